Source: an optimization exercise on an open RTL-to-GDS flow (aim: small area, a short achievable clock period and few clock cycles). Production flows keep margins and buffers that such runs may drop. RTL that was checked went through simulation tests only; none was proved equivalent to the original. Runs are listed by start time; runs that overlapped did not see each other's results, and the first one shown may already differ from the original design. The series may have gaps, and a smaller design here may also do less where the tests do not look. Only the layout flow was run in runs 1 and 2; the RTL was not checked for function there. Power is estimated from default activity; no workload was simulated.

===== flow/run.sh =====
#!/bin/bash
# synth_recipe.tcl (not shown) runs the flow's synth.tcl, then flattens the netlist and writes it again
# the make line also repeats each setting of config.mk as NAME=value (left out here)
make -C /OpenROAD-flow-scripts/flow DESIGN_CONFIG=/design/flow/config.mk WORK_HOME=/design/flow/orfs CLKGATE_MAP_FILE= SYNTH_SCRIPT=/design/flow/synth_recipe.tcl finish

===== flow/constraint.sdc =====
create_clock -name core_clock -period 8.0 [get_ports {clk}]
set_input_delay 1.6000 -clock core_clock [delete_from_list [all_inputs] [get_ports {clk}]]
set_output_delay 1.6000 -clock core_clock [all_outputs]
set_load 0.01 [all_outputs]

===== flow/design.v =====
module probe_engine (
    input  wire        clk,
    input  wire        rst,           
    input  wire        verbose_in,
    input  wire [7:0]  pin_in,        
    output wire [7:0]  pin_dir,       
    output wire [7:0]  pin_pull,      
    output wire [7:0]  pin_out,       
    output reg         ev_valid,
    output reg  [2:0]  ev_kind,       
    output reg  [2:0]  ev_pin,
    output wire        ev_bit,        
    output reg         rep_valid,
    output reg  [1:0]  rep_kind,      
    output reg  [1:0]  rep_finder,    
    output wire [2:0]  rep_p0,
    output wire [2:0]  rep_p1,
    output wire [2:0]  rep_p2,
    output wire [2:0]  rep_p3,
    output reg         rep_p3_valid,
    output reg  [31:0] rep_value,
    output reg         rep_found,
    output wire        done,
    output reg         found_id,
    output reg         found_by,
    output reg         found_sw
);
    localparam NPINS = 8;
    localparam RSV_A = 1;
    localparam RSV_B = 2;
    localparam [15:0] SWD_SWITCH  = 16'h79E7;
    localparam [15:0] SWD_REQUEST = 16'h00A5;
    localparam EV_CFGIN = 3'd1, EV_CFGOUT = 3'd2, EV_SET = 3'd3, EV_CLR = 3'd4, EV_READ = 3'd5;
    localparam RK_CAND = 2'd0, RK_MATCH = 2'd1, RK_RESULT = 2'd2;
    localparam F_ID = 2'd0, F_BY = 2'd1, F_SW = 2'd2;
    localparam [5:0]
        S_VERB      = 6'd0,
        S_ID_CHK    = 6'd1,
        S_ID_ADV    = 6'd2,
        S_ID_CAND   = 6'd3,
        S_CFGALL    = 6'd4,
        S_CFGOUT_C  = 6'd5,
        S_CFGOUT_M  = 6'd6,
        S_CFGOUT_D  = 6'd7,
        S_SRST      = 6'd8,
        S_IT_SETTMS = 6'd9,
        S_IT_LOOP   = 6'd10,
        S_IT_LATCH  = 6'd11,
        S_IT_GATE   = 6'd12,
        S_ID_DCHK   = 6'd13,
        S_ID_DADV   = 6'd14,
        S_ID_DCAND  = 6'd15,
        S_TD_CFGOUT = 6'd16,
        S_TD_FLUSH  = 6'd17,
        S_TD_SRST   = 6'd18,
        S_TD_MEAS   = 6'd19,
        S_TD_VERD   = 6'd20,
        S_TD_CFGIN  = 6'd21,
        S_TD_MATCH  = 6'd22,
        S_ID_RES    = 6'd23,
        S_BY_CHK    = 6'd24,
        S_BY_ADV    = 6'd25,
        S_BY_CAND   = 6'd26,
        S_BT_SETTMS = 6'd27,
        S_BT_CLRTDI = 6'd28,
        S_BT_ADV    = 6'd29,
        S_BT_FLUSH  = 6'd30,
        S_BT_CLRTMS = 6'd31,
        S_BT_MEAS   = 6'd32,
        S_BT_VERD   = 6'd33,
        S_BT_ACC    = 6'd34,
        S_BY_RES    = 6'd35,
        S_SW_CHK    = 6'd36,
        S_SW_ADV    = 6'd37,
        S_SW_CAND   = 6'd38,
        S_ST_LVL    = 6'd39,
        S_ST_PULSE  = 6'd40,
        S_ST_SHIFT  = 6'd41,
        S_ST_SEGEND = 6'd42,
        S_ST_CLRCLK = 6'd43,
        S_ST_CLRDIO = 6'd44,
        S_ST_CFGIN  = 6'd45,
        S_ST_RD     = 6'd46,
        S_ST_VERD   = 6'd47,
        S_ST_MATCH  = 6'd48,
        S_SW_RES    = 6'd49,
        S_IDLE      = 6'd50;
    localparam [1:0] TT_ID = 2'd0, TT_BY = 2'd1, TT_SW = 2'd2;
    reg  [5:0]  st;
    reg  [1:0]  tt;           
    reg  [9:0]  cnt;          
    reg  [1:0]  ph;           
    reg  [2:0]  seg;          
    reg  [15:0] pat;          
    reg  [2:0]  c, m, o, d;   
    reg         verbose;
    reg         accept;
    reg         prev;
    reg  [15:0] tog;
    reg  [31:0] acc;
    reg  [31:0] cap;
    wire [NPINS-1:0] dir_r, pull_r, out_r;
    function usable;
        input [2:0] p;
        usable = (p != RSV_A) && (p != RSV_B);
    endfunction
    wire trip_ok = usable(c) && usable(m) && usable(o) && (m != c) && (o != c) && (o != m);
    wire d_ok    = usable(d) && (d != c) && (d != m) && (d != o);
    wire pair_ok = usable(c) && usable(m) && (m != c);
    wire       seg_level = (seg == 3'd1) || (seg == 3'd4);
    wire [9:0] seg_count = seg_level ? 10'd50 : 10'd8;
    always @(*) begin
        ev_valid = 1'b0;
        ev_kind  = 3'd0;
        ev_pin   = 3'd0;
        case (st)
            S_CFGALL: if (usable(cnt[2:0])) begin
                ev_valid = 1'b1; ev_kind = EV_CFGIN; ev_pin = cnt[2:0];
            end
            S_CFGOUT_C: begin ev_valid = 1'b1; ev_kind = EV_CFGOUT; ev_pin = c; end
            S_CFGOUT_M: begin ev_valid = 1'b1; ev_kind = EV_CFGOUT; ev_pin = m; end
            S_CFGOUT_D: begin ev_valid = 1'b1; ev_kind = EV_CFGOUT; ev_pin = d; end
            S_IT_SETTMS: begin ev_valid = 1'b1; ev_kind = EV_SET; ev_pin = m; end
            S_IT_LOOP: begin
                ev_valid = 1'b1;
                case (ph)
                    2'd0: begin ev_kind = EV_SET; ev_pin = c; end
                    2'd1: begin ev_kind = (cnt == 10'd5) ? EV_SET : EV_CLR; ev_pin = m; end
                    2'd2: begin ev_kind = EV_CLR; ev_pin = c; end
                    default: begin ev_kind = EV_READ; ev_pin = o; end
                endcase
            end
            S_TD_CFGOUT: begin ev_valid = 1'b1; ev_kind = EV_CFGOUT; ev_pin = d; end
            S_TD_FLUSH: begin
                ev_valid = 1'b1;
                ev_kind  = (ph == 2'd0) ? EV_SET : EV_CLR;
                ev_pin   = c;
            end
            S_TD_MEAS: begin
                ev_valid = 1'b1;
                case (ph)
                    2'd0: begin ev_kind = EV_SET; ev_pin = c; end
                    2'd1: begin ev_kind = (cnt < 10'd32 && !cnt[0]) ? EV_SET : EV_CLR; ev_pin = d; end
                    2'd2: begin ev_kind = EV_CLR; ev_pin = c; end
                    default: begin ev_kind = EV_READ; ev_pin = o; end
                endcase
            end
            S_TD_CFGIN: begin ev_valid = 1'b1; ev_kind = EV_CFGIN; ev_pin = d; end
            S_BT_SETTMS: begin ev_valid = 1'b1; ev_kind = EV_SET; ev_pin = m; end
            S_BT_CLRTDI: begin ev_valid = 1'b1; ev_kind = EV_CLR; ev_pin = d; end
            S_BT_ADV: begin
                ev_valid = 1'b1;
                case (ph)
                    2'd0: begin ev_kind = EV_SET; ev_pin = c; end
                    2'd1: begin ev_kind = (cnt == 10'd6) ? EV_SET : EV_CLR; ev_pin = m; end
                    default: begin ev_kind = EV_CLR; ev_pin = c; end
                endcase
            end
            S_BT_FLUSH: begin
                ev_valid = 1'b1;
                ev_kind  = (ph == 2'd0) ? EV_SET : EV_CLR;
                ev_pin   = c;
            end
            S_BT_CLRTMS: begin ev_valid = 1'b1; ev_kind = EV_CLR; ev_pin = m; end
            S_BT_MEAS: begin
                ev_valid = 1'b1;
                case (ph)
                    2'd0: begin ev_kind = EV_SET; ev_pin = c; end
                    2'd1: begin ev_kind = (cnt[1:0] == 2'd0) ? EV_SET : EV_CLR; ev_pin = d; end
                    2'd2: begin ev_kind = EV_CLR; ev_pin = c; end
                    default: begin ev_kind = EV_READ; ev_pin = o; end
                endcase
            end
            S_BT_ACC: if (accept) begin ev_valid = 1'b1; ev_kind = EV_SET; ev_pin = m; end
            S_ST_LVL: begin ev_valid = 1'b1; ev_kind = seg_level ? EV_SET : EV_CLR; ev_pin = m; end
            S_ST_PULSE: begin
                ev_valid = 1'b1;
                ev_kind  = (ph == 2'd0) ? EV_CLR : EV_SET;
                ev_pin   = c;
            end
            S_ST_SHIFT: begin
                ev_valid = 1'b1;
                case (ph)
                    2'd0: begin ev_kind = EV_CLR; ev_pin = c; end
                    2'd1: begin ev_kind = pat[15] ? EV_SET : EV_CLR; ev_pin = m; end
                    default: begin ev_kind = EV_SET; ev_pin = c; end
                endcase
            end
            S_ST_SEGEND: begin ev_valid = 1'b1; ev_kind = EV_CLR; ev_pin = c; end
            S_ST_CLRCLK: begin ev_valid = 1'b1; ev_kind = EV_CLR; ev_pin = c; end
            S_ST_CLRDIO: begin ev_valid = 1'b1; ev_kind = EV_CLR; ev_pin = m; end
            S_ST_CFGIN:  begin ev_valid = 1'b1; ev_kind = EV_CFGIN; ev_pin = m; end
            S_ST_RD: begin
                if (ph == 2'd0) begin
                    ev_valid = 1'b1; ev_kind = EV_CLR; ev_pin = c;
                end else if (ph == 2'd1) begin
                    ev_valid = 1'b1; ev_kind = EV_SET; ev_pin = c;
                end else if (cnt >= 10'd3 && cnt <= 10'd34) begin
                    ev_valid = 1'b1; ev_kind = EV_READ; ev_pin = m;
                end
            end
            default: ;
        endcase
    end
    assign ev_bit = dir_r[ev_pin] ? out_r[ev_pin] : pin_in[ev_pin];
    wire is_read = ev_valid && (ev_kind == EV_READ);
    assign rep_p0 = c;
    assign rep_p1 = m;
    assign rep_p2 = o;
    assign rep_p3 = d;
    always @(*) begin
        rep_valid    = 1'b0;
        rep_kind     = RK_CAND;
        rep_finder   = F_ID;
        rep_p3_valid = 1'b0;
        rep_value    = 32'd0;
        rep_found    = 1'b0;
        case (st)
            S_ID_CAND:  if (verbose) begin rep_valid = 1'b1; end
            S_ID_DCAND: if (verbose) begin rep_valid = 1'b1; rep_p3_valid = 1'b1; end
            S_TD_MATCH: if (accept) begin
                rep_valid = 1'b1; rep_kind = RK_MATCH; rep_p3_valid = 1'b1; rep_value = cap;
            end
            S_ID_RES: begin rep_valid = 1'b1; rep_kind = RK_RESULT; rep_found = found_id; end
            S_BY_CAND: if (verbose) begin rep_valid = 1'b1; rep_finder = F_BY; rep_p3_valid = 1'b1; end
            S_BT_ACC: if (accept) begin
                rep_valid = 1'b1; rep_kind = RK_MATCH; rep_finder = F_BY; rep_p3_valid = 1'b1; rep_value = acc;
            end
            S_BY_RES: begin rep_valid = 1'b1; rep_kind = RK_RESULT; rep_finder = F_BY; rep_found = found_by; end
            S_SW_CAND: if (verbose) begin rep_valid = 1'b1; rep_finder = F_SW; end
            S_ST_MATCH: if (accept) begin
                rep_valid = 1'b1; rep_kind = RK_MATCH; rep_finder = F_SW; rep_value = acc;
            end
            S_SW_RES: begin rep_valid = 1'b1; rep_kind = RK_RESULT; rep_finder = F_SW; rep_found = found_sw; end
            default: ;
        endcase
    end
    assign done = (st == S_IDLE);
    genvar gp;
    generate
        for (gp = 0; gp < NPINS; gp = gp + 1) begin : g_pin
            if (gp == RSV_A || gp == RSV_B) begin : g_rsv
                assign dir_r[gp]  = 1'b0;
                assign pull_r[gp] = 1'b0;
                assign out_r[gp]  = 1'b0;
            end else begin : g_use
                reg dir_q, pull_q, out_q;
                always @(posedge clk) begin
                    if (rst) begin
                        dir_q  <= 1'b0;
                        pull_q <= 1'b1;
                        out_q  <= 1'b1;
                    end else if (ev_valid && ev_pin == gp) begin
                        case (ev_kind)
                            EV_CFGIN:  begin dir_q <= 1'b0; pull_q <= 1'b1; out_q <= 1'b1; end
                            EV_CFGOUT: begin dir_q <= 1'b1; pull_q <= 1'b0; out_q <= 1'b0; end
                            EV_SET:    out_q <= 1'b1;
                            EV_CLR:    out_q <= 1'b0;
                            default: ;
                        endcase
                    end
                end
                assign dir_r[gp]  = dir_q;
                assign pull_r[gp] = pull_q;
                assign out_r[gp]  = out_q;
            end
        end
    endgenerate
    assign pin_dir  = dir_r;
    assign pin_pull = pull_r;
    assign pin_out  = out_r;
    wire do_srst = (st == S_SRST) || (st == S_TD_SRST);
    always @(posedge clk) begin
        if (do_srst) begin
            prev <= 1'b0;
            tog  <= 16'd0;
            acc  <= 32'd0;
        end else if (is_read) begin
            if (ev_bit != prev) tog <= tog + 16'd1;
            prev <= ev_bit;
            acc  <= {ev_bit, acc[31:1]};
        end
        if (st == S_IT_LATCH) cap <= acc;
    end
    always @(posedge clk) begin
        if (rst) begin
            st       <= S_VERB;
            tt       <= TT_ID;
            cnt      <= 10'd0;
            ph       <= 2'd0;
            seg      <= 3'd0;
            c        <= 3'd0;
            m        <= 3'd0;
            o        <= 3'd0;
            d        <= 3'd0;
            verbose  <= 1'b0;
            accept   <= 1'b0;
            found_id <= 1'b0;
            found_by <= 1'b0;
            found_sw <= 1'b0;
        end else begin
            case (st)
                S_VERB: begin
                    verbose  <= verbose_in;
                    found_id <= 1'b0;
                    c <= 3'd0; m <= 3'd0; o <= 3'd0;
                    st <= S_ID_CHK;
                end
                S_ID_CHK: st <= trip_ok ? S_ID_CAND : S_ID_ADV;
                S_ID_ADV: begin
                    {c, m, o} <= {c, m, o} + 9'd1;
                    st <= ({c, m, o} == 9'h1FF) ? S_ID_RES : S_ID_CHK;
                end
                S_ID_CAND: begin
                    tt <= TT_ID; cnt <= 10'd0; st <= S_CFGALL;
                end
                S_CFGALL: begin
                    cnt <= cnt + 10'd1;
                    if (cnt == NPINS - 1) st <= S_CFGOUT_C;
                end
                S_CFGOUT_C: st <= S_CFGOUT_M;
                S_CFGOUT_M: st <= (tt == TT_BY) ? S_CFGOUT_D : S_SRST;
                S_CFGOUT_D: st <= S_SRST;
                S_SRST: begin
                    cnt <= 10'd0;
                    ph  <= 2'd0;
                    seg <= 3'd0;
                    case (tt)
                        TT_ID:   st <= S_IT_SETTMS;
                        TT_BY:   st <= S_BT_SETTMS;
                        default: st <= S_ST_LVL;
                    endcase
                end
                S_IT_SETTMS: st <= S_IT_LOOP;
                S_IT_LOOP: begin
                    case (ph)
                        2'd0: ph <= (cnt == 10'd4 || cnt == 10'd5 || cnt == 10'd6) ? 2'd1 : 2'd2;
                        2'd1: ph <= 2'd2;
                        2'd2: begin
                            if (cnt >= 10'd8) ph <= 2'd3;
                            else begin ph <= 2'd0; cnt <= cnt + 10'd1; end
                        end
                        default: begin
                            ph <= 2'd0;
                            cnt <= cnt + 10'd1;
                            if (cnt == 10'd39) st <= S_IT_LATCH;
                        end
                    endcase
                end
                S_IT_LATCH: st <= S_IT_GATE;
                S_IT_GATE: begin
                    d <= 3'd0;
                    st <= (tog > 16'd7) ? S_ID_DCHK : S_ID_ADV;
                end
                S_ID_DCHK: st <= d_ok ? S_ID_DCAND : S_ID_DADV;
                S_ID_DADV: begin
                    d  <= d + 3'd1;
                    st <= (d == 3'd7) ? S_ID_ADV : S_ID_DCHK;
                end
                S_ID_DCAND: st <= S_TD_CFGOUT;
                S_TD_CFGOUT: begin cnt <= 10'd0; ph <= 2'd0; st <= S_TD_FLUSH; end
                S_TD_FLUSH: begin
                    if (ph == 2'd0) ph <= 2'd1;
                    else begin
                        ph  <= 2'd0;
                        cnt <= cnt + 10'd1;
                        if (cnt == 10'd511) st <= S_TD_SRST;
                    end
                end
                S_TD_SRST: begin cnt <= 10'd0; ph <= 2'd0; st <= S_TD_MEAS; end
                S_TD_MEAS: begin
                    ph <= ph + 2'd1;
                    if (ph == 2'd3) begin
                        cnt <= cnt + 10'd1;
                        if (cnt == 10'd511) st <= S_TD_VERD;
                    end
                end
                S_TD_VERD: begin
                    accept <= (tog > 16'd29) && (tog < 16'd35);
                    st <= S_TD_CFGIN;
                end
                S_TD_CFGIN: st <= S_TD_MATCH;
                S_TD_MATCH: begin
                    if (accept) found_id <= 1'b1;
                    st <= S_ID_DADV;
                end
                S_ID_RES: begin
                    found_by <= 1'b0;
                    c <= 3'd0; m <= 3'd0; o <= 3'd0; d <= 3'd0;
                    st <= S_BY_CHK;
                end
                S_BY_CHK: st <= (trip_ok && d_ok) ? S_BY_CAND : S_BY_ADV;
                S_BY_ADV: begin
                    {c, m, o, d} <= {c, m, o, d} + 12'd1;
                    st <= ({c, m, o, d} == 12'hFFF) ? S_BY_RES : S_BY_CHK;
                end
                S_BY_CAND: begin
                    tt <= TT_BY; cnt <= 10'd0; st <= S_CFGALL;
                end
                S_BT_SETTMS: st <= S_BT_CLRTDI;
                S_BT_CLRTDI: begin cnt <= 10'd0; ph <= 2'd0; st <= S_BT_ADV; end
                S_BT_ADV: begin
                    case (ph)
                        2'd0: ph <= (cnt == 10'd5 || cnt == 10'd6 || cnt == 10'd7) ? 2'd1 : 2'd2;
                        2'd1: ph <= 2'd2;
                        default: begin
                            ph  <= 2'd0;
                            cnt <= cnt + 10'd1;
                            if (cnt == 10'd8) begin cnt <= 10'd0; st <= S_BT_FLUSH; end
                        end
                    endcase
                end
                S_BT_FLUSH: begin
                    if (ph == 2'd0) ph <= 2'd1;
                    else begin
                        ph  <= 2'd0;
                        cnt <= cnt + 10'd1;
                        if (cnt == 10'd63) st <= S_BT_CLRTMS;
                    end
                end
                S_BT_CLRTMS: begin cnt <= 10'd0; ph <= 2'd0; st <= S_BT_MEAS; end
                S_BT_MEAS: begin
                    ph <= ph + 2'd1;
                    if (ph == 2'd3) begin
                        cnt <= cnt + 10'd1;
                        if (cnt == 10'd32) st <= S_BT_VERD;
                    end
                end
                S_BT_VERD: begin
                    accept <= (tog > 16'd13) && (tog < 16'd19);
                    st <= S_BT_ACC;
                end
                S_BT_ACC: begin
                    if (accept) found_by <= 1'b1;
                    st <= S_BY_ADV;
                end
                S_BY_RES: begin
                    found_sw <= 1'b0;
                    c <= 3'd0; m <= 3'd0;
                    st <= S_SW_CHK;
                end
                S_SW_CHK: st <= pair_ok ? S_SW_CAND : S_SW_ADV;
                S_SW_ADV: begin
                    {c, m} <= {c, m} + 6'd1;
                    st <= ({c, m} == 6'h3F) ? S_SW_RES : S_SW_CHK;
                end
                S_SW_CAND: begin
                    tt <= TT_SW; cnt <= 10'd0; st <= S_CFGALL;
                end
                S_ST_LVL: begin
                    cnt <= 10'd0; ph <= 2'd0;
                    st  <= S_ST_PULSE;
                end
                S_ST_PULSE: begin
                    if (ph == 2'd0) ph <= 2'd1;
                    else begin
                        ph  <= 2'd0;
                        cnt <= cnt + 10'd1;
                        if (cnt == seg_count - 10'd1) st <= S_ST_SEGEND;
                    end
                end
                S_ST_SHIFT: begin
                    if (ph == 2'd2) begin
                        ph  <= 2'd0;
                        pat <= {pat[14:0], 1'b0};
                        cnt <= cnt + 10'd1;
                        if (cnt == 10'd15) st <= S_ST_SEGEND;
                    end else ph <= ph + 2'd1;
                end
                S_ST_SEGEND: begin
                    seg <= seg + 3'd1;
                    cnt <= 10'd0;
                    ph  <= 2'd0;
                    if (seg == 3'd5) st <= S_ST_CLRCLK;
                    else if (seg == 3'd1 || seg == 3'd4) begin
                        pat <= (seg == 3'd1) ? SWD_SWITCH : SWD_REQUEST;
                        st  <= S_ST_SHIFT;
                    end else st <= S_ST_LVL;
                end
                S_ST_CLRCLK: st <= S_ST_CLRDIO;
                S_ST_CLRDIO: st <= S_ST_CFGIN;
                S_ST_CFGIN: begin cnt <= 10'd0; ph <= 2'd0; st <= S_ST_RD; end
                S_ST_RD: begin
                    if (ph == 2'd2) begin
                        ph  <= 2'd0;
                        cnt <= cnt + 10'd1;
                        if (cnt == 10'd37) st <= S_ST_VERD;
                    end else ph <= ph + 2'd1;
                end
                S_ST_VERD: begin
                    accept <= (tog > 16'd7);
                    st <= S_ST_MATCH;
                end
                S_ST_MATCH: begin
                    if (accept) found_sw <= 1'b1;
                    st <= S_SW_ADV;
                end
                S_SW_RES: st <= S_IDLE;
                S_IDLE:   st <= S_IDLE;
                default:  st <= S_IDLE;
            endcase
        end
    end
endmodule

===== flow/config.mk =====
export PLATFORM = sky130hd
export DESIGN_NAME = probe_engine
export DESIGN_NICKNAME = probe_engine
export VERILOG_FILES = /design/flow/design.v
export SDC_FILE = /design/flow/constraint.sdc
export NUM_CORES = 4
export LEC_CHECK = 0
export CAP_MARGIN = 20
export CORE_MARGIN = 2
export CORE_UTILIZATION = 40
export SLEW_MARGIN = 20

==> run notes, run 1 <==
status=timing/DRC/antenna clean; mapped cell area=10500 um2; Worst-Margin Slew=1057 ps; top cells by area, synth=dfxtp_1, edfxtp_1, nor2_1; post-route ant nets=0; Routed WL=35.55 mm; Die Width=166.0 um; Post-CTS Setup Bufs=0; wire length per cell=21.61 um; initial detailed-routing violation count=1060; I/O pins=98; core region area=25910 um2; area of the multi-input gates=6208 um2; fin area=12040 um2; initial core utilization=0.4052; Tcrit/Tclk final=0.8182; Clock transition at path regs=70 ps; r2r worst-path depth=13; All-Layer GR Usage=0.2501; area grow syn2layout=14.66%; Avg Vias per Cell=6.191; CP Capture Type=primary output; Rel. slew slack=0.2909; Max Cap Violations=0; routability cong.=0.9905; main flop type after synthesis=dfxtp_1; register area=3565 um2; fin worst setup slack=1454 ps; Rows=59; max incr delay on CP=950 ps; Reg-to-Reg Start=st[3]; CTS tree=built; most common library cells after synthesis=nor2_1, dfxtp_1, nand2_1; final core occ=0.4646; First-pass DRT Iterations=8; # fillers=2532; Final Critical Period=6546 ps; Critical R2R Capture=tog[11]; worst-path fanout max=30; initial antenna violation count=0; asr flop ratio synth=0; die span in y=166.0 um; fin nets=1335; grt total ovfl=0; EDFF count, synth=48; synthesized flop and latch total=154; worst-skew pair later-pin latency=440 ps; synth warn=1; Critical Path RT=6400 ps; Detail Placement HPWL=25.07 mm; share of layout cells above drive strength 1=0.07786; Top delay family on crit path=compound AO/OA/AOI/OAI gates; vias=10185; Synth area leader=dfxtp_1; most common cell in the netlist=nor2_1; WP depth=12; Power Total=2.705 mW; IO Port Bufs=91; Inst Count DP=1613; sequential area share after synthesis=0.3394; antenna cells=0; hold crit path type=flip-flop to flip-flop; clk sinks=154; Max Slew Vio Count=0; Distinct cells, synth=93; hold path cells=0; drc violations=0; critical path class=flip-flop to primary output; crit path max-delay cell type=dfxtp_1; endpoints failing setup=0; Max VDD drop=117.9 uV; setup_tns=0 ps; HP Start=acc[0]; die area=27560 um2; Hold Worst Slack=463.3 ps; largest net degree at the start of global routing=52; Critical Path Source Type=flip-flop; worst reg2reg setup slack=2760 ps; arrival time at the worst endpoint=4950 ps; Post-DP Area=11420 um2; cts hold-fix bufs=0; Max Freq=152.8 MHz; CTS buffer count=17; Mean Syn Cell Area=8.228 um2; Syn Inst Count=1276; crit-path cells=nand2b_1 > nor3_1 > a41o_1 > a211o_1 > nor2_4 > inv_2 > o31ai_2 > a211oi_1 > mux2_1 > o31a_1 > clkinv_2 > clkdlybuf4s50_1; Setup WS pre-CTS=1971 ps; Lkg Pwr=4.290 nW; Worst Path Buf+Inv=3; Final Non-Filler Cells=1645; clock buffer depth=2; CTS root buf=clkbuf_16; power density over the cells=224.7 nW/um2; vias in the first global route=9589; Synth top area share=0.2021; post-CTS sizing=0; RSZ-0062 raised after global routing=false; final hold violations=0; first-pass GRT wire length=55.13 mm; Clock Skews=18.09 ps; CTS H-tree lvls=4; Hold EP=cap[0]
## cells in the final DEF (no fill, tap or decap), types with 10 or more instances in the layout
cell type	instances
a211oi_1	13
a21o_1	13
a21oi_1	66
a22o_1	32
a22oi_1	12
a31oi_1	19
and2_1	13
and3_1	14
buf_4	21
clkbuf_16	18
clkdlybuf4s50_1	90
dfxtp_1	105
edfxtp_1	48
ha_1	27
inv_1	37
mux2i_1	48
nand2_1	97
nand2b_1	17
nand3_1	54
nand4_1	23
nor2_1	152
nor2b_1	13
nor3_1	35
nor4_1	12
o21ai_0	65
o22ai_1	10
o31ai_1	12
or2_2	10
xnor2_1	21
xor2_1	15
## worst max-delay path by stage
stage	from	to	slack, ps
after floorplan	ph[0]	ev_bit	3330
after global placement	st[1]	ev_bit	1960
after detailed placement	st[1]	ev_bit	1970
after CTS	st[1]	ev_bit	1480
after global routing	st[3]	ev_bit	1080
final	st[3]	ev_bit	1450
## registers in the layout, summed over array words and instances, names as in the netlist
name / cells
st: 6
d: 3
cap: 32
cnt: 10
o: 3
tog: 16
g_pin.g_use.dir_q: 6
g_pin.g_use.pull_q: 6
verbose: 1
found_sw: 1
found_by: 1
c: 3
pat: 16
seg: 3
m: 3
acc: 32
tt: 2
found_id: 1
g_pin.g_use.out_q: 6
ph: 2
accept: 1
## power breakdown
part	switching (mW)	internal, mW
clock	0.403	0.441
combinational	0.597	0.291
sequential	0.114	0.858
## routing by layer
layer	vias up	wire length [um]	track usage
li1	4746	-	-
met1	4830	15570	0.3357
met2	520	15600	0.3837
met3	89	3109	0.06435
met4	0	1273	0.1021
met5	-	0	0
## cells by family (layout without fill, tap and decap cells)
kind of cell / Yosys count / in the layout / share of synthesized area
simple gates: 494 / 494 / 0.2372
compound gates: 354 / 354 / 0.2363
buf+inv: 159 / 188 / 0.07460
flops: 154 / 154 / 0.3394
mux: 49 / 49 / 0.04684
xor+xnor: 38 / 38 / 0.03313
fa+ha+maj: 27 / 27 / 0.03218
other cells: 1 / 6 / 0.0003572
## area by class of cell
cell class / instances / share of cell area
multi-input combinational: 968 / 0.5157
sequential: 154 / 0.2961
timing repair buffer: 112 / 0.08835
clock buffer: 18 / 0.03742
tap: 335 / 0.03482
inverter: 44 / 0.01382
clock inverter: 14 / 0.01372
==> inputs of run 2 (changes only) <==
==> flow/design.v (replaced) <==
module probe_engine (
    input  wire        clk,
    input  wire        rst,           
    input  wire        verbose_in,
    input  wire [7:0]  pin_in,
    output wire [7:0]  pin_dir,
    output wire [7:0]  pin_pull,
    output wire [7:0]  pin_out,
    output reg         ev_valid,
    output reg  [2:0]  ev_kind,       
    output reg  [2:0]  ev_pin,
    output reg         ev_bit,
    output reg         rep_valid,
    output reg  [1:0]  rep_kind,      
    output reg  [1:0]  rep_finder,    
    output wire [2:0]  rep_p0,
    output wire [2:0]  rep_p1,
    output wire [2:0]  rep_p2,
    output wire [2:0]  rep_p3,
    output reg         rep_p3_valid,
    output wire [31:0] rep_value,
    output reg         rep_found,
    output reg         done,
    output reg         found_id,
    output reg         found_by,
    output reg         found_sw
);
    localparam [2:0] EV_CFGIN = 3'd1, EV_CFGOUT = 3'd2, EV_SET = 3'd3, EV_CLR = 3'd4, EV_READ = 3'd5;
    localparam [1:0] RK_CAND = 2'd0, RK_MATCH = 2'd1, RK_RESULT = 2'd2;
    localparam [1:0] F_ID = 2'd0, F_BY = 2'd1, F_SW = 2'd2;
    localparam [4:0]
        S_START  = 5'd0,
        S_CFG    = 5'd1,    
        S_WAIT   = 5'd2,    
        S_OUTC   = 5'd3,
        S_OUTM   = 5'd4,
        S_OUTD   = 5'd5,
        S_SETM   = 5'd6,
        S_CLRD   = 5'd7,
        S_PULSE  = 5'd8,
        S_ITDEC  = 5'd9,    
        S_TDIN   = 5'd10,   
        S_TDSTEP = 5'd11,   
        S_TDCHK  = 5'd12,
        S_BYCLRM = 5'd13,
        S_BYDEC  = 5'd14,   
        S_BYEND  = 5'd15,   
        S_SWLVL  = 5'd16,
        S_SWEND  = 5'd17,
        S_SWCLRC = 5'd18,
        S_SWCLRM = 5'd19,
        S_SWCFGI = 5'd20,
        S_FIN    = 5'd21,
        S_DONE   = 5'd22;
    localparam [3:0]
        M_IT = 4'd0,    
        M_TF = 4'd1,    
        M_TM = 4'd2,    
        M_BA = 4'd3,    
        M_BF = 4'd4,    
        M_BM = 4'd5,    
        M_SD = 4'd6,    
        M_SS = 4'd7,    
        M_SR = 4'd8;    
    localparam [2:0] P_A = 3'd0, P_W = 3'd1, P_B = 3'd2, P_I = 3'd3, P_R = 3'd4;
    reg  [4:0]  st;
    reg  [3:0]  md;
    reg  [2:0]  ph;
    reg  [8:0]  i;
    reg  [2:0]  k;
    reg  [2:0]  seg;
    reg  [1:0]  f;
    reg  [2:0]  c, m, o, d;
    reg         srch, dsrch, res_pend, in_tdi;
    reg         prev;
    reg  [5:0]  tog;
    reg  [31:0] acc;
    assign rep_p0 = c;
    assign rep_p1 = m;
    assign rep_p2 = o;
    assign rep_p3 = d;
    assign rep_value = acc;
    function [2:0] nx;
        input [2:0] p;
        nx = (p == 3'd0) ? 3'd3 : p + 3'd1;
    endfunction
    wire d_free   = (d != c) && (d != m) && (d != o);
    wire trip_ok  = (c != m) && (c != o) && (m != o);
    wire roles_ok = (f == F_SW) ? (c != m) : (f == F_BY) ? (trip_ok && d_free) : trip_ok;
    wire last_tup = (f == F_SW) ? (c == 3'd7 && m == 3'd6) :
                    (f == F_BY) ? (c == 3'd7 && m == 3'd6 && o == 3'd5 && d == 3'd4) :
                                  (c == 3'd7 && m == 3'd6 && o == 3'd5);
    wire inc_d = (f == F_BY);
    wire inc_o = (f == F_ID) || (f == F_BY && d == 3'd7);
    wire inc_m = (f == F_SW) || (inc_o && o == 3'd7);
    wire inc_c = inc_m && m == 3'd7;
    wire rd_now = ev_valid && (ev_kind == EV_READ);
    wire tg     = rd_now && (ev_bit != prev);
    wire v_gt7  = (tog > 6'd7) || (tog == 6'd7 && tg);
    wire v_by   = tg ? (tog >= 6'd13 && tog <= 6'd17) : (tog >= 6'd14 && tog <= 6'd18);
    wire v_td   = tg ? (tog >= 6'd29 && tog <= 6'd33) : (tog >= 6'd30 && tog <= 6'd34);
    wire jt    = (md != M_SD) && (md != M_SS) && (md != M_SR);
    wire i_lo  = (i[8:3] == 6'd0);
    wire has_w = (md == M_TM) || (md == M_BM) || (md == M_SS) ||
                 (md == M_IT && i_lo && (i[2:0] == 3'd4 || i[2:0] == 3'd5 || i[2:0] == 3'd6)) ||
                 (md == M_BA && i_lo && (i[2:0] == 3'd5 || i[2:0] == 3'd6 || i[2:0] == 3'd7));
    wire [15:0] pat = (seg == 3'd2) ? 16'h79E7 : 16'h00A5;
    wire w_val = (md == M_IT) ? (i[3:0] == 4'd5) :
                 (md == M_BA) ? (i[3:0] == 4'd6) :
                 (md == M_TM) ? (i[8:5] == 4'd0 && !i[0]) :
                 (md == M_BM) ? (i[1:0] == 2'd0) :
                                pat[~i[3:0]];
    wire [2:0] w_pin = (md == M_TM || md == M_BM) ? d : m;
    wire has_r = (md == M_TM) || (md == M_BM) ||
                 (md == M_IT && !i_lo) ||
                 (md == M_SR && i >= 9'd3 && i <= 9'd34);
    wire seg_lvl = (seg == 3'd1) || (seg == 3'd4);
    wire last_p = (md == M_IT) ? (i == 9'd39) :
                  (md == M_TF || md == M_TM) ? (i == 9'd511) :
                  (md == M_BA) ? (i == 9'd8) :
                  (md == M_BF) ? (i == 9'd63) :
                  (md == M_BM) ? (i == 9'd32) :
                  (md == M_SD) ? (i == (seg_lvl ? 9'd49 : 9'd7)) :
                  (md == M_SS) ? (i == 9'd15) :
                                 (i == 9'd37);
    reg [7:0] dir_q, out_q;
    genvar gp;
    generate
        for (gp = 0; gp < 8; gp = gp + 1) begin : g_pin
            if (gp == 1 || gp == 2) begin : g_rsv
                always @(*) begin dir_q[gp] = 1'b0; out_q[gp] = 1'b0; end
            end else begin : g_use
                always @(posedge clk) begin
                    if (rst) begin
                        dir_q[gp] <= 1'b0;
                        out_q[gp] <= 1'b1;
                    end else if (ev_valid && ev_pin == gp) begin
                        if (ev_kind == EV_CFGIN || ev_kind == EV_CFGOUT) dir_q[gp] <= ev_kind[1];
                        if (ev_kind != EV_READ) out_q[gp] <= ev_kind[0];
                    end
                end
            end
        end
    endgenerate
    assign pin_dir  = dir_q;
    assign pin_out  = out_q;
    assign pin_pull = ~dir_q & 8'hF9;
    wire       tog_clr;
    wire [2:0] rsel = (f == F_SW) ? m : o;
    always @(posedge clk) begin
        ev_bit <= pin_in[rsel];
        if (tog_clr) begin
            prev <= 1'b0;
            tog  <= 6'd0;
        end else if (rd_now) begin
            prev <= ev_bit;
            if (tg && tog != 6'd63) tog <= tog + 6'd1;
        end
        if (rd_now && !in_tdi) acc <= {ev_bit, acc[31:1]};
    end
    reg tclr;
    assign tog_clr = tclr;
    task emit(input [2:0] kind, input [2:0] pin);
        begin ev_valid <= 1'b1; ev_kind <= kind; ev_pin <= pin; end
    endtask
    task record(input [1:0] kind, input [1:0] fin, input p3v);
        begin rep_valid <= 1'b1; rep_kind <= kind; rep_finder <= fin; rep_p3_valid <= p3v; end
    endtask
    task trial_end;
        begin
            if (last_tup) begin
                if (f == F_SW) st <= S_FIN;
                else begin
                    f <= f + 2'd1;
                    c <= 3'd0; m <= 3'd3; o <= 3'd4; d <= 3'd5;
                    srch <= 1'b0;
                    res_pend <= 1'b1;
                    emit(EV_CFGIN, 3'd0);
                    k <= 3'd3; st <= S_CFG;
                end
            end else begin
                if (inc_d) d <= nx(d);
                if (inc_o) o <= nx(o);
                if (inc_m) m <= nx(m);
                if (inc_c) c <= nx(c);
                srch <= 1'b1;
                emit(EV_CFGIN, 3'd0);
                k <= 3'd3; st <= S_CFG;
            end
        end
    endtask
    task td_start;
        begin
            emit(EV_CFGOUT, d);
            if (verbose_in) record(RK_CAND, F_ID, 1'b1);
            tclr <= 1'b1;
            in_tdi <= 1'b1;
            md <= M_TF; i <= 9'd0; ph <= P_A; st <= S_PULSE;
        end
    endtask
    always @(posedge clk) begin
        ev_valid  <= 1'b0;
        rep_valid <= 1'b0;
        tclr      <= 1'b0;
        if (srch) begin
            if (roles_ok) srch <= 1'b0;
            else begin
                if (inc_d) d <= nx(d);
                if (inc_o) o <= nx(o);
                if (inc_m) m <= nx(m);
                if (inc_c) c <= nx(c);
            end
        end
        if (dsrch) begin
            if (d_free) dsrch <= 1'b0;
            else d <= nx(d);
        end
        case (st)
            S_START: begin
                f <= F_ID;
                c <= 3'd0; m <= 3'd3; o <= 3'd4; d <= 3'd0;
                srch <= 1'b0; dsrch <= 1'b0; res_pend <= 1'b0; in_tdi <= 1'b0;
                found_id <= 1'b0; found_by <= 1'b0; found_sw <= 1'b0;
                emit(EV_CFGIN, 3'd0);
                k <= 3'd3; st <= S_CFG;
            end
            S_CFG: begin
                emit(EV_CFGIN, k);
                if (res_pend) begin
                    record(RK_RESULT, f - 2'd1, 1'b0);
                    rep_found <= (f == F_BY) ? found_id : found_by;
                    res_pend <= 1'b0;
                end
                k <= nx(k);
                if (k == 3'd7) st <= (!srch || roles_ok) ? S_OUTC : S_WAIT;
            end
            S_WAIT: if (roles_ok) st <= S_OUTC;
            S_OUTC: begin
                emit(EV_CFGOUT, c);
                if (verbose_in) record(RK_CAND, f, f == F_BY);
                tclr <= 1'b1;
                if (f == F_ID) begin d <= 3'd0; dsrch <= 1'b1; end
                seg <= 3'd0;
                st <= S_OUTM;
            end
            S_OUTM: begin
                emit(EV_CFGOUT, m);
                st <= (f == F_BY) ? S_OUTD : (f == F_SW) ? S_SWLVL : S_SETM;
            end
            S_OUTD: begin emit(EV_CFGOUT, d); st <= S_SETM; end
            S_SETM: begin
                emit(EV_SET, m);
                if (f == F_BY) st <= S_CLRD;
                else begin md <= M_IT; i <= 9'd0; ph <= P_A; st <= S_PULSE; end
            end
            S_CLRD: begin
                emit(EV_CLR, d);
                md <= M_BA; i <= 9'd0; ph <= P_A; st <= S_PULSE;
            end
            S_PULSE: begin
                case (ph)
                    P_A: begin
                        emit(jt ? EV_SET : EV_CLR, c);
                        ph <= has_w ? P_W : P_B;
                        if (md == M_SR && i == 9'd36) begin
                            if (tog > 6'd7) begin
                                record(RK_MATCH, F_SW, 1'b0);
                                found_sw <= 1'b1;
                            end
                        end
                    end
                    P_W: begin
                        emit(w_val ? EV_SET : EV_CLR, w_pin);
                        ph <= P_B;
                    end
                    P_I: ph <= P_R;
                    default: begin
                        if (ph == P_R) emit(EV_READ, rsel);
                        else emit(jt ? EV_CLR : EV_SET, c);
                        if (ph == P_B && has_r) ph <= P_I;
                        else begin
                            ph <= P_A;
                            i  <= i + 9'd1;
                            if (last_p) begin
                                i <= 9'd0;
                                case (md)
                                    M_IT: st <= S_ITDEC;
                                    M_TF: md <= M_TM;
                                    M_TM: st <= S_TDIN;
                                    M_BA: md <= M_BF;
                                    M_BF: st <= S_BYCLRM;
                                    M_BM: st <= S_BYDEC;
                                    M_SD: st <= S_SWEND;
                                    M_SS: st <= S_SWEND;
                                    default: st <= S_BYEND;    
                                endcase
                            end
                        end
                    end
                endcase
            end
            S_ITDEC: begin
                if (v_gt7) td_start;
                else trial_end;
            end
            S_TDIN: begin
                emit(EV_CFGIN, d);
                in_tdi <= 1'b0;
                if (v_td) begin
                    record(RK_MATCH, F_ID, 1'b1);
                    found_id <= 1'b1;
                end
                st <= S_TDSTEP;
            end
            S_TDSTEP: begin
                if (d == 3'd7) trial_end;
                else begin d <= nx(d); st <= S_TDCHK; end
            end
            S_TDCHK: begin
                if (d_free) td_start;
                else if (d == 3'd7) trial_end;
                else d <= nx(d);
            end
            S_BYCLRM: begin
                emit(EV_CLR, m);
                md <= M_BM; i <= 9'd0; ph <= P_A; st <= S_PULSE;
            end
            S_BYDEC: begin
                if (v_by) begin
                    emit(EV_SET, m);
                    record(RK_MATCH, F_BY, 1'b1);
                    found_by <= 1'b1;
                    st <= S_BYEND;
                end else trial_end;
            end
            S_BYEND: trial_end;
            S_SWLVL: begin
                emit(seg_lvl ? EV_SET : EV_CLR, m);
                md <= M_SD; i <= 9'd0; ph <= P_A; st <= S_PULSE;
            end
            S_SWEND: begin
                emit(EV_CLR, c);
                seg <= seg + 3'd1;
                if (seg == 3'd5) st <= S_SWCLRC;
                else if (seg == 3'd1 || seg == 3'd4) begin
                    md <= M_SS; i <= 9'd0; ph <= P_A; st <= S_PULSE;
                end else st <= S_SWLVL;
            end
            S_SWCLRC: begin emit(EV_CLR, c); st <= S_SWCLRM; end
            S_SWCLRM: begin emit(EV_CLR, m); st <= S_SWCFGI; end
            S_SWCFGI: begin
                emit(EV_CFGIN, m);
                md <= M_SR; i <= 9'd0; ph <= P_A; st <= S_PULSE;
            end
            S_FIN: begin
                record(RK_RESULT, F_SW, 1'b0);
                rep_found <= found_sw;
                st <= S_DONE;
            end
            default: ;  
        endcase
        if (st == S_DONE) done <= 1'b1;
        if (rst) begin
            st        <= S_START;
            ev_valid  <= 1'b0;
            rep_valid <= 1'b0;
            done      <= 1'b0;
        end
    end
endmodule
==> run 2 against run 1 <==
  * Still clean
  * Sequential cell count shrank 38
  * Synthesized area fell by 21%
  * Final cell count decreased by 21%
  * Maximum frequency grew 98%
  * Worst hold slack lost 15 ps
  * First-iteration DRC count fell by 20%
  * Clock skew down 2.8 ps
  * Setup slack improved by 3200 ps
  * Register-to-register slack gained 1900 ps
  * Clock power shrank 5.7%
  * Largest power group is now combinational cells
==> run notes, run 2 <==
Tcrit/Tclk final=0.4140; most common cell in the netlist=nor2_1; Syn Inst Count=978; CP endpoint=d[2]; hold crit path type=flip-flop to flip-flop; most common library cells after synthesis=nor2_1, nand2_1, edfxtp_1; Lkg Pwr=3.622 nW; Synth area leader=edfxtp_1; sequential area share after synthesis=0.3672; power density over the cells=329.1 nW/um2; grt total ovfl=0; antenna cells=0; critical path class=flip-flop to flip-flop; biggest regs=acc x32, i x9; arrival time at the worst endpoint=3610 ps; drc violations=0; Clock Skews=15.27 ps; Max Freq=302.0 MHz; Max Slew Vio Count=0; register area=3053 um2; die area=21950 um2; clk sinks=116; share of layout cells above drive strength 1=0.06950; Mean Syn Cell Area=8.501 um2; Rel. slew slack=0.2629; r2r worst-path depth=7; worst-path fanout max=24; largest net degree at the start of global routing=38; Max Cap Violations=0; commonest non-fill, non-tap cell in the layout=nor2_1; asr flop ratio synth=0; Final Critical Period=3312 ps; status=timing/DRC/antenna clean; synth warn=1; endpoints failing setup=0; CTS tree=built; CTS buffer count=17; Reg-to-Reg Start=st[4]; Post-CTS Setup Bufs=0; wire length per cell=19.99 um; Avg Vias per Cell=6.070; Max VDD drop=138.1 uV; EDFF count, synth=73; Critical R2R Capture=d[2]; Rows=52; Die Width=148.2 um; Worst-Margin Slew=1097 ps; worst reg2reg setup slack=4690 ps; area of the multi-input gates=4737 um2; vias=7927; clock buffer depth=2; max reg flops=32; vias in the first global route=7171; Detail Placement HPWL=19.28 mm; initial core utilization=0.4096; Distinct cells, synth=90; Clock transition at path regs=70 ps; cts hold-fix bufs=0; IO Port Bufs=91; CTS root buf=clkbuf_16; first-pass GRT wire length=40.55 mm; Critical Path RT=8300 ps; setup_tns=0 ps; routability cong.=0.9468; area grow syn2layout=19.04%; Routed WL=26.10 mm; die span in y=148.2 um; post-route ant nets=0; worst-skew pair later-pin latency=420 ps; # fillers=2000; All-Layer GR Usage=0.2351; First-pass DRT Iterations=5; final core occ=0.4875; Synth top area share=0.2637; CP Capture Type=flip-flop; final hold violations=0; Critical Path Source Type=flip-flop; fin area=9897 um2; Hold Worst Slack=448.8 ps; mapped cell area=8314 um2; Largest Register=acc; fin nets=1067; RSZ-0062 raised after global routing=false; post-CTS sizing=0; CTS H-tree lvls=4; Setup crit start=st[4]; synthesized flop and latch total=116; Post-DP Area=9275 um2; initial detailed-routing violation count=849; core region area=20300 um2; top cells by area, synth=edfxtp_1, dfxtp_1, ha_1; I/O pins=98; most frequent cells in the layout=nor2_1, clkdlybuf4s50_1, nand2_1; initial antenna violation count=0; main flop type after synthesis=edfxtp_1
==> run 2: cell types whose count changed after synthesis, sizes merged, moves of 12 or more <==
| cell | previous run | this run |
|---|---|---|
| mux2i | 48 | 16 |
| clkbuf | 54 | 37 |
| nor4 | 15 | 3 |
| dfxtp | 106 | 43 |
| edfxtp | 48 | 73 |
| nor2 | 157 | 93 |
| nand4 | 24 | 6 |
| nand3 | 54 | 38 |
| buf | 61 | 40 |
| a22o | 32 | 1 |
| o211ai | 6 | 18 |
==> run 2: metal layers <==
metal  track usage  routed length (um)
met1        0.3279               11630
met2        0.3576               11360
met3       0.05429                2313
met4       0.08143                 746
met5       0.01591                  51
==> run 2: cells by family (layout without fill, tap and decap cells) <==
family,after synthesis,in the layout,share of synthesized area
compound gates,293,293,0.2372
mux,20,20,0.02739
xor+xnor,37,37,0.03898
simple gates,349,349,0.2122
fa+ha+maj,33,33,0.04966
flops,116,116,0.3672
other cells,1,6,0.0004510
buf+inv,129,182,0.06697
==> run 2: critical path: stages (launching register included) <==
cell      delay [ps]
dfxtp_1          810
nand2b_1         440
nor3_1           160
nand2_1          160
a21boi_0         800
nand3_1          400
o221ai_1         300
o211ai_1         120
==> run 2: layout make-up <==
class	instances	share of cell area
multi-input cells	738	0.4786
flip-flops and latches	116	0.3085
repair buffers	98	0.09735
clock buffers	17	0.04298
well taps	270	0.03413
inverters	52	0.01972
clock inverters	15	0.01871
==> run 2: worst min-delay path by stage <==
stage	cells after the start	start	endpoint	slack, ps
floorplan	2	prev	prev	450
global placement	0	acc[17]	acc[16]	430
detailed placement	0	acc[9]	acc[8]	430
CTS	0	acc[17]	acc[16]	450
global route	0	acc[6]	acc[5]	470
finish	0	acc[20]	acc[19]	450
==> run 2: where the power goes <==
part / internal [mW] / switching, mW / total [mW]
logic: 0.559 / 0.887 / 1.45
registers: 0.803 / 0.213 / 1.02
clock network: 0.474 / 0.322 / 0.796
==> run 2: metrics by stage <==
| step | worst slack (ps) | power [mW] | cells |
|---|---|---|---|
| finish | 4688 | 3.258 | 1306 |
| global route | 4465 | 3.445 | 1306 |
| CTS | 4498 | 3.229 | 1306 |
| detailed placement | 4467 | 2.431 | 1274 |
| global placement | 4500 | 2.431 | 1274 |
| floorplan | 4959 | 1.958 | 983 |
==> inputs of run 3 (changes only) <==
==> flow/design.v (replaced) <==
module probe_engine (
    input  wire        clk,
    input  wire        rst,           
    input  wire        verbose_in,
    input  wire [7:0]  pin_in,
    output wire [7:0]  pin_dir,
    output wire [7:0]  pin_pull,
    output wire [7:0]  pin_out,
    output reg         ev_valid,
    output reg  [2:0]  ev_kind,       
    output reg  [2:0]  ev_pin,
    output reg         ev_bit,
    output reg         rep_valid,
    output reg  [1:0]  rep_kind,      
    output reg  [1:0]  rep_finder,    
    output wire [2:0]  rep_p0,
    output wire [2:0]  rep_p1,
    output wire [2:0]  rep_p2,
    output wire [2:0]  rep_p3,
    output reg         rep_p3_valid,
    output wire [31:0] rep_value,
    output reg         rep_found,
    output reg         done,
    output reg         found_id,
    output reg         found_by,
    output reg         found_sw
);
    localparam [2:0] EV_CFGIN = 3'd1, EV_CFGOUT = 3'd2, EV_SET = 3'd3, EV_CLR = 3'd4, EV_READ = 3'd5;
    localparam [1:0] RK_CAND = 2'd0, RK_MATCH = 2'd1, RK_RESULT = 2'd2;
    localparam [1:0] F_ID = 2'd0, F_BY = 2'd1, F_SW = 2'd2;
    localparam [5:0]
        P_CFG   = 6'd0,    
        P_OUTC  = 6'd1,    
        P_OUTM  = 6'd2,    
        P_ISETM = 6'd3,
        P_IT    = 6'd4,
        P_ITDEC = 6'd5,
        P_TDOUT = 6'd6,    
        P_TF    = 6'd7,
        P_TM    = 6'd8,
        P_TDIN  = 6'd9,    
        P_TDNXT = 6'd10,   
        P_BOUTD = 6'd11,
        P_BSETM = 6'd12,
        P_BCLRD = 6'd13,
        P_BA    = 6'd14,
        P_BF    = 6'd15,
        P_BCLRM = 6'd16,
        P_BM    = 6'd17,
        P_BYDEC = 6'd18,
        P_BACC  = 6'd19,   
        P_S0    = 6'd20,   
        P_SD0   = 6'd21,   
        P_S1    = 6'd22,   
        P_S2    = 6'd23,   
        P_SD1   = 6'd24,   
        P_S3    = 6'd25,   
        P_SS0   = 6'd26,   
        P_S4    = 6'd27,   
        P_S5    = 6'd28,   
        P_SD2   = 6'd29,   
        P_S6    = 6'd30,   
        P_S7    = 6'd31,   
        P_SD3   = 6'd32,   
        P_S8    = 6'd33,   
        P_SS1   = 6'd34,   
        P_S9    = 6'd35,   
        P_S10   = 6'd36,   
        P_S11   = 6'd37,   
        P_S12   = 6'd38,   
        P_SR    = 6'd39,   
        P_SWDEC = 6'd40,   
        P_FIN   = 6'd41,   
        P_DONE  = 6'd42,
        P_START = 6'd43;
    localparam [2:0] H_A = 3'd0, H_W = 3'd1, H_B = 3'd2, H_I = 3'd3, H_R = 3'd4;
    reg  [5:0]  pc;
    reg  [2:0]  ph;
    reg  [8:0]  i;
    reg  [1:0]  f;
    reg  [2:0]  c, m, o, d;
    reg         srch, frc, sd, dx, in_tdi, tclr;
    reg         prev;
    reg  [5:0]  tog;
    reg  [31:0] acc;
    assign rep_p0 = c;
    assign rep_p1 = m;
    assign rep_p2 = o;
    assign rep_p3 = d;
    assign rep_value = acc;
    function [2:0] nx;    
        input [2:0] p;
        nx = (p == 3'd0) ? 3'd3 : p + 3'd1;
    endfunction
    wire d_free   = (d != c) && (d != m) && (d != o);
    wire trip_ok  = (c != m) && (c != o) && (m != o);
    wire found_ok = sd ? d_free : (f == F_SW) ? (c != m) : (f == F_BY) ? (trip_ok && d_free) : trip_ok;
    wire stepping = srch && (frc || !found_ok);
    wire inc_d = sd || (f == F_BY);
    wire inc_o = !sd && ((f == F_ID) || (f == F_BY && d == 3'd7));
    wire inc_m = !sd && ((f == F_SW) || (inc_o && o == 3'd7));
    wire inc_c = inc_m && m == 3'd7;
    wire wrap  = inc_c && c == 3'd7;
    wire d_end = sd && d == 3'd7;
    wire srch_busy = srch && !(stepping && d_end);
    wire op_pulse = (pc == P_IT) || (pc == P_TF) || (pc == P_TM) || (pc == P_BA) || (pc == P_BF) ||
                    (pc == P_BM) || (pc == P_SD0) || (pc == P_SD1) || (pc == P_SD2) || (pc == P_SD3) ||
                    (pc == P_SS0) || (pc == P_SS1) || (pc == P_SR);
    wire jt    = (pc < P_S0);
    wire i_lo  = (i[8:3] == 6'd0);
    wire is_sd = (pc == P_SD0) || (pc == P_SD1) || (pc == P_SD2) || (pc == P_SD3);
    wire is_ss = (pc == P_SS0) || (pc == P_SS1);
    wire has_w = (pc == P_TM) || (pc == P_BM) || is_ss ||
                 (pc == P_IT && i_lo && (i[2:0] == 3'd4 || i[2:0] == 3'd5 || i[2:0] == 3'd6)) ||
                 (pc == P_BA && i_lo && (i[2:0] == 3'd5 || i[2:0] == 3'd6 || i[2:0] == 3'd7));
    wire [15:0] pat = (pc == P_SS0) ? 16'h79E7 : 16'h00A5;
    wire w_val = (pc == P_IT) ? (i[3:0] == 4'd5) :
                 (pc == P_BA) ? (i[3:0] == 4'd6) :
                 (pc == P_TM) ? (i[8:5] == 4'd0 && !i[0]) :
                 (pc == P_BM) ? (i[1:0] == 2'd0) :
                                pat[~i[3:0]];
    wire [2:0] w_pin = (pc == P_TM || pc == P_BM) ? d : m;
    wire has_r = (pc == P_TM) || (pc == P_BM) || (pc == P_IT && !i_lo) ||
                 (pc == P_SR && i >= 9'd3 && i <= 9'd34);
    wire [8:0] last_i = (pc == P_IT) ? 9'd39 :
                        (pc == P_TF || pc == P_TM) ? 9'd511 :
                        (pc == P_BA) ? 9'd8 :
                        (pc == P_BF) ? 9'd63 :
                        (pc == P_BM) ? 9'd32 :
                        (pc == P_SD1 || pc == P_SD3) ? 9'd49 :
                        (pc == P_SS0 || pc == P_SS1) ? 9'd15 :
                        (pc == P_SR) ? 9'd37 : 9'd7;
    wire last = (i == last_i);
    wire [2:0] rsel = (f == F_SW) ? m : o;
    wire rd_now = ev_valid && (ev_kind == EV_READ);
    wire tg     = rd_now && (ev_bit != prev);
    wire v_gt7  = (tog > 6'd7) || (tog == 6'd7 && tg);
    wire v_by   = tg ? (tog >= 6'd13 && tog <= 6'd17) : (tog >= 6'd14 && tog <= 6'd18);
    wire v_td   = tg ? (tog >= 6'd29 && tog <= 6'd33) : (tog >= 6'd30 && tog <= 6'd34);
    wire [7:0] dir_q, out_q;
    genvar gp;
    generate
        for (gp = 0; gp < 8; gp = gp + 1) begin : g_pin
            if (gp == 1 || gp == 2) begin : g_rsv
                assign dir_q[gp] = 1'b0;
                assign out_q[gp] = 1'b0;
            end else begin : g_use
                reg dq, oq;
                always @(posedge clk) begin
                    if (rst) begin
                        dq <= 1'b0;
                        oq <= 1'b1;
                    end else if (ev_valid && ev_pin == gp) begin
                        if (ev_kind == EV_CFGIN || ev_kind == EV_CFGOUT) dq <= ev_kind[1];
                        if (ev_kind != EV_READ) oq <= ev_kind[0];
                    end
                end
                assign dir_q[gp] = dq;
                assign out_q[gp] = oq;
            end
        end
    endgenerate
    assign pin_dir  = dir_q;
    assign pin_out  = out_q;
    assign pin_pull = ~dir_q & 8'hF9;
    always @(posedge clk) begin
        ev_bit <= pin_in[rsel];
        if (tclr) begin
            prev <= 1'b0;
            tog  <= 6'd0;
        end else if (rd_now) begin
            prev <= ev_bit;
            if (tg && tog != 6'd63) tog <= tog + 6'd1;
        end
        if (rd_now && !in_tdi) acc <= {ev_bit, acc[31:1]};
    end
    reg       e_v;       
    reg [2:0] e_k, e_p;
    reg [5:0] npc;       
    reg       adv;       
    always @(*) begin
        e_v = 1'b1; e_k = EV_CLR; e_p = c;
        npc = pc + 6'd1;
        adv = 1'b1;
        if (op_pulse) begin
            adv = 1'b0;
            case (ph)
                H_A: e_k = jt ? EV_SET : EV_CLR;
                H_W: begin e_k = w_val ? EV_SET : EV_CLR; e_p = w_pin; end
                H_B: begin e_k = jt ? EV_CLR : EV_SET; adv = !has_r && last; end
                H_I: e_v = 1'b0;
                default: begin e_k = EV_READ; e_p = rsel; adv = last; end
            endcase
        end else begin
            case (pc)
                P_CFG:   begin e_k = EV_CFGIN; e_p = (i[2:0] == 3'd2) ? 3'd0 : i[2:0]; adv = (i[2:0] == 3'd7); end
                P_OUTC:  begin e_v = !srch_busy; e_k = EV_CFGOUT; adv = !srch_busy; end
                P_OUTM:  begin e_k = EV_CFGOUT; e_p = m;
                               npc = (f == F_BY) ? P_BOUTD : (f == F_SW) ? P_S0 : P_ISETM; end
                P_ISETM: begin e_k = EV_SET; e_p = m; end
                P_ITDEC: begin e_v = 1'b0; npc = v_gt7 ? P_TDOUT : P_CFG; end
                P_TDOUT: begin e_k = EV_CFGOUT; e_p = d; end
                P_TDIN:  begin e_k = EV_CFGIN; e_p = d; end
                P_TDNXT: begin e_v = 1'b0; adv = !srch_busy; npc = (dx || srch) ? P_CFG : P_TDOUT; end
                P_BOUTD: begin e_k = EV_CFGOUT; e_p = d; end
                P_BSETM: begin e_k = EV_SET; e_p = m; end
                P_BCLRD: begin e_p = d; end
                P_BCLRM: begin e_p = m; end
                P_BYDEC: begin e_v = 1'b0; npc = v_by ? P_BACC : P_CFG; end
                P_BACC:  begin e_k = EV_SET; e_p = m; npc = P_CFG; end
                P_S0, P_S5, P_S11: e_p = m;
                P_S2, P_S7: begin e_k = EV_SET; e_p = m; end
                P_S12:   begin e_k = EV_CFGIN; e_p = m; end
                P_SWDEC: begin e_v = 1'b0; npc = (c == 3'd7 && m == 3'd6) ? P_FIN : P_CFG; end
                P_FIN:   e_v = 1'b0;
                P_DONE:  begin e_v = 1'b0; adv = 1'b0; end
                P_START: begin e_v = 1'b0; npc = P_CFG; end
                default: ;    
            endcase
        end
    end
    always @(posedge clk) begin
        ev_valid  <= e_v;
        ev_kind   <= e_k;
        ev_pin    <= e_p;
        rep_valid <= 1'b0;
        tclr      <= 1'b0;
        if (op_pulse) begin
            case (ph)
                H_A: ph <= has_w ? H_W : H_B;
                H_W: ph <= H_B;
                H_B: ph <= has_r ? H_I : H_A;
                H_I: ph <= H_R;
                default: ph <= H_A;
            endcase
        end
        if (op_pulse ? (ph == H_R || (ph == H_B && !has_r)) : (pc == P_CFG)) i <= i + 9'd1;
        if (adv) begin
            pc <= npc;
            ph <= H_A;
            i  <= (npc == P_CFG) ? 9'd2 : 9'd0;
        end
        if (srch) begin
            frc <= 1'b0;
            if (!stepping) srch <= 1'b0;
            else if (d_end) begin srch <= 1'b0; dx <= 1'b1; end
            else begin
                if (inc_d) d <= nx(d);
                if (inc_o) o <= nx(o);
                if (inc_m) m <= nx(m);
                if (inc_c) c <= nx(c);
                if (wrap) begin
                    f <= f + 2'd1;
                    rep_valid <= 1'b1; rep_kind <= RK_RESULT; rep_finder <= f;
                    rep_found <= (f == F_ID) ? found_id : found_by;
                end
            end
        end
        if (adv && npc == P_CFG && pc != P_START) begin srch <= 1'b1; frc <= 1'b1; sd <= 1'b0; end
        case (pc)
            P_START: begin
                f <= F_ID;
                c <= 3'd0; m <= 3'd0; o <= 3'd0;
                srch <= 1'b1; frc <= 1'b0; sd <= 1'b0;
                in_tdi <= 1'b0;
                found_id <= 1'b0; found_by <= 1'b0; found_sw <= 1'b0;
            end
            P_OUTC: if (!srch_busy) begin
                rep_valid <= verbose_in; rep_kind <= RK_CAND; rep_finder <= f; rep_p3_valid <= (f == F_BY);
                tclr <= 1'b1;
                if (f == F_ID) begin d <= 3'd0; srch <= 1'b1; frc <= 1'b0; sd <= 1'b1; dx <= 1'b0; end
            end
            P_ITDEC: if (v_gt7) tclr <= 1'b1;
            P_TDNXT: if (!srch && !dx) tclr <= 1'b1;
            P_TDOUT: begin
                rep_valid <= verbose_in; rep_kind <= RK_CAND; rep_finder <= F_ID; rep_p3_valid <= 1'b1;
                in_tdi <= 1'b1;
            end
            P_TDIN: begin
                rep_valid <= v_td; rep_kind <= RK_MATCH; rep_finder <= F_ID; rep_p3_valid <= 1'b1;
                if (v_td) found_id <= 1'b1;
                in_tdi <= 1'b0;
                srch <= 1'b1; frc <= 1'b1; sd <= 1'b1; dx <= 1'b0;
            end
            P_BACC: begin
                rep_valid <= 1'b1; rep_kind <= RK_MATCH; rep_finder <= F_BY; rep_p3_valid <= 1'b1;
                found_by <= 1'b1;
            end
            P_SWDEC: begin
                rep_valid <= (tog > 6'd7); rep_kind <= RK_MATCH; rep_finder <= F_SW; rep_p3_valid <= 1'b0;
                if (tog > 6'd7) found_sw <= 1'b1;
            end
            P_FIN: begin
                rep_valid <= 1'b1; rep_kind <= RK_RESULT; rep_finder <= F_SW; rep_found <= found_sw;
            end
            P_DONE: done <= 1'b1;
            default: ;
        endcase
        if (rst) begin
            pc        <= P_START;
            ev_valid  <= 1'b0;
            rep_valid <= 1'b0;
            done      <= 1'b0;
        end
    end
endmodule
--- a/flow/config.mk
+++ b/flow/config.mk
@@ -7,2 +7,3 @@
 export LEC_CHECK = 0
+export ABC_CLOCK_PERIOD_IN_PS = 2500
 export CAP_MARGIN = 20
@@ -10,2 +11,3 @@
 export CORE_UTILIZATION = 40
+export SETUP_SLACK_MARGIN = 5
 export SLEW_MARGIN = 20
==> run 3 against run 2 <==
  * Design area shrank 15%
  * Worst hold slack gained 0.63 ps
  * Critical path depth shrank 6
  * Maximum frequency grew 12%
  * Sequential power shrank 8%
  * First-iteration DRC count shrank 62%
  * Final cell count shrank 18%
  * Sequential share of layout area grew 1.3 points
  * Synthesized area shrank 17%
  * Core utilization grew 1.5 points
  * Synthesized cell count shrank 20%
  * Die area shrank 17%
  * Highest routed layer is now met4
==> run notes, run 3 <==
hold crit path type=flip-flop to flip-flop; Critical Path Source Type=flip-flop; Clock Skews=8.969 ps; arrival time at the worst endpoint=1350 ps; I/O pins=98; main flop type after synthesis=dfxtp_1; crit path max-delay cell type=clkdlybuf4s50_1; Rel. slew slack=0.4581; CTS root buf=clkbuf_16; Synth area leader=edfxtp_1; final hold violations=0; worst-path fanout max=9; Power Total=2.682 mW; antenna cells=0; Final Non-Filler Cells=1066; clk sinks=108; fin worst setup slack=5047 ps; Distinct cells, synth=80; core region area=16700 um2; most frequent cells in the layout=clkdlybuf4s50_1, nor2_1, nand2_1; power density over the cells=319.4 nW/um2; Worst Path Buf+Inv=1; Tcrit/Tclk final=0.3691; IO Port Bufs=91; setup_tns=0 ps; Worst-Margin Slew=792.4 ps; sequential area share after synthesis=0.3836; cts hold-fix bufs=0; die area=18220 um2; EDFF count, synth=47; Max Cap Violations=0; critical path class=flip-flop to primary output; Max Slew Vio Count=0; share of layout cells above drive strength 1=0.1241; vias in the first global route=5683; Largest Register=acc; Max Freq=338.6 MHz; Avg Vias per Cell=5.760; initial detailed-routing violation count=325; endpoints failing setup=0; CTS H-tree lvls=3; commonest non-fill, non-tap cell in the layout=clkdlybuf4s50_1; most common cell in the netlist=nor2_1; CP Capture Type=primary output; Die Width=135.0 um; Lkg Pwr=3.126 nW; fin nets=882; Syn Inst Count=780; Post-DP Area=7767 um2; grt total ovfl=0; Inst Count DP=1032; RSZ-0062 raised after global routing=false; fin area=8398 um2; largest net degree at the start of global routing=37; Routed WL=20.13 mm; status=timing/DRC/antenna clean; Top delay family on crit path=buffers and inverters; initial antenna violation count=0; Rows=47; Clock transition at path regs=70 ps; Setup WS pre-CTS=4320 ps; routability cong.=0.9103; drc violations=0; All-Layer GR Usage=0.2188; Detail Placement HPWL=14.81 mm; worst-skew pair later-pin latency=350 ps; max incr delay on CP=570 ps; vias=6140; CTS buffer count=9; Critical Path RT=6400 ps; max reg flops=32; # fillers=1594; synthesized flop and latch total=108; asr flop ratio synth=0; crit-path cells=clkdlybuf4s50_1; Final Critical Period=2953 ps; die span in y=135.0 um; mapped cell area=6863 um2; Max VDD drop=168.6 uV; biggest regs=acc x32, i x9; first-pass GRT wire length=31.26 mm; Hold Worst Slack=449.4 ps; First-pass DRT Iterations=5; final core occ=0.5028; Synth top area share=0.2057; top cells by area, synth=edfxtp_1, dfxtp_1, ha_1; most common library cells after synthesis=nor2_1, nand2_1, dfxtp_1; Mean Syn Cell Area=8.799 um2; synth warn=1; clock buffer depth=2; post-route ant nets=0; initial core utilization=0.4109; wire length per cell=18.89 um; area grow syn2layout=22.37%; CTS tree=built
run 3: timing repair:
item / CTS / global route
pin swaps: 2 / 3
setup buffers: 9 / 9
setup endpoints to repair: 49 / 48
gates resized for setup: 40 / 22
run 3: worst paths after layout:
check / from / to / slack (ps) / cells after the start
setup / recovery: ev_kind[2] / ev_kind[2] / 5050 / 1
hold / removal: acc[21] / acc[20] / 450 / 0
setup reg to reg: pc[1] / pc[2] / 5140 / 11
hold reg to reg: acc[21] / acc[20] / 450 / 0
run 3: per-layer routing:
metal	part of all wire	track usage	up-vias
met5	0	0	-
met4	0.025	0.06597	0
met3	0.051	0.03716	31
met2	0.48	0.3691	209
met1	0.45	0.2880	2991
li1	-	-	2909
run 3: worst register-to-register path: cells and delay by family (launching register included):
family | cells | cell delay (ps)
buffers and inverters | 2 | 340
xor gates and xnor gates | 1 | 170
adders and majority gates | 1 | 190
AOI/OAI and AO/OA | 6 | 1180
DFF | 1 | 370
and+or+nand+nor | 1 | 480
run 3: kinds of logic (layout without fill, tap and decap cells):
kind of cell,count (synthesis),count (layout),synth area share
AO/OA/AOI/OAI,168,168,0.1688
XOR/XNOR,39,39,0.04977
adder cells (fa/ha/maj),30,30,0.05469
buffers and inverters,109,170,0.07293
flip-flops,108,108,0.3836
multiplexers,26,26,0.04284
other,1,6,0.0005464
AND/OR/NAND/NOR,299,299,0.2268
run 3: where the power goes:
part	switching [mW]	internal [mW]	total (mW)
combinational	0.732	0.573	1.31
clock	0.211	0.227	0.438
sequential	0.211	0.728	0.939
total	1.15	1.53	2.68
run 3: cell type report:
| class | count | area, um2 | share of cell area |
|---|---|---|---|
| multi-input combinational | 568 | 3894 | 0.4636 |
| sequential | 108 | 2698 | 0.3212 |
| timing repair buffer | 113 | 1079 | 0.1284 |
| tap | 220 | 275.3 | 0.03278 |
| clock buffer | 10 | 239.0 | 0.02846 |
| inverter | 41 | 153.9 | 0.01833 |
| clock inverter | 6 | 60.06 | 0.007151 |
Testbench counts for the RTL of run 3, summed over its fixed seeds: cycles 1,655,547.
==> inputs of run 4 (changes only) <==
==> flow/design.v (replaced) <==
module probe_engine (
    input  wire        clk,
    input  wire        rst,           
    input  wire        verbose_in,
    input  wire [7:0]  pin_in,
    output wire [7:0]  pin_dir,
    output wire [7:0]  pin_pull,
    output wire [7:0]  pin_out,
    output reg         ev_valid,
    output reg  [2:0]  ev_kind,       
    output reg  [2:0]  ev_pin,
    output reg         ev_bit,
    output reg         rep_valid,
    output reg  [1:0]  rep_kind,      
    output reg  [1:0]  rep_finder,    
    output wire [2:0]  rep_p0,
    output wire [2:0]  rep_p1,
    output wire [2:0]  rep_p2,
    output wire [2:0]  rep_p3,
    output reg         rep_p3_valid,
    output wire [31:0] rep_value,
    output reg         rep_found,
    output reg         done,
    output reg         found_id,
    output reg         found_by,
    output reg         found_sw
);
    localparam [2:0] EV_CFGIN = 3'd1, EV_CFGOUT = 3'd2, EV_SET = 3'd3, EV_CLR = 3'd4, EV_READ = 3'd5;
    localparam [1:0] RK_CAND = 2'd0, RK_MATCH = 2'd1, RK_RESULT = 2'd2;
    localparam [1:0] F_ID = 2'd0, F_BY = 2'd1, F_SW = 2'd2;
    localparam [4:0]
        P_CFG   = 5'd0,    
        P_OUTC  = 5'd1,    
        P_OUTM  = 5'd2,    
        P_ISETM = 5'd3,    
        P_IT    = 5'd4,
        P_ITDEC = 5'd5,
        P_TDOUT = 5'd6,    
        P_TF    = 5'd7,
        P_TM    = 5'd8,
        P_TDIN  = 5'd9,    
        P_TDNXT = 5'd10,   
        P_BOUTD = 5'd11,   
        P_BSETM = 5'd12,
        P_BCLRD = 5'd13,
        P_BA    = 5'd14,
        P_BF    = 5'd15,
        P_BCLRM = 5'd16,
        P_BM    = 5'd17,
        P_BYDEC = 5'd18,
        P_BACC  = 5'd19,   
        P_S0    = 5'd20,   
        P_SD8   = 5'd21,
        P_S1    = 5'd22,   
        P_S2    = 5'd23,   
        P_SD50  = 5'd24,
        P_S3    = 5'd25,   
        P_SS    = 5'd26,   
        P_S4    = 5'd27,   
        P_S5    = 5'd28,   
        P_S6    = 5'd29,   
        P_S7    = 5'd30,   
        P_SR    = 5'd31;   
    localparam [1:0] X_NONE = 2'd0, X_SWDEC = 2'd1, X_FIN = 2'd2, X_DONE = 2'd3;
    localparam [2:0] H_A = 3'd0, H_W = 3'd1, H_B = 3'd2, H_I = 3'd3, H_R = 3'd4;
    reg  [4:0]  pc;
    reg  [1:0]  xpc;
    reg         start;
    reg  [2:0]  ph;
    reg  [8:0]  i;
    reg  [1:0]  f;
    reg  [2:0]  c, m, o, d;
    reg         srch, frc, newtri, half, in_tdi, tclr;
    reg         prev;
    reg  [5:0]  tog;
    reg  [31:0] acc;
    assign rep_p0 = c;
    assign rep_p1 = m;
    assign rep_p2 = o;
    assign rep_p3 = d;
    assign rep_value = acc;
    function [2:0] nx;    
        input [2:0] p;
        nx = (p == 3'd0) ? 3'd3 : p + 3'd1;
    endfunction
    wire cm_ne   = (c != m);
    wire trip_ok = cm_ne && (c != o) && (m != o);
    wire d_free  = (d != c) && (d != m) && (d != o);
    wire is_sw   = (f == F_SW);
    wire valid   = is_sw ? cm_ne : (trip_ok && d_free);
    wire stepping = srch && (frc || !valid);
    wire lvl_o = !is_sw && !trip_ok;               
    wire inc_d = !is_sw && trip_ok;
    wire inc_o = !is_sw && (!trip_ok || d == 3'd7);
    wire inc_m = is_sw || (inc_o && o == 3'd7);
    wire inc_c = inc_m && m == 3'd7;
    wire wrap  = inc_c && c == 3'd7;
    wire op_pulse = (xpc == X_NONE) && !start &&
                    ((pc == P_IT) || (pc == P_TF) || (pc == P_TM) || (pc == P_BA) || (pc == P_BF) ||
                     (pc == P_BM) || (pc == P_SD8) || (pc == P_SD50) || (pc == P_SS) || (pc == P_SR));
    wire jt    = !pc[4] || (pc < P_S0);
    wire has_w = (pc == P_TM) || (pc == P_BM) || (pc == P_SS) ||
                 (pc == P_IT && i[5:3] == 3'd0 && i[2] && !(i[1] && i[0])) ||
                 (pc == P_BA && i[3] == 1'b0 && i[2] && (i[1] || i[0]));
    wire [15:0] pat = half ? 16'h00A5 : 16'h79E7;
    wire w_val = (pc == P_IT) ? (!i[1] && i[0]) :
                 (pc == P_BA) ? (i[1] && !i[0]) :
                 (pc == P_TM) ? (i[8:5] == 4'd0 && !i[0]) :
                 (pc == P_BM) ? (i[1:0] == 2'd0) :
                                pat[~i[3:0]];
    wire [2:0] w_pin = (pc == P_TM || pc == P_BM) ? d : m;
    wire has_r = (pc == P_TM) || (pc == P_BM) || (pc == P_IT && i[5:3] != 3'd0) ||
                 (pc == P_SR && (i[5:2] != 4'd0 || (i[1] && i[0])) && !(i[5] && (i[2] || (i[1] && i[0]))));
    wire last = (pc == P_IT)   ? (i[5] && i[2] && i[1] && i[0]) :
                (pc == P_TF || pc == P_TM) ? (&i) :
                (pc == P_BA)   ? i[3] :
                (pc == P_BF)   ? (&i[5:0]) :
                (pc == P_BM)   ? i[5] :
                (pc == P_SD8)  ? (&i[2:0]) :
                (pc == P_SD50) ? (i[5] && i[4] && i[0]) :
                (pc == P_SS)   ? (&i[3:0]) :
                                 (i[5] && i[2] && i[0]);      
    wire [2:0] rsel = is_sw ? m : o;
    wire rd_now = ev_valid && (ev_kind == EV_READ);
    wire tg     = rd_now && (ev_bit != prev);
    wire v_gt7  = (tog > 6'd7) || (tog == 6'd7 && tg);
    wire v_by   = tg ? (tog >= 6'd13 && tog <= 6'd17) : (tog >= 6'd14 && tog <= 6'd18);
    wire v_td   = tg ? (tog >= 6'd29 && tog <= 6'd33) : (tog >= 6'd30 && tog <= 6'd34);
    wire [7:0] dir_q, out_q;
    genvar gp;
    generate
        for (gp = 0; gp < 8; gp = gp + 1) begin : g_pin
            if (gp == 1 || gp == 2) begin : g_rsv
                assign dir_q[gp] = 1'b0;
                assign out_q[gp] = 1'b0;
            end else begin : g_use
                reg dq, oq;
                always @(posedge clk) begin
                    if (rst) begin
                        dq <= 1'b0;
                        oq <= 1'b1;
                    end else if (ev_valid && ev_pin == gp) begin
                        if (ev_kind == EV_CFGIN || ev_kind == EV_CFGOUT) dq <= ev_kind[1];
                        if (ev_kind != EV_READ) oq <= ev_kind[0];
                    end
                end
                assign dir_q[gp] = dq;
                assign out_q[gp] = oq;
            end
        end
    endgenerate
    assign pin_dir  = dir_q;
    assign pin_out  = out_q;
    assign pin_pull = ~dir_q & 8'hF9;
    always @(posedge clk) begin
        ev_bit <= pin_in[rsel];
        if (tclr) begin
            prev <= 1'b0;
            tog  <= 6'd0;
        end else if (rd_now) begin
            prev <= ev_bit;
            if (tg && tog != 6'd63) tog <= tog + 6'd1;
        end
        if (rd_now && !in_tdi) acc <= {ev_bit, acc[31:1]};
    end
    reg       e_v;       
    reg [2:0] e_k, e_p;
    reg [4:0] npc;       
    reg       adv;       
    reg       stp;       
    always @(*) begin
        e_v = 1'b1; e_k = EV_CLR; e_p = c;
        npc = pc + 5'd1;
        adv = 1'b1;
        stp = 1'b0;
        if (start || xpc != X_NONE) begin
            e_v = 1'b0; adv = 1'b0;
        end else if (op_pulse) begin
            adv = 1'b0;
            case (ph)
                H_A: e_k = jt ? EV_SET : EV_CLR;
                H_W: begin e_k = w_val ? EV_SET : EV_CLR; e_p = w_pin; end
                H_B: begin e_k = jt ? EV_CLR : EV_SET; adv = !has_r && last; end
                H_I: e_v = 1'b0;
                default: begin e_k = EV_READ; e_p = rsel; adv = last; end
            endcase
        end else begin
            case (pc)
                P_CFG:   begin e_k = EV_CFGIN; e_p = (i[2:0] == 3'd2) ? 3'd0 : i[2:0]; adv = &i[2:0]; end
                P_OUTC:  begin e_v = !srch; e_k = EV_CFGOUT; adv = !srch; end
                P_OUTM:  begin e_k = EV_CFGOUT; e_p = m;
                               npc = (f == F_BY) ? P_BOUTD : is_sw ? P_S0 : P_ISETM; end
                P_ISETM, P_BSETM: begin e_k = EV_SET; e_p = m; end
                P_ITDEC: begin e_v = 1'b0; npc = v_gt7 ? P_TDOUT : P_CFG; stp = !v_gt7; end
                P_TDOUT, P_BOUTD: begin e_k = EV_CFGOUT; e_p = d; end
                P_TDIN:  begin e_k = EV_CFGIN; e_p = d; stp = 1'b1; end
                P_TDNXT: begin e_v = 1'b0; adv = newtri || !srch; npc = newtri ? P_CFG : P_TDOUT; end
                P_BCLRD: e_p = d;
                P_BCLRM, P_S0, P_S6: e_p = m;
                P_BYDEC: begin e_v = 1'b0; npc = v_by ? P_BACC : P_CFG; stp = !v_by; end
                P_BACC:  begin e_k = EV_SET; e_p = m; npc = P_CFG; stp = 1'b1; end
                P_S2:    begin e_k = EV_SET; e_p = m; end
                P_S4:    npc = half ? P_S5 : P_S0;
                P_S7:    begin e_k = EV_CFGIN; e_p = m; end
                default: ;    
            endcase
        end
    end
    always @(posedge clk) begin
        ev_valid  <= e_v;
        ev_kind   <= e_k;
        ev_pin    <= e_p;
        rep_valid <= 1'b0;
        tclr      <= 1'b0;
        rep_finder <= f;
        rep_found <= (f == F_ID) ? found_id : (f == F_BY) ? found_by : found_sw;
        if (op_pulse) begin
            case (ph)
                H_A: ph <= has_w ? H_W : H_B;
                H_W: ph <= H_B;
                H_B: ph <= has_r ? H_I : H_A;
                H_I: ph <= H_R;
                default: ph <= H_A;
            endcase
        end
        if (op_pulse ? (ph == H_R || (ph == H_B && !has_r)) : (pc == P_CFG)) i <= i + 9'd1;
        if (adv) begin
            pc <= npc;
            ph <= H_A;
            i  <= (npc == P_CFG) ? 9'd2 : 9'd0;
        end
        if (op_pulse && pc == P_SR && ph == H_B && last) xpc <= X_SWDEC;
        if (srch) begin
            frc <= 1'b0;
            if (!stepping) srch <= 1'b0;
            else begin
                if (inc_d) d <= nx(d);
                if (lvl_o) d <= 3'd0;
                if (inc_o) begin o <= nx(o); newtri <= 1'b1; end
                if (inc_m) m <= nx(m);
                if (inc_c) c <= nx(c);
                if (wrap) begin
                    f <= f + 2'd1;
                    rep_valid <= 1'b1; rep_kind <= RK_RESULT;
                end
            end
        end
        if (stp) begin
            srch <= 1'b1; frc <= 1'b1; newtri <= 1'b0;
            if (pc == P_ITDEC) d <= 3'd7;      
        end
        if (start) begin
            start <= 1'b0;
            pc <= P_CFG; i <= 9'd2; xpc <= X_NONE;
            f <= F_ID;
            c <= 3'd0; m <= 3'd0; o <= 3'd0; d <= 3'd0;
            srch <= 1'b1; frc <= 1'b0;
            in_tdi <= 1'b0;
            found_id <= 1'b0; found_by <= 1'b0; found_sw <= 1'b0;
        end else case (xpc)
            X_SWDEC: begin
                rep_valid <= (tog > 6'd7); rep_kind <= RK_MATCH; rep_p3_valid <= 1'b0;
                if (tog > 6'd7) found_sw <= 1'b1;
                if (c == 3'd7 && m == 3'd6) xpc <= X_FIN;
                else begin
                    xpc <= X_NONE; pc <= P_CFG; i <= 9'd2;
                    srch <= 1'b1; frc <= 1'b1;
                end
            end
            X_FIN: begin
                rep_valid <= 1'b1; rep_kind <= RK_RESULT;
                xpc <= X_DONE;
            end
            X_DONE: done <= 1'b1;
            default: case (pc)
                P_OUTC: if (!srch) begin
                    rep_valid <= verbose_in; rep_kind <= RK_CAND; rep_p3_valid <= (f == F_BY);
                    tclr <= 1'b1;
                    half <= 1'b0;
                end
                P_ITDEC: if (v_gt7) tclr <= 1'b1;
                P_TDNXT: if (!newtri && !srch) tclr <= 1'b1;
                P_TDOUT: begin
                    rep_valid <= verbose_in; rep_kind <= RK_CAND; rep_p3_valid <= 1'b1;
                    in_tdi <= 1'b1;
                end
                P_TDIN: begin
                    rep_valid <= v_td; rep_kind <= RK_MATCH; rep_p3_valid <= 1'b1;
                    if (v_td) found_id <= 1'b1;
                    in_tdi <= 1'b0;
                end
                P_BACC: begin
                    rep_valid <= 1'b1; rep_kind <= RK_MATCH; rep_p3_valid <= 1'b1;
                    found_by <= 1'b1;
                end
                P_S4: half <= 1'b1;
                default: ;
            endcase
        endcase
        if (rst) begin
            start     <= 1'b1;
            ev_valid  <= 1'b0;
            rep_valid <= 1'b0;
            done      <= 1'b0;
        end
    end
endmodule
==> flow/flow/run.sh (new file) <==
#!/bin/bash
set -euo pipefail
bash standard.sh "BUFFER_PORTS_ARGS=-buffer_cell sky130_fd_sc_hd__buf_1" "SETUP_SLACK_MARGIN=5.4" finish > standard.log 2>&1
==> flow/standard.sh (new file) <==
#!/bin/bash
# synth_recipe.tcl (not shown) runs the flow's synth.tcl, then flattens the netlist and writes it again
# the make line also repeats each setting of config.mk as NAME=value (left out here)
make -C /OpenROAD-flow-scripts/flow DESIGN_CONFIG=/design/flow/config.mk WORK_HOME=/design/flow/orfs CLKGATE_MAP_FILE= SYNTH_SCRIPT=/design/flow/synth_recipe.tcl "${@:-finish}"
--- a/flow/config.mk
+++ b/flow/config.mk
@@ -7,3 +7,3 @@
 export LEC_CHECK = 0
-export ABC_CLOCK_PERIOD_IN_PS = 2500
+export ABC_AREA = 1
 export CAP_MARGIN = 20
@@ -11,3 +11,2 @@
 export CORE_UTILIZATION = 40
-export SETUP_SLACK_MARGIN = 5
 export SLEW_MARGIN = 20
removed: flow/run.sh
==> run 4 against run 3 <==
  * Wire length is 16% lower
  * Setup slack improved by 390 ps
  * Global-route usage shrank 2.5 points
  * Count of clock-buffer cells in the layout fell by 1
  * Synthesized area down 4.2%
  * Sequential cell count rose by 2
  * Combinational power decreased by 41%
  * Design area fell by 12%
  * Sequential power is 19% lower
  * Critical path depth unchanged
  * Sequential share of layout area up 2.7 points
  * Critical endpoint is now rep_p2[2]
  * Largest power group unchanged
  * Highest routed layer unchanged
==> run notes, run 4 <==
Synth area leader=dfxtp_1; Rows=46; crit path max-delay cell type=dfxtp_2; initial antenna violation count=0; power density over the cells=267.7 nW/um2; core region area=16000 um2; area of the multi-input gates=3423 um2; most common cell in the netlist=nand2_1; Clock Skews=8.569 ps; synth warn=1; routability cong.=0.9147; Routed WL=16.92 mm; Tcrit/Tclk final=0.3207; most frequent cells in the layout=nand2_1, inv_1, nor2_1; Hold Worst Slack=388.6 ps; vias=5938; Critical Path Source Type=flip-flop; status=timing/DRC/antenna clean; share of layout cells above drive strength 1=0.08574; asr flop ratio synth=0; hold crit path type=flip-flop to flip-flop; CP Capture Type=primary output; Max Cap Violations=0; Max Freq=389.8 MHz; CTS H-tree lvls=3; Detail Placement HPWL=12.98 mm; post-route ant nets=0; drc violations=0; EDFF count, synth=34; Clock transition at path regs=80 ps; max reg flops=32; Final Critical Period=2566 ps; hold path cells=0; Mean Syn Cell Area=7.458 um2; CTS root buf=clkbuf_16; antenna cells=0; setup_tns=0 ps; Worst-Margin Slew=928.2 ps; Distinct cells, synth=48; biggest regs=acc x32, i x9; WP depth=1; synthesized flop and latch total=110; wire length per cell=14.29 um; critical path class=flip-flop to primary output; All-Layer GR Usage=0.1939; worst-skew pair later-pin latency=360 ps; register area=2582 um2; max incr delay on CP=430 ps; CTS buffer count=9; Syn Inst Count=882; first-pass GRT wire length=27.43 mm; die span in y=132.2 um; clock buffer depth=2; Power Total=1.984 mW; final hold violations=0; clk sinks=110; r2r worst-path depth=14; mapped cell area=6578 um2; commonest non-fill, non-tap cell in the layout=nand2_1; Largest Register=acc; Inst Count DP=1166; RSZ-0062 raised after global routing=false; top cells by area, synth=dfxtp_1, edfxtp_1, nand2_1; # fillers=1661; die area=17490 um2; crit-path cells=buf_1; IO Port Bufs=91; arrival time at the worst endpoint=970 ps; Synth top area share=0.2313; Max Slew Vio Count=0; grt total ovfl=0; worst-path fanout max=7; most common library cells after synthesis=nand2_1, inv_1, nor2_1; Avg Vias per Cell=5.015; sequential area share after synthesis=0.3865; area grow syn2layout=12.67%; Top delay family on crit path=flip-flops; Final Non-Filler Cells=1184; vias in the first global route=5450; fin area=7411 um2; Worst Path Buf+Inv=1; Die Width=132.2 um; largest net degree at the start of global routing=33; CTS tree=built; initial detailed-routing violation count=469; Critical Path RT=6400 ps; initial core utilization=0.4111; main flop type after synthesis=dfxtp_1; fin nets=1014; First-pass DRT Iterations=5; Post-DP Area=7028 um2; Lkg Pwr=3.077 nW; Rel. slew slack=0.3812; endpoints failing setup=0; I/O pins=98; Max VDD drop=157.0 uV
## run 4: cells by family after synthesis
logic type	after synthesis	share of synthesized area
AND/OR/NAND/NOR	398	0.2707
flip-flops	110	0.3865
adder cells (fa/ha/maj)	40	0.07609
buffers and inverters	149	0.09854
AO/OA/AOI/OAI	168	0.1463
other	1	0.0005701
XOR/XNOR	16	0.02130
## run 4: cell type report
class / instances / share of cell area
clock buffers: 9 / 0.03039
clock inverters: 7 / 0.01081
inverters: 120 / 0.06281
multi-input cells: 628 / 0.4619
flip-flops and latches: 110 / 0.3485
well taps: 216 / 0.03647
repair buffers: 94 / 0.04913
## run 4: path summary, 6_finish.rpt
kind          from       endpoint  slack, ps
min           f[0]  rep_finder[0]        390
min reg2reg   f[0]  rep_finder[0]        390
max           o[2]      rep_p2[2]       5430
max reg2reg  pc[0]          pc[2]       5590
## run 4: metal layers
layer  wire length, um  share of wire  global-route usage  vias up
li1                  -              -                   -     3062
met1              8148           0.48              0.2708     2657
met2              7439           0.44              0.3006      204
met3              1117          0.066             0.03998       15
met4               213          0.013             0.06213        0
met5                 0              0                   0        -
## run 4: power by group
group / switching [mW] / internal, mW / total [mW] / leakage (nW)
combinational: 0.519 / 0.249 / 0.768 / 1.99
sequential: 0.101 / 0.660 / 0.762 / 0.937
clock: 0.229 / 0.224 / 0.454 / 0.146
total: 0.850 / 1.13 / 1.98 / 3.08
## run 4: repair_timing
| action | 4_1_cts | 5_1_grt |
|---|---|---|
| gates resized for setup | 15 | 17 |
| hold buffers | 0 | 0 |
| setup buffers | 0 | 2 |
| endpoints found under the setup margin | 14 | 27 |
## run 4: metrics by stage
step	setup slack, ps	utilization
2_1_floorplan	5766	-
5_1_grt	5400	0.4632
3_3_place_gp	5488	0.4392
4_1_cts	5385	0.4596
3_5_place_dp	5519	0.4392
6_report	5434	0.4632
Testbench counts for the RTL of run 4, summed over its fixed seeds: cycles 1,652,417.
==> inputs of run 5 (changes only) <==
--- a/flow/design.v
+++ b/flow/design.v
@@ -253,2 +253,3 @@
             start <= 1'b0;
+            rep_valid <= 1'b0;
             pc <= P_CFG; i <= 9'd2; xpc <= X_NONE;
--- a/flow/config.mk
+++ b/flow/config.mk
@@ -10,3 +10,3 @@
 export CORE_MARGIN = 2
-export CORE_UTILIZATION = 40
+export CORE_UTILIZATION = 60
 export SLEW_MARGIN = 20
==> run 5 against run 4 <==
  * Die area down 33%
  * Critical endpoint is now rep_value[14]
  * Sequential share of layout area up 0.68 points
  * Final cell count down 4.2%
  * Count of clock-buffer cells in the layout unchanged
  * Sequential power down 0.8%
  * Via count up 5.1%
==> run notes, run 5 <==
status=timing/DRC/antenna clean; Critical Path Source Type=flip-flop; power density over the cells=263.2 nW/um2; Synth top area share=0.2329; # fillers=958; vias in the first global route=5519; most common library cells after synthesis=nand2_1, inv_1, nor2_1; max reg flops=32; initial detailed-routing violation count=598; wire length per cell=14.69 um; Rows=38; die area=11740 um2; commonest non-fill, non-tap cell in the layout=nand2_1; crit-path cells=clkbuf_2; most frequent cells in the layout=nand2_1, inv_1, nor2_1; sequential area share after synthesis=0.3891; endpoints failing setup=0; combinational share of power=0.425; CTS H-tree lvls=3; clock buffer depth=2; clock network power share=0.183; Max VDD drop=179.8 uV; crit path max-delay cell type=edfxtp_1; Max Slew Vio Count=0; Switching Power=880.7 uW; antenna cells=0; fin nets=1040; Routed WL=16.65 mm; arrival time at the worst endpoint=970 ps; Clock Skews=9.901 ps; Top delay family on crit path=flip-flops; worst reg2reg setup slack=5600 ps; core region area=10750 um2; synth warn=1; initial antenna violation count=0; Critical R2R Capture=pc[3]; Final Critical Period=2573 ps; worst-skew pair later-pin latency=400 ps; final hold violations=0; share of layout cells above drive strength 1=0.1147; Reg power frac=0.392; die span in y=108.4 um; routability cong.=0.9683; Avg Vias per Cell=5.504; cts hold-fix bufs=0; Distinct cells, synth=50; clk sinks=110; CTS buffer count=9; Worst Path Buf+Inv=1; Power Total=1.930 mW; WP depth=1; CTS tree=built; hold crit path type=flip-flop to flip-flop; synthesized flop and latch total=110; EDFF count, synth=34; first-pass GRT wire length=26.40 mm; Largest Register=acc; Setup crit start=acc[14]; vias=6242; IO Port Bufs=91; mapped cell area=6534 um2; Lkg Pwr=3.180 nW; Detail Placement HPWL=12.74 mm; setup_tns=0 ps; biggest regs=acc x32, i x9; CP Capture Type=primary output; Reg-to-Reg Start=pc[0]; Rel. slew slack=0.6251; drc violations=0; most common cell in the netlist=nand2_1; Syn Inst Count=900; All-Layer GR Usage=0.2840; Clock transition at path regs=120 ps; Max Cap Violations=0; Tcrit/Tclk final=0.3217; max incr delay on CP=430 ps; I/O pins=98; area grow syn2layout=12.24%; Hold Worst Slack=407.0 ps; RSZ-0062 raised after global routing=true; Critical Path RT=6400 ps; largest net degree at the start of global routing=33; Mean Syn Cell Area=7.260 um2; critical path class=flip-flop to primary output; asr flop ratio synth=0; grt total ovfl=0; Max Freq=388.6 MHz; First-pass DRT Iterations=5; Int Pwr=1.049 mW; CTS root buf=clkbuf_8; Worst-Margin Slew=556.4 ps; fin area=7333 um2; Post-DP Area=6883 um2; worst-path fanout max=2; initial core utilization=0.6081; r2r worst-path depth=17; Synth area leader=dfxtp_1; CP endpoint=rep_value[14]; main flop type after synthesis=dfxtp_1; post-route ant nets=0; top cells by area, synth=dfxtp_1, edfxtp_1, nand2_1; Die Width=108.4 um; Switching Fraction=0.4563
[run 5: cell types whose count changed after synthesis, moves of 4 or more]
cell	previous run	this run
clkbuf_1	7	11
inv_1	110	117
nand2_1	183	202
nand3_1	53	47
nor2_1	97	103
o211ai_1	11	4
o21ai_0	62	66
[run 5: power by group through the flow]
stage          Clock, mW  Sequential (mW)  Combinational (mW)
5_1_grt            0.381            0.766               0.934
6_report           0.354            0.756               0.820
3_5_place_dp           0            0.765               0.772
4_1_cts            0.357            0.752               0.776
2_1_floorplan          0            0.747               0.592
3_3_place_gp           0            0.761               0.760
[run 5: what timing repair did]
| action | CTS | global route |
|---|---|---|
| setup buffers | 0 | 14 |
| gates resized for setup | 25 | 38 |
| endpoints found under the setup margin | 14 | 50 |
| pin swaps | 0 | 0 |
| endpoints found under the hold margin | 0 | 0 |
[run 5: final cells by class]
type	instances	area, um2	area share
tap	140	175.2	0.02389
multi-input combinational	636	3377	0.4605
clock inverter	7	83.83	0.01143
sequential	110	2605	0.3552
inverter	126	480.5	0.06552
clock buffer	9	123.9	0.01689
timing repair buffer	106	488.0	0.06654
[run 5: per-layer routing]
metal  wire (um)  share of wire  track usage  vias up
li1            -              -            -     3098
met1        7399           0.44       0.3802     2869
met2        7951           0.48       0.4793      241
met3         981          0.059      0.03496       34
met4         321          0.019      0.09066        0
met5           0              0            0        -
[run 5: cell families (layout without fill, tap and decap cells)]
group	count (synthesis)	after routing	share of synthesized area
flops	110	110	0.3891
buf+inv	159	248	0.1030
fa+ha+maj	40	40	0.07660
other cells	1	6	0.0005739
simple gates	408	408	0.2691
compound gates	168	168	0.1429
xor+xnor	14	14	0.01877
[run 5: stage by stage]
step | utilization | std cells | setup slack (ps)
detailed placement | 0.6405 | 1104 | 5445
CTS | 0.6641 | 1120 | 5345
global route | 0.6825 | 1134 | 5383
finish | 0.6825 | 1134 | 5427
global placement | 0.6405 | 1104 | 5494
floorplan | - | 905 | 5488
[run 5: worst min-delay path by stage]
stage | from | endpoint | slack, ps | cells after the start
3_3_place_gp | f[1] | rep_finder[1] | 380 | 0
3_5_place_dp | f[1] | rep_finder[1] | 400 | 0
5_1_grt | f[1] | rep_finder[1] | 410 | 0
6_report | f[1] | rep_finder[1] | 410 | 0
4_1_cts | f[1] | rep_finder[1] | 410 | 0
2_1_floorplan | f[1] | rep_finder[1] | 370 | 0
Testbench counts for the RTL of run 5, summed over its fixed seeds: cycles 1,652,417.
==> inputs of run 6 (changes only) <==
--- a/flow/config.mk
+++ b/flow/config.mk
@@ -10,3 +10,3 @@
 export CORE_MARGIN = 2
-export CORE_UTILIZATION = 60
+export CORE_UTILIZATION = 40
 export SLEW_MARGIN = 20
==> run 6 against run 5 <==
  * Core utilization is 22 points lower
  * Largest power group unchanged
  * Non-clock buffer count is 14 lower
  * Highest routed layer unchanged
  * Global-route usage is 9.3 points lower
==> run notes, run 6 <==
status=timing/DRC/antenna clean; most frequent cells in the layout=nand2_1, inv_1, nor2_1; arrival time at the worst endpoint=960 ps; final hold violations=0; Die Width=131.8 um; Top delay family on crit path=flip-flops; Worst Path Buf+Inv=1; Worst-Margin Slew=611.9 ps; worst-skew pair later-pin latency=360 ps; Max Freq=391.2 MHz; asr flop ratio synth=0; IO Port Bufs=91; wire length per cell=13.79 um; sequential area share after synthesis=0.3891; mapped cell area=6534 um2; synthesized flop and latch total=110; fin nets=1026; max incr delay on CP=430 ps; cts hold-fix bufs=0; clock buffer depth=2; Hold Worst Slack=429.1 ps; commonest non-fill, non-tap cell in the layout=nand2_1; All-Layer GR Usage=0.1912; setup_tns=0 ps; CP Capture Type=primary output; worst-path fanout max=8; Max Slew Vio Count=0; Post-DP Area=6978 um2; Largest Register=acc; Final Critical Period=2556 ps; max reg flops=32; CTS H-tree lvls=3; vias=5967; # fillers=1648; crit-path cells=buf_1; Clock transition at path regs=90 ps; Tcrit/Tclk final=0.3195; most common library cells after synthesis=nand2_1, inv_1, nor2_1; Distinct cells, synth=50; area grow syn2layout=12.52%; core region area=15940 um2; Lkg Pwr=3.093 nW; top cells by area, synth=dfxtp_1, edfxtp_1, nand2_1; share of layout cells above drive strength 1=0.07959; fin area=7352 um2; grt total ovfl=0; Synth top area share=0.2329; power density over the cells=274.2 nW/um2; Post-CTS Setup Bufs=0; Rows=46; Avg Vias per Cell=4.989; I/O pins=98; Syn Inst Count=900; CTS buffer count=9; crit path max-delay cell type=dfxtp_2; Detail Placement HPWL=12.72 mm; largest net degree at the start of global routing=33; hold crit path type=flip-flop to flip-flop; main flop type after synthesis=dfxtp_1; RSZ-0062 raised after global routing=true; Routed WL=16.49 mm; Synth area leader=dfxtp_1; endpoints failing setup=0; Inst Count DP=1180; post-CTS sizing=15; initial detailed-routing violation count=387; post-route ant nets=0; Rel. slew slack=0.5878; CTS tree=built; Max Cap Violations=0; Mean Syn Cell Area=7.260 um2; Clock Skews=13.19 ps; EDFF count, synth=34; die span in y=131.8 um; biggest regs=acc x32, i x9; routability cong.=0.9200; drc violations=0; Critical Path Source Type=flip-flop; Critical Path RT=6400 ps; Final Non-Filler Cells=1196; antenna cells=0; Max VDD drop=140.3 uV; initial antenna violation count=0; First-pass DRT Iterations=5; initial core utilization=0.4098; first-pass GRT wire length=26.97 mm; CTS root buf=clkbuf_16; Power Total=2.016 mW; die area=17370 um2; clk sinks=110; vias in the first global route=5266; most common cell in the netlist=nand2_1; synth warn=1; critical path class=flip-flop to primary output
==> run 6: cell counts after synthesis <==
No cell type changed its count.
==> run 6: cell families (layout without fill, tap and decap cells) <==
group | after synthesis | in the layout | synth area share
AND/OR/NAND/NOR | 408 | 408 | 0.2691
AO/OA/AOI/OAI | 168 | 168 | 0.1429
other | 1 | 6 | 0.0005739
XOR/XNOR | 14 | 14 | 0.01877
flip-flops | 110 | 110 | 0.3891
buffers and inverters | 159 | 234 | 0.1030
adder cells (fa/ha/maj) | 40 | 40 | 0.07660
==> run 6: final cells by class <==
type,count,area [um2],area share
inverter,126,478.0,0.06501
timing repair buffer,92,349.1,0.04748
tap,216,270.3,0.03676
sequential,110,2589,0.3521
clock buffer,9,225.2,0.03063
clock inverter,7,88.84,0.01208
multi-input combinational,636,3352,0.4559
==> run 6: layer usage <==
layer  track usage  share of wire  vias to the layer above
met1        0.2809           0.51                     2720
li1              -              -                     3069
met4       0.04287          0.013                        0
met5             0              0                        -
met3       0.03345          0.047                       15
met2        0.2932           0.43                      163
==> run 6: stage by stage <==
step	utilization	setup WS [ps]
after floorplan	-	5488
after global placement	0.4377	5442
after detailed placement	0.4377	5372
after CTS	0.4586	5375
after global routing	0.4612	5369
final	0.4612	5444
==> run 6: power by group <==
part	total (mW)	switching [mW]	internal, mW
combinational	0.795	0.549	0.246
sequential	0.753	0.0943	0.659
clock	0.468	0.240	0.228
total	2.02	0.882	1.13
==> run 6: worst paths after layout <==
kind	slack (ps)	from	end	cells past startpoint
worst max register to register	5630	pc[0]	i[4]	16
worst min register to register	430	f[0]	rep_finder[0]	0
worst min-delay path	430	f[0]	rep_finder[0]	0
worst max-delay path	5440	c[2]	rep_p0[2]	1

## what the ideal ports hide
In the flow no input, the clock included, has a driving cell. The finished layouts below were timed again as built, in two steps. Step 1: set_driving_cell puts a clkbuf_16 on clk and a buf_2 on each other input, an assumption about the parent block. Step 2, shift: input delay + t, output delay - t, t = (earliest + latest rising clock arrival at the registers) / 2. This alone moves slack from input paths to output paths. Three values: no drivers, after step 1, after step 2; two values: the first two.
| run | t, ns | setup WS [ns] | hold WS [ns] | clock arrival spread, ns | cell pins on the clock port's net |
|---|---|---|---|---|---|
| run 1 | 0.474 | 1.454 / 1.410 / 1.884 | 0.463 / 0.463 / 0.463 | 0.018 / 0.018 | 1 |
| run 2 | 0.463 | 4.688 / 4.641 / 4.422 | 0.449 / 0.449 / 0.449 | 0.015 / 0.016 | 1 |
| run 3 | 0.396 | 5.047 / 5.002 / 5.014 | 0.449 / 0.449 / 0.449 | 0.009 / 0.010 | 1 |
| run 4 | 0.401 | 5.434 / 5.389 / 5.516 | 0.389 / 0.389 / 0.389 | 0.009 / 0.009 | 1 |
| run 5 | 0.428 | 5.427 / 5.390 / 5.458 | 0.407 / 0.407 / 0.407 | 0.010 / 0.009 | 1 |
| run 6 | 0.402 | 5.444 / 5.396 / 5.491 | 0.429 / 0.429 / 0.429 | 0.013 / 0.014 | 1 |
After both steps every run listed still meets setup and hold. The setup slack of run 2, which loses most, moves by -0.047 ns with the drivers and by -0.266 ns with both steps.
